From an optimization exercise on the open Yosys and OpenROAD flow, aimed at small area, a short achievable clock period and few clock cycles per item; shortcuts taken in it are not production practice. Function was checked by simulation only, so behaviour that the tests miss may differ from the original. Order is by start time. A run may have started before the one above it ended, and the first run may already hold edits. The series may have gaps, and a smaller design here may also do less where the tests do not look. No activity file was given, so power comes from the tool's default toggle rates.

==> run.sh <==
#!/bin/bash
# synth_recipe.tcl (not shown) runs the flow's synth.tcl, then flattens the netlist and writes it again
# the make line also repeats each setting of config.mk as NAME=value (left out here)
make -C /OpenROAD-flow-scripts/flow DESIGN_CONFIG=/design/flow/config.mk WORK_HOME=/design/flow/orfs CLKGATE_MAP_FILE= SYNTH_SCRIPT=/design/flow/synth_recipe.tcl finish
==> config.mk <==
export PLATFORM = sky130hd
export DESIGN_NAME = bbfau_exec
export DESIGN_NICKNAME = bbfau_exec
export VERILOG_FILES = /design/flow/design.v
export SDC_FILE = /design/flow/constraint.sdc
export NUM_CORES = 4
export LEC_CHECK = 0
export CAP_MARGIN = 20
export CORE_MARGIN = 2
export CORE_UTILIZATION = 30
export SLEW_MARGIN = 20
==> constraint.sdc <==
create_clock -name core_clock -period 36.0 [get_ports {clk}]
set_input_delay 7.2000 -clock core_clock [delete_from_list [all_inputs] [get_ports {clk}]]
set_output_delay 7.2000 -clock core_clock [all_outputs]
set_load 0.01 [all_outputs]
==> design.v <==
module bbfau_mul32 (
    input  wire [31:0] x,
    input  wire [31:0] y,
    output wire [63:0] t
);
    assign t = x * y;
endmodule
module bbfau_redc (
    input  wire [63:0] t,
    output wire [31:0] z
);
    localparam [31:0] P = 32'd2013265921;
    wire [31:0] tl = t[31:0];
    wire [31:0] th = t[63:32];
    wire [4:0]  k5 = {t[0], 4'b0} - t[4:0];
    wire [31:0] m  = {k5, 27'b0} - tl;
    wire        nz = |tl;
    wire [37:0] s  = {2'b0, m, 4'b0} - {6'b0, m} + {33'b0, m[31:27]}
                   + {1'b0, th + {31'b0, nz}, 5'b0};
    wire [32:0] h  = s[37:5];
    wire [32:0] hp = h - {1'b0, P};
    assign z = hp[32] ? h[31:0] : hp[31:0];
endmodule
module bbfau_montmul (
    input  wire [31:0] x,
    input  wire [31:0] y,
    output wire [31:0] z
);
    wire [63:0] t;
    bbfau_mul32 u_mul (.x(x), .y(y), .t(t));
    bbfau_redc  u_redc (.t(t), .z(z));
endmodule
module bbfau_exec (
    input  wire         clk,
    input  wire         rst,         
    input  wire         in_valid,
    output wire         in_ready,
    input  wire [7:0]   in_op,
    input  wire [127:0] in_a,        
    input  wire [127:0] in_b,
    input  wire [63:0]  in_e,        
    output reg          out_valid,
    output wire [127:0] out_res,
    output reg  [1:0]   out_code     
);
    localparam [31:0] P      = 32'd2013265921;
    localparam [31:0] ONE_M  = 32'd268435454;     
    localparam [31:0] R2     = 32'd1172168163;    
    localparam [31:0] C11    = 32'd939524073;     
    localparam [30:0] INV_E  = 31'h77FFFFFF;      
    localparam [1:0] CODE_OK = 2'd0, CODE_ILLEGAL = 2'd1, CODE_NOINV = 2'd2;
    function [31:0] add_p(input [31:0] x, input [31:0] y);
        reg [32:0] s, d;
        begin
            s = {1'b0, x} + {1'b0, y};
            d = s - {1'b0, P};
            add_p = d[32] ? s[31:0] : d[31:0];
        end
    endfunction
    function [31:0] sub_p(input [31:0] x, input [31:0] y);
        reg [32:0] d;
        begin
            d = {1'b0, x} - {1'b0, y};
            sub_p = d[32] ? (d[31:0] + P) : d[31:0];
        end
    endfunction
    function [3:0] mod15_37(input [36:0] v);
        reg [7:0] s;
        reg [4:0] u;
        begin
            s = v[3:0] + v[7:4] + v[11:8] + v[15:12] + v[19:16]
              + v[23:20] + v[27:24] + v[31:28] + v[35:32] + v[36];
            u = s[3:0] + s[7:4];                        
            u = (u >= 5'd15) ? (u - 5'd15) : u;         
            mod15_37 = (u[3:0] == 4'd15) ? 4'd0 : u[3:0];
        end
    endfunction
    reg [31:0] A [0:3];
    reg [31:0] B [0:3];
    reg [31:0] R [0:3];
    reg [31:0] X;
    reg        busy;
    reg        c_dir, c_m1, c_m2, c_ln, c_ln2, c_es, c_em, c_pw;
    reg        mont, f_sq, f_b0, f_enc, f_dec, f_inv;
    reg        a_add, a_sub, a_neg, a_cmp, a_bc, a_padd, a_psub;
    reg [1:0]  code_r;
    reg [4:0]  st;
    reg        pw_loop, pw_b, lastbit, rset, ezero;
    reg [30:0] E;
    reg        s2_v, s2_dx, s2_acc, s2_scal, s2_fin;
    reg [1:0]  s2_dl;
    reg [63:0] t_r;
    assign out_res = {R[3], R[2], R[1], R[0]};
    reg        iss, dir_go, lst;
    reg        x_a, x_r, x_x;           
    reg [1:0]  xi;
    reg [31:0] kx;
    reg        y_b, y_a, y_r, y_x;      
    reg [1:0]  yi;
    reg [31:0] ky;
    reg [1:0]  dl;
    reg        dx, acc, scal, fin;
    reg [1:0]  k2, n2, j2;
    reg        use_v;
    reg [1:0]  vk;
    always @(*) begin
        iss = 1'b0; dir_go = 1'b0; lst = 1'b0;
        x_a = 1'b0; x_r = 1'b0; x_x = 1'b0; xi = 2'd0; kx = ONE_M;
        y_b = 1'b0; y_a = 1'b0; y_r = 1'b0; y_x = 1'b0; yi = 2'd0; ky = R2;
        dl = 2'd0; dx = 1'b0; acc = 1'b0; scal = 1'b0; fin = 1'b0;
        k2 = 2'd0; n2 = 2'd0; j2 = 2'd0; use_v = 1'b0; vk = 2'd0;
        if (busy) begin
            case (1'b1)
            c_dir: begin
                if (!s2_v) begin dir_go = 1'b1; lst = 1'b1; end
            end
            c_m1: begin
                iss = 1'b1; x_a = 1'b1; use_v = 1'b1;
                scal = 1'b1; fin = 1'b1; lst = 1'b1;
            end
            c_m2: begin
                if (st[1]) begin
                    iss = 1'b1; x_r = 1'b1; ky = R2;
                    scal = 1'b1; fin = 1'b1; lst = 1'b1;
                end else if (!st[0]) begin
                    iss = 1'b1; x_a = 1'b1; use_v = 1'b1; scal = 1'b1;
                end
            end
            c_ln: begin
                iss = 1'b1; x_a = 1'b1; xi = st[1:0]; use_v = 1'b1; vk = st[1:0];
                dl = st[1:0];
                fin = (st[1:0] == 2'd3); lst = fin;
            end
            c_ln2: begin
                k2 = {st[2], st[0]};
                iss = 1'b1; xi = k2; dl = k2;
                if (!st[1]) begin x_a = 1'b1; use_v = 1'b1; vk = k2; end
                else        begin x_r = 1'b1; ky = R2;   end
                fin = (st[2:0] == 3'd7); lst = fin;
            end
            c_es: begin
                k2 = {st[2], st[0]};
                if (st == 5'd0) begin
                    iss = 1'b1; kx = R2; y_b = 1'b1; dx = 1'b1;
                end else if (st != 5'd1) begin
                    iss = 1'b1; x_a = 1'b1; xi = k2; y_x = 1'b1; dl = k2;
                    fin = (st == 5'd5); lst = fin;
                end
            end
            c_em: begin
                iss = 1'b1;
                if (st[4:2] == 3'b111) begin
                    kx = C11; y_b = 1'b1; yi = st[1:0]; dl = st[1:0];
                end else if (!st[4]) begin
                    k2 = st[3:2]; n2 = st[1:0]; j2 = k2 - n2;
                    x_a = 1'b1; xi = n2; yi = j2;
                    if (n2 > k2) y_r = 1'b1; else y_b = 1'b1;
                    dl = k2; acc = (n2 != 2'd0);
                    fin = mont && (st[3:0] == 4'd15); lst = fin;
                end else begin
                    x_r = 1'b1; xi = st[1:0]; ky = R2; dl = st[1:0];
                    fin = (st[1:0] == 2'd3); lst = fin;
                end
            end
            c_pw: begin
                if (!pw_loop) begin
                    if (!st[0]) begin
                        iss = 1'b1; x_a = 1'b1; ky = mont ? ONE_M : R2; dx = 1'b1;
                    end else if (ezero) begin
                        iss = 1'b1; kx = ONE_M; ky = mont ? ONE_M : 32'd1;
                        scal = 1'b1; fin = 1'b1; lst = 1'b1;
                    end
                end else if (!pw_b) begin
                    if (!lastbit) begin
                        iss = 1'b1; x_x = 1'b1; y_x = 1'b1; dx = 1'b1;
                    end
                end else if (E[0]) begin
                    iss = 1'b1; x_x = 1'b1;
                    if (rset) y_r = 1'b1;
                    else      ky = mont ? ONE_M : 32'd1;
                    scal = 1'b1; fin = lastbit; lst = lastbit;
                end
            end
            default: ;
            endcase
        end
        if (use_v) begin
            if (f_sq)       begin y_a = 1'b1; yi = vk;   end
            else if (f_b0)  begin y_b = 1'b1; yi = 2'd0; end
            else if (f_enc) ky = R2;
            else if (f_dec) ky = 32'd1;
            else            begin y_b = 1'b1; yi = vk;   end
        end
    end
    assign in_ready = !busy || lst;
    wire accept = in_valid && in_ready;
    wire [31:0] mm_x = x_a ? A[xi] : x_r ? R[xi] : x_x ? X : kx;
    wire [31:0] mm_y = y_b ? B[yi] : y_a ? A[yi] : y_r ? R[yi] : y_x ? X : ky;
    wire [63:0] mm_t;
    bbfau_mul32 u_mul (.x(mm_x), .y(mm_y), .t(mm_t));
    wire [31:0] z;
    bbfau_redc u_redc (.t(t_r), .z(z));
    wire [31:0] zacc = s2_acc ? add_p(R[s2_dl], z) : z;
    wire [31:0] sx0 = a_neg ? 32'd0 : A[0];
    wire [31:0] sy0 = a_neg ? A[0]  : B[0];
    wire [31:0] sum0 = add_p(A[0], B[0]);
    wire [31:0] dif0 = sub_p(sx0, sy0);
    wire [31:0] cmpv = (A[0] == B[0]) ? 32'd0 : (A[0] < B[0]) ? 32'd1 : 32'd2;
    wire [63:0] e_raw = {B[1], B[0]};
    wire [30:0] e_red = f_inv ? INV_E :
                        (A[0] == 32'd0) ? {30'd0, |e_raw} :
                        {mod15_37(e_raw[63:27]), e_raw[26:0]};
    integer k;
    always @(posedge clk) begin
        if (in_ready) begin
            for (k = 0; k < 4; k = k + 1) A[k] <= in_a[32*k +: 32];
            if (in_op == 8'h16 || in_op == 8'h96) begin
                B[0] <= in_e[31:0];
                B[1] <= in_e[63:32];
            end else begin
                B[0] <= in_b[31:0];
                B[1] <= in_b[63:32];
            end
            B[2] <= in_b[95:64];
            B[3] <= in_b[127:96];
        end
        t_r     <= mm_t;
        s2_dl   <= dl;
        s2_dx   <= dx;
        s2_acc  <= acc;
        s2_scal <= scal;
        s2_fin  <= fin;
        if (s2_v) begin
            if (s2_dx) X <= z;
            else begin
                R[s2_dl] <= zacc;
                if (s2_scal) begin R[1] <= 32'd0; R[2] <= 32'd0; R[3] <= 32'd0; end
            end
        end
        if (dir_go) begin
            if (a_bc) begin
                for (k = 0; k < 4; k = k + 1) R[k] <= A[0];
            end else if (a_padd) begin
                for (k = 0; k < 4; k = k + 1) R[k] <= add_p(A[k], B[k]);
            end else if (a_psub) begin
                for (k = 0; k < 4; k = k + 1) R[k] <= sub_p(A[k], B[k]);
            end else begin
                R[0] <= a_add ? sum0 : a_cmp ? cmpv : dif0;
                R[1] <= 32'd0; R[2] <= 32'd0; R[3] <= 32'd0;
            end
        end
        out_code <= dir_go ? code_r : CODE_OK;
        if (busy) begin
            if (c_pw) begin
                if (!pw_loop) begin
                    st <= st + 5'd1;
                    if (!st[0]) begin
                        E       <= e_red;
                        ezero   <= (e_red == 31'd0);
                        lastbit <= (e_red[30:1] == 30'd0);
                    end else begin
                        pw_loop <= 1'b1;
                        pw_b    <= 1'b0;
                    end
                end else begin
                    pw_b <= !pw_b;
                    if (pw_b) begin
                        E       <= E >> 1;
                        lastbit <= (E[30:2] == 29'd0);
                        rset    <= rset | E[0];
                    end
                end
            end else begin
                st <= st + 5'd1;
            end
            if (lst) busy <= 1'b0;
        end
        if (accept) begin
            busy    <= 1'b1;
            st      <= (in_op == 8'h20 || in_op == 8'hA0) ? 5'd29 : 5'd0;
            pw_loop <= 1'b0;
            pw_b    <= 1'b0;
            rset    <= 1'b0;
            mont    <= in_op[7];
            c_dir <= 1'b0; c_m1 <= 1'b0; c_m2 <= 1'b0; c_ln <= 1'b0;
            c_ln2 <= 1'b0; c_es <= 1'b0; c_em <= 1'b0; c_pw <= 1'b0;
            f_sq  <= 1'b0; f_b0 <= 1'b0; f_enc <= 1'b0; f_dec <= 1'b0; f_inv <= 1'b0;
            a_add <= 1'b0; a_sub <= 1'b0; a_neg <= 1'b0; a_cmp <= 1'b0;
            a_bc  <= 1'b0; a_padd <= 1'b0; a_psub <= 1'b0;
            code_r <= CODE_OK;
            case (in_op)
                8'h09: begin c_dir <= 1'b1; a_bc   <= 1'b1; end
                8'h10: begin c_dir <= 1'b1; a_add  <= 1'b1; end
                8'h11: begin c_dir <= 1'b1; a_sub  <= 1'b1; end
                8'h12: begin c_dir <= 1'b1; a_neg  <= 1'b1; end
                8'h17: begin c_dir <= 1'b1; a_cmp  <= 1'b1; end
                8'h30: begin c_dir <= 1'b1; a_padd <= 1'b1; end
                8'h31: begin c_dir <= 1'b1; a_psub <= 1'b1; end
                8'h93: begin c_m1 <= 1'b1; end
                8'h94: begin c_m1 <= 1'b1; f_sq <= 1'b1; end
                8'h13: begin c_m2 <= 1'b1; end
                8'h14: begin c_m2 <= 1'b1; f_sq <= 1'b1; end
                8'hB2: begin c_ln <= 1'b1; end
                8'hB3: begin c_ln <= 1'b1; f_sq <= 1'b1; end
                8'hA1: begin c_ln <= 1'b1; f_b0 <= 1'b1; end
                8'h1A: begin c_ln <= 1'b1; f_enc <= 1'b1; end
                8'h1B: begin c_ln <= 1'b1; f_dec <= 1'b1; end
                8'h32: begin c_ln2 <= 1'b1; end
                8'h33: begin c_ln2 <= 1'b1; f_sq <= 1'b1; end
                8'h21: begin c_es <= 1'b1; end
                8'h20, 8'hA0: begin c_em <= 1'b1; end
                8'h16, 8'h96: begin c_pw <= 1'b1; end
                8'h15, 8'h95: begin
                    if (in_a[31:0] == 32'd0) begin
                        c_dir <= 1'b1; code_r <= CODE_NOINV;
                    end else begin
                        c_pw <= 1'b1; f_inv <= 1'b1;
                    end
                end
                default: begin c_dir <= 1'b1; code_r <= CODE_ILLEGAL; end
            endcase
        end
        if (rst) begin
            busy      <= 1'b0;
            s2_v      <= 1'b0;
            out_valid <= 1'b0;
        end else begin
            s2_v      <= iss;
            out_valid <= (s2_v && s2_fin) || dir_go;
        end
    end
endmodule
==> parameters.txt, run 1 <==
Parameter                              Value

Placement
  Dpl hpwl ... 379.6 mm
  Total cell area at the placement stage ... 100,400 sq um
  Final RePlAce weighted congestion ... 1.134
  # port buffers ... 462

Final layout
  Commonest non-fill, non-tap cell in the layout ... inv_1
  Area of all placed cells without fillers ... 103,100 sq um
  Total Nets Final ... 12,800
  Top library cells by usage in the layout, fill and taps aside ... inv_1, nand2_1, fa_1
  Layout cell share with drive strength beyond 1 ... 6.945%
  Layout overhead on the synthesized area ... 13.95%

Worst setup path
  Worst reg2reg startpoint ... t_r[0]
  Required time worst endpoint ... 36.45 ns
  Endpoint class of the critical path ... register
  Minimum setup slack among reg-to-reg paths ... 18.60 ns
  Number of cell instances on the worst register-to-register path ... 60
  Delay of the slowest cell on the worst path ... between 0.9 and 1 ns
  Cell with the largest stage delay on the worst path ... xnor2_1
  Crit path from ... t_r[0]
  Critical path peak fanout ... 14
  Crit path launch type ... register
  Arrival time at the worst endpoint ... roughly 18 ns
  CP Class ... register to register
  Capturing instance or port of the critical path ... R[3][12]
  Reg-to-reg critical path endpoint ... R[3][12]

Clock tree
  Total clock buffers created by CTS ... 73
  TritonCTS clock tree ... built
  Number of buffers inserted by post-CTS setup repair ... 0
  Clock root buffer ... clkbuf_16
  Number of gates resized after CTS ... 0
  Clock latency on the worst-skew pair ... about 0.75 ns
  Post-CTS clock slew at the launch and capture registers of the worst setup and hold paths ... 0.06 ns
  CTS Sinks ... 554
  H-Tree Level Count ... 3
  Maximum clock insertion buffer count ... 3
  Hold-fix buffers, CTS ... 0

Floorplanning
  Number of placement rows ... about 200
  Total die area ... between 300,000 and 400,000 sq um
  Die extent in x ... 553.3 um
  Num ports ... ~460
  Floorplan die height ... around 550 um
  Area of the core ... 300,000 sq um
  Starting density of the core ... 30.17%

Route
  DRT Wirelength ... 471.2 mm
  Drt pass-1 iters ... 7
  Antenna-violating nets left ... 0
  Average wire length per cell after detail routing ... 31.59 um
  DRC violation count after routing ... 0
  Routed via count divided by cell count ... 5.678
  Routed via count ... between 80,000 and 90,000
  Initial detailed-routing violation count ... 10,120

STA
  Worst clock skew ... around 0.065 ns
  Part of the cycle the worst path needs ... 48.33%
  Worst slew pin tran ... 1.374 ns
  Setup TNS Final ... 0 ns
  RSZ-0062 raised after global routing ... no
  Max Freq ... between 50 and 60 MHz
  Number of failing setup endpoints in the final timing report ... 0
  Number of pins exceeding their max-slew limit in the final report ... 0
  Number of endpoints with negative hold slack in the final report ... 0
  Time the worst path needs with I/O delays and setup ... 17.40 ns
  Normalized max-slew margin ... under 10%

Outcome
  Result of the run ... finished clean

Global routing
  Global-route wire length before repair ... 652.7 mm
  Overflow after GRT ... 0
  Via count of the first global-routing pass ... 82,190
  Gr usage total ... 30.31%
  Pin count of the biggest net entering global routing ... around 160
  Initial antenna violation count ... 64

Logic synthesis
  Cell variety after synth ... 118
  Area share of the leading cell type in the synthesized netlist ... roughly a fifth
  Async S/R FF share, synth ... 0%
  Cells after synthesis ... 10,590
  Portion of the post-synthesis area used by sequential elements ... around 18%
  Post-synth net total ... 12,530
  Seq cells post-synth ... 554
  Mapped Area ... 90,510 sq um
  Number of synthesized flops with an enable pin ... about 480
  Most area-hungry cell type in the Yosys netlist ... fa_1
  Dominant synthesized flop cell ... edfxtp_1
  Post-synthesis average cell area ... 8.549 sq um
  Count of yosys warnings during synthesis ... 3
  Cell types with the largest area share after synthesis ... fa_1, edfxtp_1, ha_1, inv_1, nand2_1

Job
  Maxcap violations ... 0

Hold path
  Worst Hold Depth ... 1
  Kind of path behind the tightest hold check ... register to register
## Yosys cell counts, drive strengths merged (150+ instances only)
cell type     n
a21o        150
edfxtp      476
nand2      1245
xor2        240
fa          935
ha          679
inv        1510
nor2b       189
and2        159
clkbuf      464
xnor2       507
nand3       202
nor2        798
nor3        187
o21ai       456
a21oi       562
## worst max-delay path, delay by kind of cell, from the launching register on
family                   cells  cell delay, ns
flip-flops                   1            0.61
buffers and inverters        2            0.31
AO/OA/AOI/OAI               28            6.90
adder cells (fa/ha/maj)      4            1.43
AND/OR/NAND/NOR             20            5.26
XOR/XNOR                     6            2.54
## worst min-delay path by stage
stage | from | endpoint
after detailed placement | code_r[1] | out_code[1]
final | code_r[1] | out_code[1]
after global placement | code_r[1] | out_code[1]
after global routing | code_r[0] | out_code[0]
after CTS | code_r[1] | out_code[1]
after floorplan | code_r[0] | out_code[0]
## state kept, by name, indices dropped and copies added (netlist names), 2 cells and up
signal    cells
A           128
B           128
E            31
R           128
X            32
code_r        2
out_code      2
s2_dl         2
st            5
t_r          64
## per-layer routing
metal  track usage, %  vias up  part of all wire [%]
met2            45.19     5097                    42
met1            35.37    41920                    37
li1                 -    36230                     -
met4            23.73       36                   9.8
met3            10.64     1430                    11
met5           0.5782        -                  0.11
## cell families after synthesis
kind of cell / Yosys count / synth area share [%]
AND/OR/NAND/NOR: 3395 / 17.67
AO/OA/AOI/OAI: 2009 / 14.40
buffers and inverters: 2007 / 8.344
adder cells (fa/ha/maj): 1614 / 30.07
XOR/XNOR: 748 / 7.254
flip-flops: 554 / 17.52
multiplexers: 260 / 4.745
## layout make-up
cell class / instances / area (sq um)
clock buffer: 96 / 1976
sequential: 554 / 15860
timing repair buffer: 692 / 6411
inverter: 1511 / 5679
fill: 31130 / 196900
multi-input combinational: 8026 / 67740
clock inverter: 35 / 392.9
tap: 3958 / 4952
antenna: 47 / 117.6
## metrics by stage
stage | utilization [%] | hold WS [ns] | setup slack, ns | std cells
after CTS | 34.27 | 0.4566 | 19.17 | 14860
after global routing | 34.34 | 0.4777 | 17.49 | 14880
final | 34.37 | 0.4509 | 18.60 | 14920
after floorplan | - | 0.4203 | 22.12 | 10590
after detailed placement | 33.48 | 0.4484 | 19.31 | 14730
after global placement | 33.47 | 0.4486 | 19.26 | 14730
Testbench counts, summed over its fixed seeds: cycles 41,703, commands 4,800.
Power of run 1 is left out: the tool's default activity adds up to more than one toggle a clock period on the data nets, which glitch-free logic cannot reach.
==> run 2: too many edits to list; what changed since run 1 <==
design.v: 332 -> 5809 lines; modules unchanged: 0
  bbfau_mpre: new, 12 lines
  bbfau_redc: edited, 16 -> 42 lines
  bbfau_mul32cs: new, 5417 lines, shown in part
  bbfau_exec: edited, 300 -> 338 lines
  removed: bbfau_mul32, bbfau_montmul
==> module bbfau_mpre as of run 2 <==
module bbfau_mpre (
    input  wire [31:0] la,
    input  wire [31:0] lb,
    output wire [31:0] m,
    output wire        lc
);
    wire [4:0]  lo5 = la[4:0] + lb[4:0];
    wire [4:0]  k5  = {lo5[0], 4'b0} - lo5;
    wire [32:0] ls  = {1'b0, la} + {1'b0, lb};
    assign m  = {k5, 27'b0} - la - lb;
    assign lc = ls[32];
endmodule
==> module bbfau_redc as of run 2 <==
module bbfau_redc (
    input  wire [31:0] m,
    input  wire        lc,
    input  wire [31:0] hs,
    input  wire [31:0] hc,
    input  wire [31:0] r,
    output wire [31:0] z
);
    localparam [39:0] NP1 = 40'd0 - {3'b0, 32'd2013265921, 5'b0};
    localparam [39:0] NP2 = 40'd0 - {2'b0, 32'd2013265921, 6'b0};
    wire        nz = |m;
    wire [39:0] o1 = {4'b0, m, 4'b0};
    wire [39:0] o2 = ~{8'b0, m};                   
    wire [39:0] o3 = {35'b0, m[31:27]};
    wire [39:0] o4 = {3'b0, hs, 5'b0};
    wire [39:0] o5 = {3'b0, hc, 5'b0};
    wire [39:0] o6 = {3'b0, r, 5'b0};
    wire [39:0] s1 = o1 ^ o2 ^ o3;
    wire [39:0] c1_m = (o1 & o2) | (o1 & o3) | (o2 & o3);
    wire [39:0] c1 = {c1_m[38:0], 1'b1};
    wire [39:0] s2x = o4 ^ o5 ^ o6;
    wire [39:0] c2x_m = (o4 & o5) | (o4 & o6) | (o5 & o6);
    wire [39:0] c2x = {c2x_m[38:0], 1'b0};
    wire [39:0] s2 = {s2x[39:5], nz, s2x[3:0]};
    wire [39:0] c2 = {c2x[39:6], lc, nz, c2x[3:0]};
    wire [39:0] s3 = s1 ^ c1 ^ s2;
    wire [39:0] c3_m = (s1 & c1) | (s1 & s2) | (c1 & s2);
    wire [39:0] c3 = {c3_m[38:0], 1'b0};
    wire [39:0] s4 = s3 ^ c3 ^ c2;
    wire [39:0] c4_m = (s3 & c3) | (s3 & c2) | (c3 & c2);
    wire [39:0] c4 = {c4_m[38:0], 1'b0};
    wire [39:0] s5 = s4 ^ c4 ^ NP1;
    wire [39:0] c5_m = (s4 & c4) | (s4 & NP1) | (c4 & NP1);
    wire [39:0] c5 = {c5_m[38:0], 1'b0};
    wire [39:0] s6 = s4 ^ c4 ^ NP2;
    wire [39:0] c6_m = (s4 & c4) | (s4 & NP2) | (c4 & NP2);
    wire [39:0] c6 = {c6_m[38:0], 1'b0};
    wire [39:0] h0 = s4 + c4;
    wire [39:0] h1 = s5 + c5;
    wire [39:0] h2 = s6 + c6;
    assign z = !h2[39] ? h2[36:5] : !h1[39] ? h1[36:5] : h0[36:5];
endmodule
==> module bbfau_mul32cs as of run 2, first 122 of 5417 lines <==
module bbfau_mul32cs (
    input  wire [31:0] x,
    input  wire [31:0] y,
    output wire [31:0] la,
    output wire [31:0] lb,
    output wire [31:0] hs,
    output wire [31:0] hc
);
    wire p1;
    wire p2;
    wire p3;
    wire p4;
    wire p5;
    wire p6;
    wire p7;
    wire p8;
    wire p9;
    wire p10;
    wire p11;
    wire p12;
    wire p13;
    wire p14;
    wire p15;
    wire p16;
    wire p17;
    wire p18;
    wire p19;
    wire p20;
    wire p21;
    wire p22;
    wire p23;
    wire p24;
    wire p25;
    wire p26;
    wire p27;
    wire p28;
    wire p29;
    wire p30;
    wire p31;
    wire p32;
    wire p33;
    wire p34;
    wire p35;
    wire p36;
    wire p37;
    wire p38;
    wire p39;
    wire p40;
    wire p41;
    wire p42;
    wire p43;
    wire p44;
    wire p45;
    wire p46;
    wire p47;
    wire p48;
    wire p49;
    wire p50;
    wire p51;
    wire p52;
    wire p53;
    wire p54;
    wire p55;
    wire p56;
    wire p57;
    wire p58;
    wire p59;
    wire p60;
    wire p61;
    wire p62;
    wire p63;
    wire p64;
    wire p65;
    wire p66;
    wire p67;
    wire p68;
    wire p69;
    wire p70;
    wire p71;
    wire p72;
    wire p73;
    wire p74;
    wire p75;
    wire p76;
    wire p77;
    wire p78;
    wire p79;
    wire p80;
    wire p81;
    wire p82;
    wire p83;
    wire p84;
    wire p85;
    wire p86;
    wire p87;
    wire p88;
    wire p89;
    wire p90;
    wire p91;
    wire p92;
    wire p93;
    wire p94;
    wire p95;
    wire p96;
    wire p97;
    wire p98;
    wire p99;
    wire p100;
    wire p101;
    wire p102;
    wire p103;
    wire p104;
    wire p105;
    wire p106;
    wire p107;
    wire p108;
    wire p109;
    wire p110;
    wire p111;
    wire p112;
    wire p113;
    wire p114;
==> module bbfau_exec as of run 2 <==
module bbfau_exec (
    input  wire         clk,
    input  wire         rst,         
    input  wire         in_valid,
    output wire         in_ready,
    input  wire [7:0]   in_op,
    input  wire [127:0] in_a,        
    input  wire [127:0] in_b,
    input  wire [63:0]  in_e,        
    output reg          out_valid,
    output wire [127:0] out_res,
    output reg  [1:0]   out_code     
);
    localparam [31:0] P      = 32'd2013265921;
    localparam [31:0] ONE_M  = 32'd268435454;     
    localparam [31:0] R2     = 32'd1172168163;    
    localparam [31:0] C11    = 32'd939524073;     
    localparam [30:0] INV_E  = 31'h77FFFFFF;      
    localparam [1:0] CODE_OK = 2'd0, CODE_ILLEGAL = 2'd1, CODE_NOINV = 2'd2;
    function [3:0] mod15_37(input [36:0] v);
        reg [7:0] s;
        reg [4:0] u;
        begin
            s = v[3:0] + v[7:4] + v[11:8] + v[15:12] + v[19:16]
              + v[23:20] + v[27:24] + v[31:28] + v[35:32] + v[36];
            u = s[3:0] + s[7:4];                        
            u = (u >= 5'd15) ? (u - 5'd15) : u;         
            mod15_37 = (u[3:0] == 4'd15) ? 4'd0 : u[3:0];
        end
    endfunction
    reg [31:0] A [0:3];
    reg [31:0] B [0:3];
    reg [31:0] R [0:3];
    reg        rdy;
    reg        busy;
    reg        c_dir, c_m1, c_m2, c_ln, c_ln2, c_es, c_em, c_pw;
    reg        mont, f_sq, f_b0, f_enc, f_dec, f_inv;
    reg        a_add, a_neg, a_cmp, a_bc, a_padd, a_psub, a_sub;
    reg [1:0]  code_r;
    reg [4:0]  st;
    reg        pw_loop, pw_b, lastbit, rset, ezero;
    reg [30:0] E;
    reg        u_iss, u_dir, u_lst, u_fin, u_scal, u_acc;
    reg [1:0]  u_dl;
    reg [3:0]  u_xa, u_xr, u_yb, u_ya, u_yr;
    reg        u_xc11, u_xone, u_xr2;
    reg        u_yr2, u_yonem, u_yone;
    reg        s2_v, s2_acc, s2_scal, s2_fin, s2_alu, s2_bc;
    reg [1:0]  s2_code;
    reg [31:0] alu_r;
    reg [1:0]  s2_dl;
    reg [31:0] t_m, t_hs, t_hc;
    reg        t_lc;
    assign out_res  = {R[3], R[2], R[1], R[0]};
    assign in_ready = rdy;
    wire accept = in_valid && rdy;
    wire [63:0] e_raw = {B[1], B[0]};
    wire [30:0] e_red = f_inv ? INV_E :
                        (A[0] == 32'd0) ? {30'd0, |e_raw} :
                        {mod15_37(e_raw[63:27]), e_raw[26:0]};
    reg        n_busy, n_pw_loop, n_pw_b, n_lastbit, n_rset, n_ezero;
    reg [4:0]  n_st;
    reg [30:0] n_E;
    always @(*) begin
        n_busy = busy && !u_lst;
        n_st = st; n_pw_loop = pw_loop; n_pw_b = pw_b; n_lastbit = lastbit;
        n_rset = rset; n_ezero = ezero; n_E = E;
        if (c_pw) begin
            if (!pw_loop) begin
                n_st = st + 5'd1;
                if (!st[0]) begin
                    n_E       = e_red;
                    n_ezero   = (e_red == 31'd0);
                    n_lastbit = (e_red[30:1] == 30'd0);
                end else begin
                    n_pw_loop = 1'b1;
                    n_pw_b    = 1'b0;
                end
            end else begin
                n_pw_b = !pw_b;
                if (pw_b) begin
                    n_E       = E >> 1;
                    n_lastbit = (E[30:2] == 29'd0);
                    n_rset    = rset | E[0];
                end
            end
        end else begin
            n_st = st + 5'd1;
        end
    end
    reg        g_iss, g_dir, g_lst, g_fin, g_scal, g_acc;
    reg [1:0]  g_dl;
    reg        x_a, x_r, xc11, xone, xr2;
    reg [1:0]  xi;
    reg        y_b, y_a, y_r, yr2, yonem, yone;
    reg [1:0]  yi;
    reg [1:0]  k2, n2, j2, vk;
    reg        use_v;
    always @(*) begin
        g_iss = 1'b0; g_dir = 1'b0; g_lst = 1'b0; g_fin = 1'b0; g_scal = 1'b0;
        g_acc = 1'b0; g_dl = 2'd0;
        x_a = 1'b0; x_r = 1'b0; xc11 = 1'b0; xone = 1'b0; xr2 = 1'b0; xi = 2'd0;
        y_b = 1'b0; y_a = 1'b0; y_r = 1'b0; yr2 = 1'b0; yonem = 1'b0; yone = 1'b0; yi = 2'd0;
        k2 = 2'd0; n2 = 2'd0; j2 = 2'd0; vk = 2'd0; use_v = 1'b0;
        if (n_busy) begin
            case (1'b1)
            c_dir: begin
                g_dir = 1'b1;
                g_lst = !(a_padd || a_psub) || (n_st[1:0] == 2'd3);
                g_fin = g_lst;
            end
            c_m2: begin
                if (n_st[1]) begin
                    g_iss = 1'b1; x_r = 1'b1; yr2 = 1'b1;
                    g_scal = 1'b1; g_fin = 1'b1; g_lst = 1'b1;
                end
            end
            c_ln: begin
                g_iss = 1'b1; x_a = 1'b1; xi = n_st[1:0]; use_v = 1'b1; vk = n_st[1:0];
                g_dl = n_st[1:0];
                g_fin = (n_st[1:0] == 2'd3); g_lst = g_fin;
            end
            c_ln2: begin
                k2 = {n_st[2], n_st[0]};
                g_iss = 1'b1; xi = k2; g_dl = k2;
                if (!n_st[1]) begin x_a = 1'b1; use_v = 1'b1; vk = k2; end
                else          begin x_r = 1'b1; yr2 = 1'b1;           end
                g_fin = (n_st[2:0] == 3'd7); g_lst = g_fin;
            end
            c_es: begin
                k2 = {n_st[2], n_st[0]};
                if (n_st != 5'd1) begin
                    g_iss = 1'b1; x_a = 1'b1; xi = k2; y_r = 1'b1; yi = 2'd3; g_dl = k2;
                    g_fin = (n_st == 5'd5); g_lst = g_fin;
                end
            end
            c_em: begin
                g_iss = 1'b1;
                if (n_st[4:2] == 3'b111) begin
                    xc11 = 1'b1; y_b = 1'b1; yi = n_st[1:0]; g_dl = n_st[1:0];
                end else if (!n_st[4]) begin
                    k2 = n_st[3:2]; n2 = n_st[1:0]; j2 = k2 - n2;
                    x_a = 1'b1; xi = n2; yi = j2;
                    if (n2 > k2) y_r = 1'b1; else y_b = 1'b1;
                    g_dl = k2; g_acc = (n2 != 2'd0);
                    g_fin = mont && (n_st[3:0] == 4'd15); g_lst = g_fin;
                end else begin
                    x_r = 1'b1; xi = n_st[1:0]; yr2 = 1'b1; g_dl = n_st[1:0];
                    g_fin = (n_st[1:0] == 2'd3); g_lst = g_fin;
                end
            end
            c_pw: begin
                if (!n_pw_loop) begin
                    if (n_ezero) begin
                        g_iss = 1'b1; xone = 1'b1;
                        if (mont) yonem = 1'b1; else yone = 1'b1;
                        g_scal = 1'b1; g_fin = 1'b1; g_lst = 1'b1;
                    end
                end else if (!n_pw_b) begin
                    if (!n_lastbit) begin
                        g_iss = 1'b1; x_r = 1'b1; xi = 2'd1; y_r = 1'b1; yi = 2'd1; g_dl = 2'd1;
                    end
                end else if (n_E[0]) begin
                    g_iss = 1'b1; x_r = 1'b1; xi = 2'd1;
                    if (n_rset) y_r = 1'b1;
                    else if (mont) yonem = 1'b1;
                    else yone = 1'b1;
                    g_scal = n_lastbit; g_fin = n_lastbit; g_lst = n_lastbit;
                end
            end
            default: ;
            endcase
        end
        if (use_v) begin
            if (f_sq)       begin y_a = 1'b1; yi = vk;   end
            else if (f_b0)  begin y_b = 1'b1; yi = 2'd0; end
            else if (f_enc) yr2 = 1'b1;
            else if (f_dec) yone = 1'b1;
            else            begin y_b = 1'b1; yi = vk;   end
        end
    end
    wire op_bc   = (in_op == 8'h09);
    wire op_add  = (in_op == 8'h10);
    wire op_sub  = (in_op == 8'h11);
    wire op_neg  = (in_op == 8'h12);
    wire op_cmp  = (in_op == 8'h17);
    wire op_padd = (in_op == 8'h30);
    wire op_psub = (in_op == 8'h31);
    wire op_alu  = op_bc | op_add | op_sub | op_neg | op_cmp | op_padd | op_psub;
    wire op_m1   = (in_op == 8'h93) | (in_op == 8'h94);
    wire op_m2   = (in_op == 8'h13) | (in_op == 8'h14);
    wire op_enc  = (in_op == 8'h1A);
    wire op_dec  = (in_op == 8'h1B);
    wire op_esm  = (in_op == 8'hA1);
    wire op_ln   = (in_op == 8'hB2) | (in_op == 8'hB3) | op_esm | op_enc | op_dec;
    wire op_ln2  = (in_op == 8'h32) | (in_op == 8'h33);
    wire op_es   = (in_op == 8'h21);
    wire op_em   = (in_op == 8'h20) | (in_op == 8'hA0);
    wire op_pow  = (in_op == 8'h16) | (in_op == 8'h96);
    wire op_inv  = (in_op == 8'h15) | (in_op == 8'h95);
    wire inv0    = op_inv && (in_a[31:0] == 32'd0);
    wire op_pw   = op_pow | (op_inv & !inv0);
    wire op_dir  = !(op_m1 | op_m2 | op_ln | op_ln2 | op_es | op_em | op_pw);
    wire op_sq   = (in_op == 8'h14) | (in_op == 8'h94) | (in_op == 8'h33) | (in_op == 8'hB3);
    wire op_mul1 = op_m1 | op_m2 | op_ln | op_ln2 | op_pw;    
    wire i_dir   = op_dir;
    wire i_lst   = (i_dir & !op_padd & !op_psub) | op_m1;
    reg [31:0] mm_x, mm_y;
    integer k;
    always @(*) begin
        mm_x = (u_xc11 ? C11 : 32'd0) |
               (u_xone ? ONE_M : 32'd0) | (u_xr2 ? R2 : 32'd0);
        mm_y = (u_yr2 ? R2 : 32'd0) |
               (u_yonem ? ONE_M : 32'd0) | (u_yone ? 32'd1 : 32'd0);
        for (k = 0; k < 4; k = k + 1) begin
            mm_x = mm_x | (u_xa[k] ? A[k] : 32'd0) | (u_xr[k] ? R[k] : 32'd0);
            mm_y = mm_y | (u_yb[k] ? B[k] : 32'd0) | (u_ya[k] ? A[k] : 32'd0) |
                          (u_yr[k] ? R[k] : 32'd0);
        end
    end
    wire [31:0] m_la, m_lb, m_hs, m_hc, m_m;
    wire        m_lc;
    bbfau_mul32cs u_mul (.x(mm_x), .y(mm_y), .la(m_la), .lb(m_lb), .hs(m_hs), .hc(m_hc));
    bbfau_mpre    u_pre (.la(m_la), .lb(m_lb), .m(m_m), .lc(m_lc));
    wire [31:0] racc = s2_acc ? R[s2_dl] : 32'd0;
    wire [31:0] z;
    bbfau_redc u_redc (.m(t_m), .lc(t_lc), .hs(t_hs), .hc(t_hc), .r(racc), .z(z));
    wire [1:0]  ln   = st[1:0];
    wire [31:0] sx0  = a_neg ? 32'd0 : A[ln];
    wire [31:0] sy0  = a_neg ? A[0]  : B[ln];
    wire        asub = a_sub | a_neg | a_psub | a_cmp;
    wire [32:0] au   = {1'b0, sx0} + {1'b0, asub ? ~sy0 : sy0} + {32'd0, asub};
    wire [32:0] aw   = {1'b0, au[31:0]} + {1'b0, asub ? P : (32'd0 - P)};
    wire [31:0] l0   = asub ? (au[32] ? au[31:0] : aw[31:0])
                            : (aw[32] ? aw[31:0] : au[31:0]);
    wire [31:0] cmpv = (au[32] && au[31:0] == 32'd0) ? 32'd0 : !au[32] ? 32'd1 : 32'd2;
    always @(posedge clk) begin
        if (rdy) begin
            for (k = 0; k < 4; k = k + 1) A[k] <= in_a[32*k +: 32];
            if (in_op[2:0] == 3'b110) begin
                B[0] <= in_e[31:0];
                B[1] <= in_e[63:32];
            end else begin
                B[0] <= in_b[31:0];
                B[1] <= in_b[63:32];
            end
            B[2] <= in_b[95:64];
            B[3] <= in_b[127:96];
        end
        t_m     <= m_m;
        t_hs    <= m_hs;
        t_hc    <= m_hc;
        t_lc    <= m_lc;
        s2_dl   <= u_dl;
        s2_acc  <= u_acc;
        s2_scal <= u_scal;
        s2_fin  <= u_fin;
        alu_r   <= a_bc ? A[0] : a_cmp ? cmpv : l0;
        s2_alu  <= u_dir;
        s2_bc   <= a_bc;
        s2_code <= u_dir ? code_r : CODE_OK;
        if (u_dir) begin
            s2_dl   <= (a_padd || a_psub) ? ln : 2'd0;
            s2_scal <= !(a_padd || a_psub || a_bc);
        end
        if (s2_v || s2_alu) begin
            for (k = 0; k < 4; k = k + 1)
                if (k == s2_dl || (s2_alu && s2_bc))
                    R[k] <= s2_alu ? alu_r : z;
                else if (s2_scal && k != 0)
                    R[k] <= 32'd0;
        end
        out_code <= s2_code;
        busy <= n_busy; st <= n_st; pw_loop <= n_pw_loop; pw_b <= n_pw_b;
        lastbit <= n_lastbit; rset <= n_rset; ezero <= n_ezero; E <= n_E;
        u_iss <= g_iss; u_dir <= g_dir; u_lst <= g_lst; u_fin <= g_fin;
        u_scal <= g_scal; u_acc <= g_acc; u_dl <= g_dl;
        for (k = 0; k < 4; k = k + 1) begin
            u_xa[k] <= x_a && (xi == k);
            u_xr[k] <= x_r && (xi == k);
            u_yb[k] <= y_b && (yi == k);
            u_ya[k] <= y_a && (yi == k);
            u_yr[k] <= y_r && (yi == k);
        end
        u_xc11 <= xc11; u_xone <= xone; u_xr2 <= xr2;
        u_yr2 <= yr2; u_yonem <= yonem; u_yone <= yone;
        rdy <= !n_busy || g_lst;
        if (accept) begin
            busy    <= 1'b1;
            st      <= op_em ? 5'd29 : 5'd0;
            pw_loop <= 1'b0;
            pw_b    <= 1'b0;
            rset    <= 1'b0;
            mont    <= in_op[7];
            c_dir <= op_dir; c_m1 <= op_m1; c_m2 <= op_m2; c_ln <= op_ln;
            c_ln2 <= op_ln2; c_es <= op_es; c_em <= op_em; c_pw <= op_pw;
            f_sq  <= op_sq; f_b0 <= op_esm; f_enc <= op_enc; f_dec <= op_dec;
            f_inv <= op_inv;
            a_add <= op_add; a_sub <= op_sub; a_neg <= op_neg; a_cmp <= op_cmp;
            a_bc  <= op_bc; a_padd <= op_padd; a_psub <= op_psub;
            code_r <= inv0 ? CODE_NOINV : op_alu ? CODE_OK : CODE_ILLEGAL;
            u_iss  <= !op_dir;
            u_dir  <= i_dir;
            u_lst  <= i_lst;
            u_fin  <= op_m1 | (op_dir & !op_padd & !op_psub);
            u_scal <= op_m1 | op_m2;
            u_acc  <= 1'b0;
            u_dl   <= op_em | op_pw ? 2'd1 : op_es ? 2'd3 : 2'd0;
            u_xa   <= {3'b0, op_mul1};
            u_xr   <= 4'd0;
            u_xc11 <= op_em;
            u_xone <= 1'b0;
            u_xr2  <= op_es;
            u_ya   <= {3'b0, op_sq};
            u_yb   <= {2'b0, op_em, (op_m1 | op_m2 | op_ln | op_ln2) & !op_sq & !op_enc & !op_dec | op_es};
            u_yr   <= 4'd0;
            u_yr2  <= op_enc | (op_pw & !in_op[7]);
            u_yonem <= op_pw & in_op[7];
            u_yone <= op_dec;
            rdy    <= i_lst;
        end
        if (rst) begin
            busy      <= 1'b0;
            rdy       <= 1'b1;
            u_iss     <= 1'b0;
            u_dir     <= 1'b0;
            u_lst     <= 1'b0;
            u_fin     <= 1'b0;
            s2_v      <= 1'b0;
            s2_alu    <= 1'b0;
            s2_fin    <= 1'b0;
            out_valid <= 1'b0;
        end else begin
            s2_v      <= u_iss;
            out_valid <= s2_fin;
        end
    end
endmodule
--- a/config.mk
+++ b/config.mk
@@ -7,5 +7,5 @@
 export LEC_CHECK = 0
 export CAP_MARGIN = 20
 export CORE_MARGIN = 2
-export CORE_UTILIZATION = 30
+export CORE_UTILIZATION = 35
 export SLEW_MARGIN = 20
==> run 2 against run 1 <==
Global-route usage rose by 2.4 points. Non-clock buffer count fell by 30. Critical path depth fell by 32. Hold slack got worse by 0.12 ns. Utilization rose by 6.4 points. Register-to-register slack improved by 7.8 ns. Sequential share of layout area rose by 5.4 points. Final cell count fell by 29%. Clock-buffer cell count fell by 3. Cell area fell by 22%. Via count fell by 27%. Area after synthesis fell by 23%. Critical endpoint is now t_m[31]. Highest routed layer unchanged.
==> parameters.txt, run 2 <==
Parameter                              Value

Clock tree
  Hold-fix buffers, CTS ... 0
  Clock latency on the worst-skew pair ... 0.74 ns
  Clock root buffer ... clkbuf_16
  H-Tree Level Count ... 3
  TritonCTS clock tree ... built
  Post-CTS clock slew at the launch and capture registers of the worst setup and hold paths ... 0.06 ns
  Total clock buffers created by CTS ... between 70 and 80
  Maximum clock insertion buffer count ... 3
  Number of buffers inserted by post-CTS setup repair ... 0
  Number of gates resized after CTS ... 0
  CTS Sinks ... 617

Logic synthesis
  Number of synthesized flops with an enable pin ... 435
  Cell types with the largest area share after synthesis ... fa_1, edfxtp_1, inv_1, ha_1, dfxtp_1
  XOR/XNOR share of the synthesized area ... 2.462%
  Compound-gate portion of the synthesized area ... 13.74%
  Top cells by count, synth ... inv_1, fa_1, nor2_1, nand2_1, edfxtp_1
  Multiplexer share of the synthesized area ... 2.589%
  Post-synthesis average cell area ... 9.334 sq um
  Cell variety after synth ... 96
  Post-synth net total ... between 9,000 and 10,000
  Portion of the post-synthesis area used by sequential elements ... between 20% and 30%
  Area share of the leading cell type in the synthesized netlist ... 28.04%
  Mapped Area ... 69,680 sq um
  Seq cells post-synth ... around 600
  Async S/R FF share, synth ... 0%
  Most used standard cell by instance count after synthesis ... inv_1
  Cells after synthesis ... 7,465
  Dominant synthesized flop cell ... edfxtp_1
  Most area-hungry cell type in the Yosys netlist ... fa_1
  Main combinational cell family by area after synthesis ... adder cells
  Post-synthesis adder-cell area fraction ... 34.18%
  Count of yosys warnings during synthesis ... 4
  Simple-gate share of the synthesized area ... 13.07%

Placement
  Dpl hpwl ... 257.4 mm
  # placed instances ... 10,360
  # port buffers ... roughly 460
  Final RePlAce weighted congestion ... 1.033

Route
  Routed via count divided by cell count ... 5.892
  Average wire length per cell after detail routing ... 32.00 um
  Antenna-violating nets left ... 0
  Routed via count ... 61,990
  Drt pass-1 iters ... 12
  DRC violation count after routing ... 0
  DRT Wirelength ... ~340 mm
  Initial detailed-routing violation count ... 8,422

Power
  Cell leakage power ... 33.51 nW
  Combinational share of power ... 73.8%
  Peak supply drop ... roughly 210 uV
  Power density over the cells ... 92.12 nW/um^2
  Post-layout power ... 7.417 mW
  Internal power summed over all cells ... 3.306 mW
  Switching Share ... 55.42%
  Clock share of power ... 10.9%
  Switch Pwr ... 4.110 mW
  Share of total power in sequential cells ... between 10% and 20%

STA
  Number of failing setup endpoints in the final timing report ... 0
  Time the worst path needs with I/O delays and setup ... 9.616 ns
  Normalized max-slew margin ... 15.71%
  RSZ-0062 raised after global routing ... no
  Part of the cycle the worst path needs ... between 20% and 30%
  Setup TNS Final ... 0 ns
  Worst clock skew ... 0.05836 ns
  Worst slew pin tran ... 1.255 ns
  Max Freq ... 104.0 MHz
  Worst hold slack across all endpoints ... 0.3282 ns
  Number of pins exceeding their max-slew limit in the final report ... 0
  Number of endpoints with negative hold slack in the final report ... 0

Worst setup path
  Critical path peak fanout ... 30
  Crit path launch type ... register
  Endpoint class of the critical path ... register
  Number of cell instances on the worst register-to-register path ... 28
  Cell with the largest stage delay on the worst path ... or3_1
  Arrival time at the worst endpoint ... 10.21 ns
  Cell with the most instances on the worst path ... fa_1
  Delay of the slowest cell on the worst path ... 0.83 ns
  CP Class ... register to register
  Required time worst endpoint ... between 30 and 40 ns

Floorplanning
  Die extent in x ... 450.2 um
  Number of placement rows ... around 160
  Starting density of the core ... 35.26%
  Num ports ... 463
  Floorplan die height ... 450.2 um
  Area of the core ... around 200,000 sq um
  Total die area ... roughly 200,000 sq um

Global routing
  Gr usage total ... 32.71%
  Pin count of the biggest net entering global routing ... 75
  Overflow after GRT ... 0
  Global-route wire length before repair ... approximately 470 mm
  Met1 Usage GRT ... 38.30%
  Initial antenna violation count ... 34
  Via count of the first global-routing pass ... 63,170
  M3 GR Usage ... 10.55%
  Busiest layer in global routing ... met2
  Met2 Use GR ... 49.12%

Final layout
  Multi-input combinational cell area ... 46,360 sq um
  Top library cells by usage in the layout, fill and taps aside ... inv_1, fa_1, nor2_1
  Filler Cells Inserted ... 19,570
  Commonest non-fill, non-tap cell in the layout ... inv_1
  Final std cells w/o fill ... 10,520
  Area occupied by registers ... around 17,000 sq um
  Layout overhead on the synthesized area ... 15.55%
  Total Nets Final ... 9,448
  Registers with the highest flip-flop counts ... A: 128 flops, B: 128 flops, R: 128 flops
  Layout cell share with drive strength beyond 1 ... 7.760%

Hold path
  Worst Hold Depth ... 0
  Kind of path behind the tightest hold check ... register to register

Outcome
  Result of the run ... finished clean

Job
  Maxcap violations ... 0
## run 2: cell types whose count changed after synthesis, moves of 104 or more
cell and delta:
o21ai_0 -270, clkbuf_1 -117, a22oi_1 +144, nand2_1 -760, nor3_1 -128, ha_1 -337, nor2_1 +137, and2_1 -107
a21oi_1 -254, nand3_1 -121, nor2b_1 -140, xor2_1 -202, dfxtp_1 +104, xnor2_1 -351
## run 2: final timing paths
path	from	slack (ns)	end
max	u_xr2	26.38	t_m[31]
min	u_acc	0.33	s2_acc
max reg2reg	u_xr2	26.38	t_m[31]
min reg2reg	u_acc	0.33	s2_acc
## run 2: power by group through the flow
stage               Clock (mW)  Sequential (mW)  Combinational [mW]
global placement             0             1.14                5.17
global route             0.842             1.14                5.82
finish                   0.805             1.14                5.47
floorplan                    0             1.04                3.50
CTS                      0.814             1.13                5.26
detailed placement           0             1.14                5.22
## run 2: critical path, delay by kind of cell (launching register included)
| kind | cells | cell delay, ns |
|---|---|---|
| buffers and inverters | 6 | 1.04 |
| AND/OR/NAND/NOR | 5 | 1.76 |
| flip-flops | 1 | 0.37 |
| adder cells (fa/ha/maj) | 8 | 3.68 |
| XOR/XNOR | 1 | 0.16 |
| AO/OA/AOI/OAI | 8 | 2.38 |
## run 2: layout make-up
class / instances / area share (%)
Sequential cell: 617 / 20.76
Antenna cell: 19 / 0.05905
Multi-Input combinational cell: 5014 / 57.58
Timing Repair Buffer: 662 / 7.618
Tap cell: 2640 / 4.103
Clock buffer: 93 / 2.466
Clock inverter: 46 / 0.7475
Inverter: 1429 / 6.662
## run 2: cell families (layout without fill, tap and decap cells)
logic type | after synthesis | count (layout)
AO/OA/AOI/OAI | 1335 | 1335
XOR/XNOR | 195 | 195
adder cells (fa/ha/maj) | 1318 | 1318
buffers and inverters | 1834 | 2230
flip-flops | 617 | 617
multiplexers | 132 | 132
other | 0 | 19
AND/OR/NAND/NOR | 2034 | 2034
## run 2: stage by stage
step | cell area [sq um] | setup slack (ns) | util (%)
6_report | 80510 | 26.38 | 40.74
3_3_place_gp | 77850 | 25.91 | 39.39
5_1_grt | 80480 | 26.03 | 40.72
4_1_cts | 80430 | 26.59 | 40.70
2_1_floorplan | 69680 | 22.84 | -
3_5_place_dp | 77850 | 25.90 | 39.39
## run 2: layer usage
metal / wire (um) / vias up
met3: 40900 / 1282
met2: 145300 / 4598
li1: - / 25240
met5: 161 / -
met1: 117100 / 30850
met4: 33220 / 22
Testbench counts for the RTL of run 2, summed over its fixed seeds: cycles 42,161, commands 4,800.
==> run 3, diff against run 2 <==
==> flow/run.sh (new file) <==
#!/bin/bash
set -euo pipefail
bash standard.sh SETUP_SLACK_MARGIN=27 \
    "BUFFER_PORTS_ARGS=-buffer_cell sky130_fd_sc_hd__buf_1" finish \
    > standard_flow.log 2>&1
==> standard.sh (new file) <==
#!/bin/bash
# synth_recipe.tcl (not shown) runs the flow's synth.tcl, then flattens the netlist and writes it again
# the make line also repeats each setting of config.mk as NAME=value (left out here)
make -C /OpenROAD-flow-scripts/flow DESIGN_CONFIG=/design/flow/config.mk WORK_HOME=/design/flow/orfs CLKGATE_MAP_FILE= SYNTH_SCRIPT=/design/flow/synth_recipe.tcl "${@:-finish}"
removed: run.sh
==> run 3 against run 2 <==
Final cell count about the same. Worst setup slack better by 0.65 ns. Global-route usage about the same. Maximum frequency increased by 7.3%. Sequential cell count is the same. Clock-buffer cell count is 2 lower. Die area is the same. Area after synthesis is the same. Via count up 0.50%. Largest cell class unchanged. Largest power group unchanged. Hold slack improved by 0.0082 ns.
==> parameters.txt, run 3 <==
Parameter                              Value

Logic synthesis
  Async S/R FF share, synth ... 0%
  Top cells by count, synth ... inv_1, fa_1, nor2_1, nand2_1, edfxtp_1
  Portion of the post-synthesis area used by sequential elements ... 23.98%
  Seq cells post-synth ... 617
  Post-synthesis average cell area ... 9.334 sq um
  Cell variety after synth ... 96
  Count of yosys warnings during synthesis ... 4
  Most area-hungry cell type in the Yosys netlist ... fa_1
  Cells after synthesis ... 7,465
  Post-synth net total ... 9,114
  Number of synthesized flops with an enable pin ... 435
  Cell types with the largest area share after synthesis ... fa_1, edfxtp_1, inv_1, ha_1, dfxtp_1
  Area share of the leading cell type in the synthesized netlist ... between 20 and 30%
  Most used standard cell by instance count after synthesis ... inv_1
  Dominant synthesized flop cell ... edfxtp_1
  Mapped Area ... 69,680 sq um

Final layout
  Area occupied by registers ... ~17,000 sq um
  Total Nets Final ... 9,457
  Filler Cells Inserted ... just under 20,000
  Layout cell share with drive strength beyond 1 ... 7.942%
  Multi-input combinational cell area ... 46,400 sq um
  Area of all placed cells without fillers ... 77,660 sq um
  Top library cells by usage in the layout, fill and taps aside ... inv_1, fa_1, nor2_1
  Layout overhead on the synthesized area ... 11.47%
  Registers with the highest flip-flop counts ... A: 128 flops, B: 128 flops, R: 128 flops
  Commonest non-fill, non-tap cell in the layout ... inv_1

Clock tree
  H-Tree Level Count ... 3
  Maximum clock insertion buffer count ... 3
  Total clock buffers created by CTS ... 74
  Clock root buffer ... clkbuf_16
  Clock latency on the worst-skew pair ... 0.74 ns
  CTS Sinks ... 617
  Post-CTS clock slew at the launch and capture registers of the worst setup and hold paths ... 0.06 ns
  TritonCTS clock tree ... built

Worst setup path
  Endpoint class of the critical path ... output pin
  Cell with the largest stage delay on the worst path ... buf_1
  Crit path launch type ... register
  Arrival time at the worst endpoint ... 1.76 ns
  Required time worst endpoint ... 28.80 ns
  CP Class ... register to output pin
  Delay of the slowest cell on the worst path ... 0.56 ns
  Critical path peak fanout ... 4
  Total buffers and inverters traversed by the critical path ... 1
  Cell family contributing the most delay on the critical path ... buffers and inverters
  Series of cell instances along the critical path ... buf_1

Route
  Routed via count ... about 62,000
  Antenna-violating nets left ... 0
  Average wire length per cell after detail routing ... 31.95 um
  Routed via count divided by cell count ... 5.917
  Drt pass-1 iters ... 14
  DRT Wirelength ... approximately 340 mm
  DRC violation count after routing ... 0
  Initial detailed-routing violation count ... 8,339

Floorplanning
  Number of placement rows ... 163
  Floorplan die height ... 450.2 um
  Die extent in x ... 450.2 um
  Num ports ... 463
  Starting density of the core ... between 30% and 40%
  Area of the core ... roughly 200,000 sq um
  Total die area ... 202,700 sq um

STA
  Worst clock skew ... 0.06607 ns
  Number of endpoints with negative hold slack in the final report ... 0
  RSZ-0062 raised after global routing ... no
  Setup TNS Final ... 0 ns
  Worst slew pin tran ... 1.224 ns
  Time the worst path needs with I/O delays and setup ... 8.963 ns
  Number of pins exceeding their max-slew limit in the final report ... 0
  Max Freq ... 111.6 MHz
  Normalized max-slew margin ... between 10% and 20%
  Number of failing setup endpoints in the final timing report ... 0
  Part of the cycle the worst path needs ... 24.90%

Global routing
  Overflow after GRT ... 0
  Gr usage total ... 32.71%
  Initial antenna violation count ... 22
  Global-route wire length before repair ... 471.0 mm
  Via count of the first global-routing pass ... between 60,000 and 70,000
  Pin count of the biggest net entering global routing ... around 160

Power
  Peak supply drop ... 204.3 uV
  Power density over the cells ... 93.71 nW/um^2
  Cell leakage power ... about 32 nW

Placement
  # port buffers ... between 400 and 500
  Dpl hpwl ... 257.2 mm
  Total cell area at the placement stage ... 74,990 sq um
  Final RePlAce weighted congestion ... 1.016

Job
  Maxcap violations ... 0

Hold path
  Kind of path behind the tightest hold check ... register to register

Outcome
  Result of the run ... finished clean
## run 3: changes by cell type in the layout (fill, tap and decap cells not counted), moves of 4 or more
cell,before,now
buf_4,199,207
clkinv_1,6,11
buf_1,0,459
clkdlybuf4s50_1,462,0
clkinv_16,5,1
clkinv_4,7,1
## run 3: kinds of logic (layout without fill, tap and decap cells)
group                      after synthesis  count (layout)  share of synthesized area, %
adders and majority gates             1318            1318                         34.18
buffers and inverters                 1834            2239                         9.977
other                                    0              19                             0
AOI/OAI and AO/OA                     1335            1335                         13.74
and+or+nand+nor                       2034            2034                         13.07
xor gates and xnor gates               195             195                         2.462
muxes                                  132             132                         2.589
DFF                                    617             617                         23.98
## run 3: metrics by stage
stage | hold slack [ns] | total power [mW] | instances | setup WS (ns) | util [%]
after floorplan | 0.3096 | 4.539 | 7465 | 26.78 | -
after detailed placement | 0.3150 | 6.293 | 10360 | 26.42 | 37.94
after global routing | 0.3532 | 7.663 | 10510 | 27.02 | 39.28
final | 0.3363 | 7.278 | 10530 | 27.04 | 39.30
after CTS | 0.3361 | 7.104 | 10500 | 27.02 | 39.22
after global placement | 0.3127 | 6.279 | 10360 | 26.43 | 37.94
## run 3: metal layers
layer  share of wire (%)  GRT usage [%]  vias to the layer above
met5               0.044              0                        -
met4                 9.6          25.40                       20
met3                  12          9.916                     1199
met2                  44          49.74                     4639
met1                  35          38.60                    31150
li1                    -              -                    25290
## run 3: timing repair
action	4_1_cts	5_1_grt
pin swaps	1	2
gates cloned	0	0
setup buffers	3	6
gates resized for setup	1	24
setup endpoints to repair	2	69
hold buffers	0	0
## run 3: cell type report
class                           instances  area share, %
Antenna cell                           19        0.06122
Multi-Input combinational cell       5014          59.75
Timing Repair Buffer                  672          4.297
Inverter                             1429          6.910
Clock buffer                           91          2.576
Tap cell                             2640          4.253
Clock inverter                         47         0.6283
Sequential cell                       617          21.53
## run 3: worst register-to-register path, cell delays in order, from the launching register on
cell	delay (ns)
edfxtp_1	0.78
inv_1	0.21
fa_1	0.53
inv_1	0.07
fa_1	0.48
inv_1	0.06
fa_1	0.44
fa_1	0.52
inv_1	0.04
ha_1	0.22
fa_1	0.40
a21o_1	0.19
a21oi_1	0.17
xnor2_1	0.16
ha_1	0.30
xor2_1	0.50
o21ai_0	0.18
o21a_1	0.23
xnor2_1	0.17
a2111oi_2	0.91
o31ai_1	0.18
a21oi_1	0.56
o31ai_1	0.16
a32oi_1	0.80
nand2_1	0.24
o21ai_0	0.21
## run 3: path summary, 6_finish.rpt
kind,cells after the start,start,slack [ns],end
worst max-delay path,1,R[3][17],27.04,out_res[113]
worst min-delay path,0,s2_code[1],0.34,out_code[1]
worst max register to register,25,B[1][16],27.14,u_yb[0]
worst min register to register,0,s2_code[1],0.34,out_code[1]
## run 3: report_power, final
| group | internal (mW) | leakage, nW | switching (mW) |
|---|---|---|---|
| Clock | 0.441 | 1.21 | 0.345 |
| Combinational | 1.84 | 25.2 | 3.52 |
| Sequential | 0.949 | 5.85 | 0.187 |
| Total | 3.23 | 32.3 | 4.05 |
==> run 4, diff against run 3 <==
--- a/design.v
+++ b/design.v
@@ -2,17 +2,17 @@
     input  wire [31:0] la,
     input  wire [31:0] lb,
     output wire [31:0] m,
-    output wire        lc
+    output wire [1:0]  mh
 );
     wire [4:0]  lo5 = la[4:0] + lb[4:0];
     wire [4:0]  k5  = {lo5[0], 4'b0} - lo5;
-    wire [32:0] ls  = {1'b0, la} + {1'b0, lb};
-    assign m  = {k5, 27'b0} - la - lb;
-    assign lc = ls[32];
+    wire [33:0] mn  = {2'b10, 32'b0} - {2'b0, la} - {2'b0, lb};
+    assign m  = {mn[31:27] + k5, mn[26:0]};
+    assign mh = mn[33:32];
 endmodule
 module bbfau_redc (
     input  wire [31:0] m,
-    input  wire        lc,
+    input  wire [1:0]  mh,
     input  wire [31:0] hs,
     input  wire [31:0] hc,
     input  wire [31:0] r,
@@ -21,6 +21,7 @@
     localparam [39:0] NP1 = 40'd0 - {3'b0, 32'd2013265921, 5'b0};
     localparam [39:0] NP2 = 40'd0 - {2'b0, 32'd2013265921, 6'b0};
     wire        nz = |m;
+    wire        lc = !mh[1] && (!mh[0] || !nz);
     wire [39:0] o1 = {4'b0, m, 4'b0};
     wire [39:0] o2 = ~{8'b0, m};                   
     wire [39:0] o3 = {35'b0, m[31:27]};
@@ -5521,7 +5522,7 @@
     reg [31:0] alu_r;
     reg [1:0]  s2_dl;
     reg [31:0] t_m, t_hs, t_hc;
-    reg        t_lc;
+    reg [1:0]  t_mh;
     assign out_res  = {R[3], R[2], R[1], R[0]};
     assign in_ready = rdy;
     wire accept = in_valid && rdy;
@@ -5690,12 +5691,12 @@
         end
     end
     wire [31:0] m_la, m_lb, m_hs, m_hc, m_m;
-    wire        m_lc;
+    wire [1:0]  m_mh;
     bbfau_mul32cs u_mul (.x(mm_x), .y(mm_y), .la(m_la), .lb(m_lb), .hs(m_hs), .hc(m_hc));
-    bbfau_mpre    u_pre (.la(m_la), .lb(m_lb), .m(m_m), .lc(m_lc));
+    bbfau_mpre    u_pre (.la(m_la), .lb(m_lb), .m(m_m), .mh(m_mh));
     wire [31:0] racc = s2_acc ? R[s2_dl] : 32'd0;
     wire [31:0] z;
-    bbfau_redc u_redc (.m(t_m), .lc(t_lc), .hs(t_hs), .hc(t_hc), .r(racc), .z(z));
+    bbfau_redc u_redc (.m(t_m), .mh(t_mh), .hs(t_hs), .hc(t_hc), .r(racc), .z(z));
     wire [1:0]  ln   = st[1:0];
     wire [31:0] sx0  = a_neg ? 32'd0 : A[ln];
     wire [31:0] sy0  = a_neg ? A[0]  : B[ln];
@@ -5721,7 +5722,7 @@
         t_m     <= m_m;
         t_hs    <= m_hs;
         t_hc    <= m_hc;
-        t_lc    <= m_lc;
+        t_mh    <= m_mh;
         s2_dl   <= u_dl;
         s2_acc  <= u_acc;
         s2_scal <= u_scal;
--- a/config.mk
+++ b/config.mk
@@ -7,5 +7,5 @@
 export LEC_CHECK = 0
 export CAP_MARGIN = 20
 export CORE_MARGIN = 2
-export CORE_UTILIZATION = 35
+export CORE_UTILIZATION = 40
 export SLEW_MARGIN = 20
==> run 4 against run 3 <==
Critical path depth did not move. Maximum frequency fell by 0.51%. Register-to-register slack got worse by 0.12 ns. First-iteration DRC count rose by 8.9%. Cell area rose by 0.55%. Sequential share of layout area fell by 0.087 points. Clock skew fell by 0.015 ns. Via count fell by 0.77%. Largest cell class unchanged. Synthesized cell count fell by 0.71%. Wire length rose by 2.4%.
==> parameters.txt, run 4 <==
Parameter                              Value

STA
  Number of endpoints with negative hold slack in the final report ... 0
  Max Freq ... ~110 MHz
  RSZ-0062 raised after global routing ... yes
  Number of pins exceeding their max-slew limit in the final report ... 0
  Worst slew pin tran ... 1.172 ns
  Setup TNS Final ... 0 ns
  Worst clock skew ... 0.05085 ns
  Part of the cycle the worst path needs ... 25.02%
  Number of failing setup endpoints in the final timing report ... 0
  Normalized max-slew margin ... 21.28%
  Time the worst path needs with I/O delays and setup ... 9.009 ns

Clock tree
  Clock latency on the worst-skew pair ... approximately 0.72 ns
  Clock root buffer ... clkbuf_16
  TritonCTS clock tree ... built
  Post-CTS clock slew at the launch and capture registers of the worst setup and hold paths ... 0.06 ns
  Maximum clock insertion buffer count ... 3
  Total clock buffers created by CTS ... 73
  Hold-fix buffers, CTS ... 0
  CTS Sinks ... 618
  H-Tree Level Count ... 3

Floorplanning
  Total die area ... 174,700 sq um
  Area of the core ... 169,800 sq um
  Floorplan die height ... 418.0 um
  Num ports ... 463
  Starting density of the core ... 40.37%
  Number of placement rows ... 151
  Die extent in x ... 418.0 um

Route
  Routed via count divided by cell count ... between 6 and 7
  DRT Wirelength ... 344.4 mm
  Antenna-violating nets left ... 0
  Average wire length per cell after detail routing ... 33.93 um
  Initial detailed-routing violation count ... 9,080
  Routed via count ... roughly 62,000
  DRC violation count after routing ... 0
  Drt pass-1 iters ... 10

Logic synthesis
  Cell types with the largest area share after synthesis ... fa_1, edfxtp_1, inv_1, ha_1, dfxtp_1
  Multiplexer share of the synthesized area ... between 2 and 2.5%
  Post-synthesis average cell area ... 9.250 sq um
  Post-synth net total ... 9,042
  Cells after synthesis ... 7,412
  Seq cells post-synth ... between 600 and 700
  Most used standard cell by instance count after synthesis ... inv_1
  Most area-hungry cell type in the Yosys netlist ... fa_1
  Mapped Area ... 68,560 sq um
  XOR/XNOR share of the synthesized area ... around 2.6%
  Post-synthesis adder-cell area fraction ... 34.36%
  Compound-gate portion of the synthesized area ... 13.36%
  Simple-gate share of the synthesized area ... between 10% and 20%
  Area share of the leading cell type in the synthesized netlist ... 28.41%
  Top cells by count, synth ... inv_1, fa_1, nor2_1, nand2_1, edfxtp_1
  Portion of the post-synthesis area used by sequential elements ... approximately 24%
  Count of yosys warnings during synthesis ... 4
  Async S/R FF share, synth ... 0%
  Cell variety after synth ... 90
  Main combinational cell family by area after synthesis ... adder cells
  Number of synthesized flops with an enable pin ... roughly 440
  Dominant synthesized flop cell ... edfxtp_1

Worst setup path
  Endpoint class of the critical path ... output pin
  Worst reg2reg startpoint ... u_xa[0]
  Critical path peak fanout ... 4
  CP Class ... register to output pin
  Crit path launch type ... register
  Series of cell instances along the critical path ... buf_1
  Cell with the largest stage delay on the worst path ... edfxtp_1
  Cell family contributing the most delay on the critical path ... flip-flops
  Total buffers and inverters traversed by the critical path ... 1
  Reg-to-reg critical path endpoint ... t_m[31]
  Minimum setup slack among reg-to-reg paths ... 27.02 ns
  Arrival time at the worst endpoint ... 1.81 ns
  Number of cell instances on the worst register-to-register path ... 38
  Delay of the slowest cell on the worst path ... 0.64 ns
  Required time worst endpoint ... 28.80 ns

Final layout
  Commonest non-fill, non-tap cell in the layout ... inv_1
  Registers with the highest flip-flop counts ... A: 128 flops, B: 128 flops, R: 128 flops
  Top library cells by usage in the layout, fill and taps aside ... inv_1, fa_1, nor2_1
  Total Nets Final ... 9,492
  Layout overhead on the synthesized area ... 13.91%
  Filler Cells Inserted ... 16,480
  Layout cell share with drive strength beyond 1 ... 9.405%

Hold path
  Source of the worst hold timing path ... s2_code[1]
  Worst Hold Depth ... 0
  Kind of path behind the tightest hold check ... register to register
  Destination of the worst hold path ... out_code[1]

Global routing
  Initial antenna violation count ... 37
  Pin count of the biggest net entering global routing ... 71
  Gr usage total ... around two fifths
  Global-route wire length before repair ... 470.8 mm
  Overflow after GRT ... 0
  Via count of the first global-routing pass ... ~61,000

Placement
  Dpl hpwl ... 254.7 mm
  Final RePlAce weighted congestion ... 1.039
  # port buffers ... 462

Outcome
  Result of the run ... finished clean

Job
  Maxcap violations ... 0
## run 4: worst max path at each step
stage / slack, ns / cells after the start / startpoint / end
after floorplan: 26.78 / 0 / rdy / in_ready
after global placement: 26.13 / 32 / A[0][0] / t_m[31]
after detailed placement: 26.05 / 32 / A[0][0] / t_m[31]
after CTS: 26.93 / 38 / A[0][0] / t_m[31]
after global routing: 26.77 / 39 / A[0][3] / t_m[31]
final: 26.99 / 1 / R[3][21] / out_res[117]
## run 4: per-layer routing
| layer | vias to the layer above | track usage, % | routed length (um) |
|---|---|---|---|
| met2 | 4564 | 56.22 | 144300 |
| met3 | 1086 | 12.45 | 43140 |
| met1 | 30950 | 47.55 | 122900 |
| li1 | 25190 | - | - |
| met5 | - | 0 | 181 |
| met4 | 28 | 30.21 | 33880 |
## run 4: area by class of cell
class                      count  area (sq um)  area share [%]
timing repair buffer         764          4678           5.990
clock buffer                  87          1931           2.472
tap                         2218          2775           3.554
sequential                   618         16750           21.44
antenna                       11         27.53         0.03525
clock inverter                47         573.1          0.7338
multi-input combinational   4958         45930           58.81
inverter                    1447          5438           6.963
## run 4: what timing repair did
action                     4_1_cts  5_1_grt
setup endpoints to repair       17       95
pin swaps                       15       61
gates resized for setup         89      131
setup buffers                   31       70
gates cloned                     5        6
## run 4: cell families (layout without fill, tap and decap cells)
| kind of cell | Yosys count | after routing |
|---|---|---|
| other | 0 | 11 |
| muxes | 111 | 111 |
| AOI/OAI and AO/OA | 1325 | 1325 |
| and+or+nand+nor | 2015 | 2018 |
| xor gates and xnor gates | 205 | 205 |
| DFF | 618 | 618 |
| adders and majority gates | 1299 | 1299 |
| buffers and inverters | 1839 | 2345 |
## run 4: through the flow
step                      setup WS [ns]  instances  instance area, sq um  utilization, %  hold slack [ns]
final                             26.99      10150                 78090           45.98           0.3331
after global routing              26.77      10140                 78070           45.96           0.3429
after CTS                         26.93      10060                 76700           45.16           0.3371
after detailed placement          26.05       9893                 73380           43.21           0.3158
after global placement            26.13       9893                 73380           43.20           0.3172
after floorplan                   26.78       7412                 68590               -           0.3096
Testbench counts for the RTL of run 4, summed over its fixed seeds: cycles 42,161, commands 4,800.
Power of run 4 is not shown: the default activity estimate is doubtful for this run.
==> run 5, diff against run 4 <==
==> flow/run.sh (replaced) <==
#!/bin/bash
set -euo pipefail
bash standard.sh SETUP_SLACK_MARGIN=28 \
    "BUFFER_PORTS_ARGS=-buffer_cell sky130_fd_sc_hd__buf_1" finish \
    > standard_flow.log 2>&1
==> run 5 against run 4 <==
Still clean on timing, DRC and antenna. Utilization up 2.1 points. Final cell count grew 2.1%. Synthesized cell count unchanged. Critical path depth rose by 37. Sequential share of layout area is 0.91 points lower. Area after synthesis unchanged. First-iteration DRC count is 0.28% higher. Register-to-register slack improved by 0.07 ns. Via count rose by 1.7%. Clock skew is 0.0090 ns higher. Critical path type is now register to register. Critical endpoint is now t_m[31].
==> parameters.txt, run 5 <==
Parameter                              Value

Outcome
  Result of the run ... finished clean

Clock tree
  Post-CTS clock slew at the launch and capture registers of the worst setup and hold paths ... 0.06 ns
  TritonCTS clock tree ... built
  Maximum clock insertion buffer count ... 3
  H-Tree Level Count ... 3
  CTS Sinks ... 618
  Hold-fix buffers, CTS ... 0
  Clock root buffer ... clkbuf_16
  Clock latency on the worst-skew pair ... 0.77 ns
  Total clock buffers created by CTS ... 76

Route
  Topmost layer with routed signal wires ... met5
  Met1 wire length ... ~120 mm
  DRC violation count after routing ... 0
  DRT Wirelength ... 342.8 mm
  Average wire length per cell after detail routing ... 33.07 um
  Routed via count ... approximately 63,000
  Initial detailed-routing violation count ... 9,105
  Routed via count divided by cell count ... slightly above 6
  Met2 wire len ... 143.1 mm
  Antenna-violating nets left ... 0
  Met3 layer wire length in the routed design ... between 40 and 50 mm
  Drt pass-1 iters ... 10

Job
  Maxcap violations ... 0

Worst setup path
  Endpoint class of the critical path ... register
  Crit path launch type ... register
  Critical path peak fanout ... 33
  Arrival time at the worst endpoint ... 9.59 ns
  Required time worst endpoint ... about 37 ns
  Cell with the most instances on the worst path ... xnor2_1
  Total buffers and inverters traversed by the critical path ... 7
  CP Class ... register to register
  Cell family contributing the most delay on the critical path ... adder cells
  Cell with the largest stage delay on the worst path ... fa_1
  Delay of the slowest cell on the worst path ... 0.59 ns

Placement
  Dpl hpwl ... 250.7 mm
  Final RePlAce weighted congestion ... around 1.1
  # port buffers ... approximately 460

STA
  RSZ-0062 raised after global routing ... yes
  Worst slew pin tran ... 1.062 ns
  Setup TNS Final ... 0 ns
  Number of endpoints with negative hold slack in the final report ... 0
  Normalized max-slew margin ... 29.05%
  Time the worst path needs with I/O delays and setup ... 8.908 ns
  Number of failing setup endpoints in the final timing report ... 0
  Max Freq ... 112.3 MHz
  Worst clock skew ... 0.05989 ns
  Number of pins exceeding their max-slew limit in the final report ... 0
  Part of the cycle the worst path needs ... 24.74%

Global routing
  Gr usage total ... 38.55%
  Via count of the first global-routing pass ... roughly 63,000
  Overflow after GRT ... 0
  Global-route wire length before repair ... ~470 mm
  Pin count of the biggest net entering global routing ... 83
  Initial antenna violation count ... 13

Final layout
  Top library cells by usage in the layout, fill and taps aside ... inv_1, fa_1, nor2_1
  Commonest non-fill, non-tap cell in the layout ... inv_1
  Registers with the highest flip-flop counts ... A: 128 flops, B: 128 flops, R: 128 flops
  Total Nets Final ... 9,712
  Layout overhead on the synthesized area ... 19.10%
  Layout cell share with drive strength beyond 1 ... 14.60%

Logic synthesis
  Cell variety after synth ... 90
  Most used standard cell by instance count after synthesis ... inv_1
  Cells after synthesis ... about 7,400
  Area share of the leading cell type in the synthesized netlist ... 28.41%
  Seq cells post-synth ... 618
  Cell types with the largest area share after synthesis ... fa_1, edfxtp_1, inv_1, ha_1, dfxtp_1
  Post-synthesis average cell area ... 9.250 sq um
  Dominant synthesized flop cell ... edfxtp_1
  Most area-hungry cell type in the Yosys netlist ... fa_1
  Number of synthesized flops with an enable pin ... 435
  Post-synth net total ... 9,042
  Portion of the post-synthesis area used by sequential elements ... around a quarter
  Count of yosys warnings during synthesis ... 4
  Mapped Area ... between 60,000 and 70,000 sq um
  Top cells by count, synth ... inv_1, fa_1, nor2_1, nand2_1, edfxtp_1
  Async S/R FF share, synth ... 0%

Floorplanning
  Starting density of the core ... 40.37%
  Number of placement rows ... 151
  Total die area ... 174,700 sq um
  Area of the core ... 169,800 sq um
  Floorplan die height ... 418.0 um
  Die extent in x ... 418.0 um
  Num ports ... 463

Hold path
  Kind of path behind the tightest hold check ... register to register
## run 5: cell counts after synthesis
Identical to the previous run, type by type.
## run 5: final timing paths
check	slack [ns]	from	depth (start not counted)	to
worst max-delay path	27.09	u_ya[0]	38	t_m[31]
worst min-delay path	0.33	u_acc	0	s2_acc
worst max register to register	27.09	u_ya[0]	38	t_m[31]
worst min register to register	0.33	u_acc	0	s2_acc
## run 5: final cells by class
| type | instances | area (sq um) |
|---|---|---|
| inverter | 1447 | 5435 |
| antenna | 5 | 12.51 |
| tap | 2218 | 2775 |
| multi-input combinational | 4959 | 46780 |
| fill | 15910 | 88190 |
| sequential | 618 | 16770 |
| clock inverter | 47 | 586.8 |
| clock buffer | 92 | 2042 |
| timing repair buffer | 980 | 7254 |
## run 5: routing by layer
layer | up-vias | global-route usage [%]
li1 | 25560 | -
met1 | 31220 | 47.15
met2 | 4811 | 56.16
met3 | 1242 | 12.01
met4 | 16 | 30.77
met5 | - | 0
## run 5: through the flow
stage,cell area [sq um],hold WS (ns),utilization (%),setup slack (ns),cells
after detailed placement,73980,0.3154,43.56,26.54,9889
after floorplan,70030,0.3096,-,26.78,7412
final,81650,0.3287,48.07,27.09,10370
after global routing,81650,0.3343,48.07,26.91,10360
after global placement,73980,0.3125,43.55,26.56,9888
after CTS,79900,0.3301,47.04,27.18,10270
## run 5: repair_timing
| item | CTS | global route |
|---|---|---|
| setup endpoints to repair | 377 | 308 |
| pin swaps | 49 | 76 |
| resized for setup | 323 | 264 |
| setup buffers | 237 | 81 |
| cloned | 8 | 5 |
## run 5: cells by family (layout without fill, tap and decap cells)
family / count (synthesis) / in the layout / share of synthesized area [%]
DFF: 618 / 618 / 24.40
adders and majority gates: 1299 / 1299 / 34.36
buffers and inverters: 1839 / 2566 / 10.12
other: 0 / 5 / 0
xor gates and xnor gates: 205 / 205 / 2.619
AOI/OAI and AO/OA: 1325 / 1327 / 13.36
muxes: 111 / 111 / 2.327
and+or+nand+nor: 2015 / 2017 / 12.82
Power of run 5 is not shown: the default activity estimate is doubtful for this run.
==> run 6, diff against run 5 <==
==> flow/run.sh (replaced) <==
#!/bin/bash
set -euo pipefail
bash standard.sh SETUP_SLACK_MARGIN=27 \
    "BUFFER_PORTS_ARGS=-buffer_cell sky130_fd_sc_hd__buf_1" finish \
    > standard_flow.log 2>&1
--- a/config.mk
+++ b/config.mk
@@ -5,7 +5,8 @@
 export SDC_FILE = /design/flow/constraint.sdc
 export NUM_CORES = 4
 export LEC_CHECK = 0
-export CAP_MARGIN = 20
+export CAP_MARGIN = 10
 export CORE_MARGIN = 2
 export CORE_UTILIZATION = 40
-export SLEW_MARGIN = 20
+export CTS_BUF_LIST = sky130_fd_sc_hd__clkbuf_8
+export SLEW_MARGIN = 10
==> run 6 against run 5 <==
Still clean. Via count down 0.91%. Worst setup slack worse by 0.11 ns. Register-to-register slack worse by 0.06 ns. Clock-buffer cell count up 26. Wire length down 0.69%. Area after synthesis unchanged. Maximum frequency down 1.2%. Cell area down 4.7%. Synthesized cell count unchanged. Utilization down 2.2 points. Critical path depth down 36. Die area unchanged. Largest cell class unchanged. Highest routed layer unchanged.
==> parameters.txt, run 6 <==
Parameter                              Value

Logic synthesis
  Portion of the post-synthesis area used by sequential elements ... 24.40%
  Dominant synthesized flop cell ... edfxtp_1
  Cell types with the largest area share after synthesis ... fa_1, edfxtp_1, inv_1, ha_1, dfxtp_1
  Cells after synthesis ... 7,412
  Most area-hungry cell type in the Yosys netlist ... fa_1
  Count of yosys warnings during synthesis ... 4
  Most used standard cell by instance count after synthesis ... inv_1
  Post-synthesis average cell area ... 9.250 sq um
  Area share of the leading cell type in the synthesized netlist ... between 20% and 30%
  Post-synth net total ... ~9,000
  Mapped Area ... 68,560 sq um
  Number of synthesized flops with an enable pin ... between 400 and 500
  Async S/R FF share, synth ... 0%
  Top cells by count, synth ... inv_1, fa_1, nor2_1, nand2_1, edfxtp_1
  Cell variety after synth ... 90
  Seq cells post-synth ... 618

Global routing
  Pin count of the biggest net entering global routing ... 71
  Initial antenna violation count ... 38
  Global-route wire length before repair ... roughly 470 mm
  Overflow after GRT ... 0
  Gr usage total ... 38.50%
  Via count of the first global-routing pass ... 61,490

STA
  Number of endpoints with negative hold slack in the final report ... 0
  Worst clock skew ... 0.09250 ns
  Setup TNS Final ... 0 ns
  Worst slew pin tran ... ~1.4 ns
  Normalized max-slew margin ... roughly 6.6%
  RSZ-0062 raised after global routing ... yes
  Max Freq ... about 110 MHz
  Number of failing setup endpoints in the final timing report ... 0
  Part of the cycle the worst path needs ... between 20% and 30%
  Time the worst path needs with I/O delays and setup ... 9.014 ns
  Number of pins exceeding their max-slew limit in the final report ... 0

Route
  Antenna-violating nets left ... 0
  Routed via count divided by cell count ... about 6
  DRT Wirelength ... 340.5 mm
  DRC violation count after routing ... 0
  Routed via count ... 62,280
  Drt pass-1 iters ... 11
  Average wire length per cell after detail routing ... 33.31 um
  Initial detailed-routing violation count ... 8,855

Final layout
  Total Nets Final ... around 9,500
  Layout cell share with drive strength beyond 1 ... 9.914%
  Commonest non-fill, non-tap cell in the layout ... inv_1
  Registers with the highest flip-flop counts ... A: 128 flops, B: 128 flops, R: 128 flops
  Top library cells by usage in the layout, fill and taps aside ... inv_1, fa_1, nor2_1
  Layout overhead on the synthesized area ... 13.53%

Floorplanning
  Area of the core ... 169,800 sq um
  Total die area ... 174,700 sq um
  Number of placement rows ... 151
  Num ports ... between 400 and 500
  Starting density of the core ... 40.37%
  Floorplan die height ... 418.0 um
  Die extent in x ... 418.0 um

Clock tree
  H-Tree Level Count ... 3
  Clock root buffer ... clkbuf_8
  Post-CTS clock slew at the launch and capture registers of the worst setup and hold paths ... 0.06 ns
  Clock latency on the worst-skew pair ... 0.93 ns
  Total clock buffers created by CTS ... 107
  Maximum clock insertion buffer count ... 3
  CTS Sinks ... 618
  TritonCTS clock tree ... built

Outcome
  Result of the run ... finished clean

Placement
  # port buffers ... 462
  Dpl hpwl ... roughly 250 mm
  Final RePlAce weighted congestion ... 1.039

Worst setup path
  CP Depth ... 2
  Arrival time at the worst endpoint ... between 1.5 and 2 ns
  Required time worst endpoint ... 28.80 ns
  Delay of the slowest cell on the worst path ... around 0.60 ns
  Total buffers and inverters traversed by the critical path ... 2
  Cell with the largest stage delay on the worst path ... edfxtp_1
  Critical path peak fanout ... 4
  Number of cell instances on the worst register-to-register path ... 32
  Cell family contributing the most delay on the critical path ... flip-flops
  Endpoint class of the critical path ... output pin
  Crit path launch type ... register
  CP Class ... register to output pin
  Series of cell instances along the critical path ... buf_4 -> buf_1

Hold path
  Kind of path behind the tightest hold check ... register to register
  Worst Hold Depth ... 0

Job
  Maxcap violations ... 0
[run 6: cell counts after synthesis]
No cell type changed its count.
[run 6: cell type report]
class	instances	area, sq um
tap	2218	2775
fill	16540	92010
sequential	618	16750
timing repair buffer	771	4681
inverter	1447	5438
clock inverter	79	778.2
clock buffer	118	1624
antenna	14	35.03
multi-input combinational	4956	45760
[run 6: repair_timing]
item	CTS	global route
setup endpoints to repair	54	107
pin swaps	8	47
gates resized for setup	51	154
setup buffers	44	66
gates cloned	2	5
hold buffers	0	0
[run 6: layer usage]
layer  share of wire [%]  track usage, %  up-vias  wire length, um
li1                    -               -    25260                -
met1                  36           47.63    31200           122100
met3                  12           11.56     1152            41110
met2                  42           55.86     4633           143100
met4                  10           30.51       32            33940
met5               0.070               0        -              240
[run 6: through the flow]
step / hold slack, ns / area, sq um / std cells / utilization (%) / setup slack (ns)
CTS: 0.3388 / 76450 / 10140 / 45.01 / 26.79
global route: 0.3454 / 77810 / 10210 / 45.81 / 26.78
detailed placement: 0.3172 / 73380 / 9893 / 43.20 / 26.07
global placement: 0.3172 / 73380 / 9893 / 43.20 / 26.13
finish: 0.3354 / 77840 / 10220 / 45.83 / 26.99
floorplan: 0.3096 / 68590 / 7412 / - / 26.78
[run 6: worst paths after layout]
path | end | start | slack [ns]
setup / recovery | out_res[73] | R[2][9] | 26.99
hold reg to reg | out_code[1] | s2_code[1] | 0.34
hold / removal | out_code[1] | s2_code[1] | 0.34
setup reg to reg | t_m[31] | u_ya[2] | 27.03
[run 6: worst reg2reg max path, delay by kind of cell, from the launching register on]
kind	cells	cell delay, ns
adders and majority gates	11	4.94
AOI/OAI and AO/OA	6	1.63
buffers and inverters	7	0.79
xor gates and xnor gates	5	0.72
and+or+nand+nor	3	0.48
DFF	1	0.38
[run 6: cell families (layout without fill, tap and decap cells)]
group | Yosys count | in the layout | share of synthesized area (%)
adders and majority gates | 1299 | 1299 | 34.36
AOI/OAI and AO/OA | 1325 | 1325 | 13.36
xor gates and xnor gates | 205 | 205 | 2.619
and+or+nand+nor | 2015 | 2016 | 12.82
muxes | 111 | 111 | 2.327
buffers and inverters | 1839 | 2415 | 10.12
DFF | 618 | 618 | 24.40
other | 0 | 14 | 0
Power of run 6 is not shown: the default activity estimate is doubtful for this run.

==> re-timing with driven ports <==
The flow's constraints put no driver on any port. The routed layouts listed below were extracted and timed again, unchanged, in two steps.
Step 1 sets driving cells, clkbuf_16 on the clock port and buf_2 on the other inputs (assumed; they add their load-dependent delay and slew).
Step 2 adds t to the input delays and takes it off the output delays; t is the mean of the earliest and latest rising clock arrival at the registers after step 1. Input paths then give back, and output paths get back, about the clock's delay inside the block.
a / b / c = ideal ports / drivers / drivers and shift; a / b = the first two.
run | t, ns | slack for setup (ns) | worst setup path after step 2 | clock arrival spread, ns | worst slew at a driven data input, ns
run 1 | 0.837 | 18.603 / 18.603 / 18.603 | register to register | 0.067 / 0.067 | 0.10
run 2 | 0.788 | 26.384 / 26.348 / 25.878 | input to register | 0.058 / 0.059 | 0.15
run 3 | 0.805 | 27.037 / 26.943 / 26.527 | input to register | 0.067 / 0.067 | 0.15
run 4 | 0.792 | 26.991 / 26.894 / 26.286 | input to register | 0.051 / 0.051 | 0.08
run 5 | 0.844 | 27.092 / 27.092 / 26.910 | input to register | 0.060 / 0.060 | 0.09
run 6 | 0.978 | 26.986 / 26.890 / 26.332 | input to register | 0.093 / 0.093 | 0.09
After both steps setup and hold are still met in every run listed. For run 4, which loses most, drivers alone change the setup slack by -0.097 ns; drivers and shift together by -0.705 ns.
